What follows belongs to an exercise in optimizing a design on an open flow for small area, a short achievable clock period and few clock cycles; a production flow would make more cautious choices. The RTL was checked by simulation tests, not by an equivalence proof against the original design. Order is by start time. A run may have started before the one above it ended, and the first run may already hold edits. Some runs may be left out. An edit can pass the tests and still lose a function that they never use.

==> design/flow/design.v <==
module fp_norm_round #(
    parameter W = 28
) (
    input                     sign,
    input  signed [11:0]      exp_in,
    input         [W-1:0]     mant,
    input                     sticky_in,
    output reg    [31:0]      result
);
    reg [6:0] lz;
    reg       found;
    integer   i;
    always @* begin
        lz    = 7'd0;
        found = 1'b0;
        for (i = W - 1; i >= 0; i = i - 1) begin
            if (!found) begin
                if (mant[i]) found = 1'b1;
                else lz = lz + 7'd1;
            end
        end
    end
    wire        [W-1:0] mant_n = mant << lz;
    wire signed [11:0]  e_n    = exp_in - $signed({5'd0, lz});
    reg [11:0]  sh;
    reg [7:0]   expf;
    reg [W-1:0] shifted;
    reg         lost;
    reg [23:0]  sig;
    reg         guard;
    reg         st;
    reg         rup;
    reg [30:0]  pk;
    always @* begin
        if (e_n >= 12'sd1) begin
            sh   = 12'd0;
            expf = e_n[7:0];
        end else begin
            sh   = 12'd1 - e_n;
            expf = 8'd0;
        end
        if (sh >= W) begin
            shifted = {W{1'b0}};
            lost    = |mant_n;
        end else begin
            shifted = mant_n >> sh;
            lost    = |(mant_n & ~({W{1'b1}} << sh));
        end
        sig    = shifted[W-1:W-24];
        guard  = shifted[W-25];
        st     = (|shifted[W-26:0]) | lost | sticky_in;
        rup    = guard & (st | sig[0]);
        pk = {expf, sig[22:0]} + {30'd0, rup};
        if (mant == {W{1'b0}})
            result = {sign, 31'd0};
        else if (e_n >= 12'sd255)
            result = {sign, 8'hFF, 23'd0};
        else
            result = {sign, pk};
    end
endmodule
module fp_mul (
    input  [31:0] a,
    input  [31:0] b,
    output [31:0] y
);
    wire [7:0]  ea = a[30:23];
    wire [7:0]  eb = b[30:23];
    wire [22:0] fa = a[22:0];
    wire [22:0] fb = b[22:0];
    wire        s  = a[31] ^ b[31];
    wire a_nan  = (ea == 8'hFF) && (fa != 23'd0);
    wire b_nan  = (eb == 8'hFF) && (fb != 23'd0);
    wire a_inf  = (ea == 8'hFF) && (fa == 23'd0);
    wire b_inf  = (eb == 8'hFF) && (fb == 23'd0);
    wire a_zero = (ea == 8'h00) && (fa == 23'd0);
    wire b_zero = (eb == 8'h00) && (fb == 23'd0);
    wire [23:0] ma = {ea != 8'h00, fa};
    wire [23:0] mb = {eb != 8'h00, fb};
    wire [7:0]  ea1 = (ea == 8'h00) ? 8'd1 : ea;
    wire [7:0]  eb1 = (eb == 8'h00) ? 8'd1 : eb;
    wire [47:0]        prod = ma * mb;
    wire signed [11:0] e    = $signed({4'd0, ea1}) + $signed({4'd0, eb1}) - 12'sd126;
    wire [31:0] rounded;
    fp_norm_round #(.W(48)) u_round (
        .sign     (s),
        .exp_in   (e),
        .mant     (prod),
        .sticky_in(1'b0),
        .result   (rounded)
    );
    assign y = (a_nan | b_nan | (a_inf & b_zero) | (b_inf & a_zero)) ? 32'h7FC00000 :
               (a_inf | b_inf)   ? {s, 8'hFF, 23'd0} :
               (a_zero | b_zero) ? {s, 31'd0} :
               rounded;
endmodule
module fp_add (
    input  [31:0] a,
    input  [31:0] b,
    input         sub,
    output [31:0] y
);
    wire [31:0] bb = {b[31] ^ sub, b[30:0]};
    wire a_nan = (a[30:23] == 8'hFF) && (a[22:0] != 23'd0);
    wire b_nan = (bb[30:23] == 8'hFF) && (bb[22:0] != 23'd0);
    wire a_inf = (a[30:23] == 8'hFF) && (a[22:0] == 23'd0);
    wire b_inf = (bb[30:23] == 8'hFF) && (bb[22:0] == 23'd0);
    wire        swap = bb[30:0] > a[30:0];
    wire [31:0] big  = swap ? bb : a;
    wire [31:0] sml  = swap ? a : bb;
    wire [7:0]  eb_raw = big[30:23];
    wire [7:0]  es_raw = sml[30:23];
    wire [7:0]  e_big  = (eb_raw == 8'h00) ? 8'd1 : eb_raw;
    wire [7:0]  e_sml  = (es_raw == 8'h00) ? 8'd1 : es_raw;
    wire [23:0] m_big  = {eb_raw != 8'h00, big[22:0]};
    wire [23:0] m_sml  = {es_raw != 8'h00, sml[22:0]};
    wire [7:0]  d      = e_big - e_sml;
    wire [27:0] a_ext = {1'b0, m_big, 3'b000};
    wire [27:0] s_ext = {1'b0, m_sml, 3'b000};
    reg  [27:0] s_al;
    always @* begin
        if (d >= 8'd28)
            s_al = {27'd0, |s_ext};
        else
            s_al = (s_ext >> d) | {27'd0, |(s_ext & ~({28{1'b1}} << d))};
    end
    wire        eff_sub = big[31] ^ sml[31];
    wire [27:0] sum     = eff_sub ? (a_ext - s_al) : (a_ext + s_al);
    wire        sign    = (sum == 28'd0) ? (a[31] & bb[31]) : big[31];
    wire signed [11:0] e = $signed({4'd0, e_big}) + 12'sd1;
    wire [31:0] rounded;
    fp_norm_round #(.W(28)) u_round (
        .sign     (sign),
        .exp_in   (e),
        .mant     (sum),
        .sticky_in(1'b0),
        .result   (rounded)
    );
    assign y = (a_nan | b_nan | (a_inf & b_inf & (a[31] != bb[31]))) ? 32'h7FC00000 :
               a_inf ? a :
               b_inf ? bb :
               rounded;
endmodule
module fp_div (
    input             clk,
    input             rst_n,
    input             start,
    input      [31:0] a,
    input      [31:0] b,
    output reg        done,
    output     [31:0] y
);
    localparam NQ = 27;    
    function [5:0] lzc24;
        input [23:0] m;
        integer k;
        reg f;
        begin
            lzc24 = 6'd0;
            f = 1'b0;
            for (k = 23; k >= 0; k = k - 1) begin
                if (!f) begin
                    if (m[k]) f = 1'b1;
                    else lzc24 = lzc24 + 6'd1;
                end
            end
        end
    endfunction
    wire [7:0]  ea  = a[30:23];
    wire [7:0]  eb  = b[30:23];
    wire [23:0] ma  = {ea != 8'h00, a[22:0]};
    wire [23:0] mb  = {eb != 8'h00, b[22:0]};
    wire [5:0]  lza = lzc24(ma);
    wire [5:0]  lzb = lzc24(mb);
    wire [7:0]  ea1 = (ea == 8'h00) ? 8'd1 : ea;
    wire [7:0]  eb1 = (eb == 8'h00) ? 8'd1 : eb;
    reg  [31:0]        ra, rb;      
    reg  [24:0]        rem;
    reg  [23:0]        dvs;
    reg  [NQ-1:0]      q;
    reg  signed [11:0] e;
    reg  [4:0]         cnt;
    reg                busy;
    always @(posedge clk) begin
        if (!rst_n) begin
            busy <= 1'b0;
            done <= 1'b0;
            cnt  <= 5'd0;
            ra   <= 32'd0;
            rb   <= 32'd0;
            rem  <= 25'd0;
            dvs  <= 24'd0;
            q    <= {NQ{1'b0}};
            e    <= 12'sd0;
        end else begin
            done <= 1'b0;
            if (start) begin
                ra   <= a;
                rb   <= b;
                rem  <= {1'b0, ma << lza};
                dvs  <= mb << lzb;
                e    <= $signed({4'd0, ea1}) - $signed({6'd0, lza})
                      - $signed({4'd0, eb1}) + $signed({6'd0, lzb}) + 12'sd127;
                q    <= {NQ{1'b0}};
                cnt  <= 5'd0;
                busy <= 1'b1;
            end else if (busy) begin
                if (rem >= {1'b0, dvs}) begin
                    q   <= {q[NQ-2:0], 1'b1};
                    rem <= (rem - {1'b0, dvs}) << 1;
                end else begin
                    q   <= {q[NQ-2:0], 1'b0};
                    rem <= rem << 1;
                end
                cnt <= cnt + 5'd1;
                if (cnt == NQ - 1) begin
                    busy <= 1'b0;
                    done <= 1'b1;
                end
            end
        end
    end
    wire [31:0] rounded;
    fp_norm_round #(.W(NQ)) u_round (
        .sign     (ra[31] ^ rb[31]),
        .exp_in   (e),
        .mant     (q),
        .sticky_in(rem != 25'd0),
        .result   (rounded)
    );
    wire [7:0]  rea = ra[30:23];
    wire [7:0]  reb = rb[30:23];
    wire a_nan  = (rea == 8'hFF) && (ra[22:0] != 23'd0);
    wire b_nan  = (reb == 8'hFF) && (rb[22:0] != 23'd0);
    wire a_inf  = (rea == 8'hFF) && (ra[22:0] == 23'd0);
    wire b_inf  = (reb == 8'hFF) && (rb[22:0] == 23'd0);
    wire a_zero = (rea == 8'h00) && (ra[22:0] == 23'd0);
    wire b_zero = (reb == 8'h00) && (rb[22:0] == 23'd0);
    wire s      = ra[31] ^ rb[31];
    assign y = (a_nan | b_nan | (a_inf & b_inf) | (a_zero & b_zero)) ? 32'h7FC00000 :
               (a_inf | b_zero) ? {s, 8'hFF, 23'd0} :
               (a_zero | b_inf) ? {s, 31'd0} :
               rounded;
endmodule
module biquad_fc (
    input             clk,
    input             rst_n,        
    input             coef_we,
    input      [2:0]  coef_sel,
    input      [31:0] coef_data,
    input             hist_clr,     
    input             in_valid,
    output            in_ready,
    input      [31:0] in_l,
    input      [31:0] in_r,
    output reg        out_valid,
    output reg [31:0] out_l,
    output reg [31:0] out_r
);
    localparam [31:0] F_ONE  = 32'h3F800000;
    localparam [31:0] F_ZERO = 32'h00000000;
    reg [31:0] b0, b1, b2, a0, a1, a2;
    reg [31:0] xl1, xl2, yl1, yl2;
    reg [31:0] xr1, xr2, yr1, yr2;
    reg [31:0] xin_l, xin_r;
    localparam [3:0] S_IDLE = 4'd0,
                     S_M0   = 4'd1,    
                     S_M1   = 4'd2,    
                     S_A1   = 4'd3,    
                     S_M2   = 4'd4,    
                     S_A2   = 4'd5,    
                     S_M3   = 4'd6,    
                     S_A3   = 4'd7,    
                     S_M4   = 4'd8,    
                     S_A4   = 4'd9,    
                     S_DIV  = 4'd10,   
                     S_WAIT = 4'd11;   
    reg [3:0]  state;
    reg        ch;          
    reg [31:0] t, p;
    assign in_ready = (state == S_IDLE);
    wire [31:0] x_cur  = ch ? xin_r : xin_l;
    wire [31:0] x1_cur = ch ? xr1 : xl1;
    wire [31:0] x2_cur = ch ? xr2 : xl2;
    wire [31:0] y1_cur = ch ? yr1 : yl1;
    wire [31:0] y2_cur = ch ? yr2 : yl2;
    reg  [31:0] mul_a, mul_b;
    always @* begin
        case (state)
            S_M0:    begin mul_a = b0; mul_b = x_cur;  end
            S_M1:    begin mul_a = b1; mul_b = x1_cur; end
            S_M2:    begin mul_a = b2; mul_b = x2_cur; end
            S_M3:    begin mul_a = a1; mul_b = y1_cur; end
            default: begin mul_a = a2; mul_b = y2_cur; end
        endcase
    end
    wire [31:0] mul_y;
    fp_mul u_mul (.a(mul_a), .b(mul_b), .y(mul_y));
    wire        add_sub = (state == S_A3) || (state == S_A4);
    wire [31:0] add_y;
    fp_add u_add (.a(t), .b(p), .sub(add_sub), .y(add_y));
    wire        div_done;
    wire [31:0] div_y;
    fp_div u_div (
        .clk  (clk),
        .rst_n(rst_n),
        .start(state == S_DIV),
        .a    (t),
        .b    (a0),
        .done (div_done),
        .y    (div_y)
    );
    always @(posedge clk) begin
        if (!rst_n) begin
            state     <= S_IDLE;
            ch        <= 1'b0;
            t         <= F_ZERO;
            p         <= F_ZERO;
            xin_l     <= F_ZERO;
            xin_r     <= F_ZERO;
            out_valid <= 1'b0;
            out_l     <= F_ZERO;
            out_r     <= F_ZERO;
            b0 <= F_ONE;  b1 <= F_ZERO; b2 <= F_ZERO;
            a0 <= F_ONE;  a1 <= F_ZERO; a2 <= F_ZERO;
            xl1 <= F_ZERO; xl2 <= F_ZERO; yl1 <= F_ZERO; yl2 <= F_ZERO;
            xr1 <= F_ZERO; xr2 <= F_ZERO; yr1 <= F_ZERO; yr2 <= F_ZERO;
        end else begin
            out_valid <= 1'b0;
            if (coef_we) begin
                case (coef_sel)
                    3'd0: b0 <= coef_data;
                    3'd1: b1 <= coef_data;
                    3'd2: b2 <= coef_data;
                    3'd3: a0 <= coef_data;
                    3'd4: a1 <= coef_data;
                    3'd5: a2 <= coef_data;
                    default: ;
                endcase
            end
            if (hist_clr) begin
                xl1 <= F_ZERO; xl2 <= F_ZERO; yl1 <= F_ZERO; yl2 <= F_ZERO;
                xr1 <= F_ZERO; xr2 <= F_ZERO; yr1 <= F_ZERO; yr2 <= F_ZERO;
            end
            case (state)
                S_IDLE: begin
                    if (in_valid) begin
                        xin_l <= in_l;
                        xin_r <= in_r;
                        ch    <= 1'b0;
                        state <= S_M0;
                    end
                end
                S_M0: begin t <= mul_y; state <= S_M1; end
                S_M1: begin p <= mul_y; state <= S_A1; end
                S_A1: begin t <= add_y; state <= S_M2; end
                S_M2: begin p <= mul_y; state <= S_A2; end
                S_A2: begin t <= add_y; state <= S_M3; end
                S_M3: begin p <= mul_y; state <= S_A3; end
                S_A3: begin t <= add_y; state <= S_M4; end
                S_M4: begin p <= mul_y; state <= S_A4; end
                S_A4: begin t <= add_y; state <= S_DIV; end
                S_DIV: state <= S_WAIT;
                S_WAIT: begin
                    if (div_done) begin
                        if (!ch) begin
                            xl2 <= xl1; xl1 <= xin_l;
                            yl2 <= yl1; yl1 <= div_y;
                            out_l <= div_y;
                            ch    <= 1'b1;
                            state <= S_M0;
                        end else begin
                            xr2 <= xr1; xr1 <= xin_r;
                            yr2 <= yr1; yr1 <= div_y;
                            out_r     <= div_y;
                            out_valid <= 1'b1;
                            state     <= S_IDLE;
                        end
                    end
                end
                default: state <= S_IDLE;
            endcase
        end
    end
endmodule
==> design/flow/run.sh <==
#!/bin/bash
# synth_recipe.tcl (not shown) runs the flow's synth.tcl, then flattens the netlist and writes it again
# the make line also repeats each setting of config.mk as NAME=value (left out here)
make -C /OpenROAD-flow-scripts/flow DESIGN_CONFIG=/design/flow/config.mk WORK_HOME=/design/flow/orfs CLKGATE_MAP_FILE= SYNTH_SCRIPT=/design/flow/synth_recipe.tcl finish
==> design/flow/config.mk <==
export PLATFORM = sky130hd
export DESIGN_NAME = biquad_fc
export DESIGN_NICKNAME = biquad_fc
export VERILOG_FILES = /design/flow/design.v
export SDC_FILE = /design/flow/constraint.sdc
export NUM_CORES = 4
export LEC_CHECK = 0
export CAP_MARGIN = 20
export CORE_MARGIN = 2
export CORE_UTILIZATION = 40
export PLACE_DENSITY = 0.6
export SLEW_MARGIN = 20
==> design/flow/constraint.sdc <==
create_clock -name core_clock -period 45.0 [get_ports {clk}]
set_input_delay 9.0000 -clock core_clock [delete_from_list [all_inputs] [get_ports {clk}]]
set_output_delay 9.0000 -clock core_clock [all_outputs]
set_load 0.01 [all_outputs]
==> metrics.log, run 1 <==
[metrics] average footprint of a synthesized cell: 7.104 µm²
[metrics] critical path fanouts, max: 38
[metrics] area of the multi-input gates: 79,520 µm²
[metrics] Post-synth top cells: sky130_fd_sc_hd__nand2_1 (2,395), sky130_fd_sc_hd__nor2_1 (1,370), sky130_fd_sc_hd__a21oi_1 (1,318)
[metrics] post-DR wirelength/cell: 23.55 µm
[metrics] area growth from synthesis to layout: 7.969%
[metrics] Remaining Overflow, GRT: 0
[metrics] master cell of the clock root buffer: sky130_fd_sc_hd__clkbuf_16
[metrics] total core area: 254,200 µm²
[metrics] cell mode on critical path: sky130_fd_sc_hd__ha_1
[metrics] half-perimeter wire length of the detailed placement result: 315,700 µm
[metrics] Post-Place Cell Area: 106,800 µm²
[metrics] most used flip-flop cell after synthesis: sky130_fd_sc_hd__dfxtp_1
[metrics] CTS buffer count: 92
[metrics] htree depth: 3
[metrics] number of cells in the design after placement: 17,230
[metrics] overall die area: 259,500 µm²
[metrics] number of antenna violations at the first check in global routing: 30
[metrics] dominant delay contributor by cell family on the critical path: compound AO/OA/AOI/OAI gates
[metrics] run status: timing/DRC/antenna clean
[metrics] critical path startpoint category: register
[metrics] number of DRC markers in iteration 0: 11,550
[metrics] CTS tree: built
[metrics] Max Transition Viols Final: 0
[metrics] number of distinct standard cells referenced by the synthesized netlist: 147
[metrics] Via Count: 106,200
[metrics] worst hold endpoint: yr2[28]
[metrics] vias in the first global route: 98,950
[metrics] count of boundary I/O pins: 170
[metrics] minimum clock period after layout: 41,740 ps
[metrics] largest net degree at the start of global routing: 152
[metrics] total detailed-routing wirelength: 410,300 µm
[metrics] synthesized net count: 15,470
[metrics] number of enable-type register cells in the synthesized netlist: 0
[metrics] category of the most critical setup path: register to register
[metrics] top area cells in the synthesized netlist: sky130_fd_sc_hd__dfxtp_1 (16%), sky130_fd_sc_hd__fa_1 (9.7%), sky130_fd_sc_hd__nand2_1 (8.8%)
[metrics] total negative slack for setup checks: 0 ps
[metrics] hold path start: yr1[28]
[metrics] area leader, netlist: sky130_fd_sc_hd__dfxtp_1
[metrics] Num Clock Sinks: 805
[metrics] proportion of layout cells with a drive suffix above 1: 6.257%
[metrics] worst slew margin relative to its limit: 17.14%
[metrics] standard-cell row count: 185
[metrics] number of setup violations in the final report: 0
[metrics] cell count after synthesis: 14,380
[metrics] Critical-path top delay cell: sky130_fd_sc_hd__dfxtp_1
[metrics] wire length of the first global-routing pass: 618,400 µm
[metrics] die width: 509.4 µm
[metrics] end of the worst register-to-register path: t[20]
[metrics] DRT Pass-1 Iters: 10
[metrics] area of the mapped netlist: 102,200 µm²
[metrics] final instance count without filler cells: 17,420
[metrics] #FFs+latches synth: 805
[metrics] CTS clk-pin slew, worst paths: 60 ps
[metrics] share of the clock period used by the worst path: 92.76%
[metrics] Least-Margin Pin Slew: 1230 ps
[metrics] weighted congestion at the end of routability-driven global placement: 1.051
[metrics] die height: 509.4 µm
[metrics] critical path required time: 45,620 ps
[metrics] data arrival time at the worst-slack endpoint: 42,360 ps
[metrics] post-synth top area share: 15.77%
[metrics] starting utilization of the core area: 40.20%
[metrics] number of routed nets with antenna violations: 0
[metrics] setup repair after global routing missed its margin: no
[metrics] total routing resource utilization after global routing: 30.45%
[metrics] most used standard cell by instance count after synthesis: sky130_fd_sc_hd__nand2_1
[metrics] Max Cap Viol: 0
[metrics] Vias per Instance: 6.096
[metrics] count of fill cells added during filler insertion: 26,630
[metrics] number of hold-repair buffers added at the cts stage: 0
[metrics] worst hold path depth: 2
[metrics] worst hold path class: register to register
[metrics] Yosys warnings: 6
[metrics] origin of the critical flop-to-flop path: state[0]
[metrics] longest individual stage delay on the worst path: 760 ps
[metrics] flop-to-flop setup slack: 3260 ps
[metrics] # port buffers: 169
[metrics] final net count: 15,040
[metrics] Final Hold Viols: 0
[metrics] drc violations: 0
[metrics] number of buffer and inverter instances along the worst setup path: 9
[metrics] clock skew: 110.1 ps
[metrics] cell depth of the worst flop-to-flop path: 181
[metrics] post-cts gate resize count: 0
[metrics] critical path endpoint category: register
[metrics] Async SR Flop Fraction: 0%
[metrics] clock latency on the worst-skew pair: 750 ps
[metrics] Reg area: 16,120 µm²
[metrics] register area share after synthesis: 15.77%
[metrics] post-CTS repair timing setup buffer count: 0
[metrics] post-route cell area: 110,300 µm²
[metrics] maximum clock rate: 23.96 MHz
[metrics] Max Buffers Root-to-Sink: 3
-- how the worst max path moves through the flow --
stage	startpoint	end	cells after the start
after floorplan	ch	t[18]	194
after global placement	state[1]	t[18]	174
after detailed placement	state[0]	t[18]	177
after CTS	state[0]	t[20]	177
after global routing	state[0]	t[18]	181
final	state[0]	t[20]	181
-- per-layer routing --
metal	global-route usage [%]	share of wire, %	vias to the layer above
li1	-	-	49670
met1	39.23	41	50860
met2	48.21	45	4658
met3	5.359	8.0	994
met4	16.75	6.3	14
met5	0	0.021	-
-- cell families after synthesis --
group,Yosys count,share of synthesized area (%)
and+or+nand+nor,5904,26.48
AOI/OAI and AO/OA,3587,22.26
buffers and inverters,1826,6.878
adders and majority gates,997,15.82
DFF,805,15.77
muxes,672,6.884
xor gates and xnor gates,591,5.902
-- worst reg2reg max path, delay by kind of cell (launching register included) --
kind	cells	cell delay (ps)
buffers and inverters	9	1700
adders and majority gates	36	12620
DFF	1	760
AOI/OAI and AO/OA	64	13090
xor gates and xnor gates	6	2240
muxes	13	2230
and+or+nand+nor	53	9080
-- cell usage in the layout, fill, tap and decap left out, types with 105 or more instances in the layout --
cell / count
sky130_fd_sc_hd__mux2_2: 140
sky130_fd_sc_hd__buf_4: 254
sky130_fd_sc_hd__nand3_1: 500
sky130_fd_sc_hd__dfxtp_1: 803
sky130_fd_sc_hd__and2_1: 158
sky130_fd_sc_hd__nand2_1: 2388
sky130_fd_sc_hd__nand4_1: 145
sky130_fd_sc_hd__inv_1: 863
sky130_fd_sc_hd__mux2i_1: 518
sky130_fd_sc_hd__nand2b_1: 132
sky130_fd_sc_hd__fa_1: 496
sky130_fd_sc_hd__clkdlybuf4s50_1: 168
sky130_fd_sc_hd__xor2_1: 176
sky130_fd_sc_hd__and3_1: 230
sky130_fd_sc_hd__a211oi_1: 136
sky130_fd_sc_hd__nor2_1: 1361
sky130_fd_sc_hd__a21oi_1: 1313
sky130_fd_sc_hd__nor4_1: 133
sky130_fd_sc_hd__a31oi_1: 154
sky130_fd_sc_hd__o22ai_1: 105
sky130_fd_sc_hd__o21ai_0: 661
sky130_fd_sc_hd__ha_1: 482
sky130_fd_sc_hd__a21o_1: 202
sky130_fd_sc_hd__o211ai_1: 109
sky130_fd_sc_hd__nor3_1: 348
sky130_fd_sc_hd__xnor2_1: 337
-- area by class of cell --
cell class | instances | share of cell area [%]
Tap cell | 3366 | 3.818
Inverter | 880 | 3.011
Timing Repair Buffer | 426 | 3.317
Sequential cell | 805 | 14.61
Antenna cell | 23 | 0.05217
Clock inverter | 41 | 0.6782
Clock buffer | 129 | 2.431
Multi-Input combinational cell | 11750 | 72.08
-- stage by stage --
step | setup slack (ps) | hold WS, ps | utilization, %
floorplan | 6928 | 431.5 | -
detailed placement | 3717 | 437.7 | 42.02
CTS | 3566 | 417.6 | 43.37
finish | 3256 | 431.7 | 43.41
global route | 15.42 | 448.1 | 43.39
global placement | 3751 | 430.6 | 42.02
Testbench counts, summed over its fixed seeds: cycles 1,262,376.
Power of run 1 is left out: the tool's default activity adds up to more than one toggle a clock period on the data nets, which glitch-free logic cannot reach.
==> run 2: changes to the inputs <==
==> design/flow/design.v (replaced) <==
module fp_norm_round #(
    parameter W = 28,
    parameter NORMALIZED = 0    
) (
    input                     sign,
    input  signed [11:0]      exp_in,
    input         [W-1:0]     mant,
    input                     sticky_in,
    output reg    [31:0]      result
);
    localparam P = (W <= 32) ? 32 : 64;
    reg [P-1:0] x;
    reg [6:0]   lz;
    always @* begin
        x  = {mant, {(P-W){1'b0}}};
        lz = 7'd0;
        if (NORMALIZED == 0) begin
        if (P == 64) begin
            if (x[P-1:P-32] == 32'd0) begin lz[5] = 1'b1; x = x << 32; end
        end
        if (x[P-1:P-16] == 16'd0) begin lz[4] = 1'b1; x = x << 16; end
        if (x[P-1:P-8]  == 8'd0)  begin lz[3] = 1'b1; x = x << 8;  end
        if (x[P-1:P-4]  == 4'd0)  begin lz[2] = 1'b1; x = x << 4;  end
        if (x[P-1:P-2]  == 2'd0)  begin lz[1] = 1'b1; x = x << 2;  end
        if (x[P-1]      == 1'b0)  begin lz[0] = 1'b1; x = x << 1;  end
        end
    end
    wire               is_zero = (NORMALIZED != 0) ? 1'b0 : ~x[P-1];
    wire [25:0]        m26     = x[P-1:P-26];
    wire               st0     = |x[P-27:0];
    wire signed [11:0] e_n     = exp_in - $signed({5'd0, lz});
    wire               denorm  = (e_n < 12'sd1);
    wire [11:0]        shw     = 12'd1 - e_n;
    wire [4:0]         sh      = !denorm ? 5'd0 : ((shw > 12'd31) ? 5'd31 : shw[4:0]);
    wire [57:0]        ext     = {m26, 32'd0} >> sh;
    wire [25:0]        sh26    = ext[57:32];
    wire               lost    = |ext[31:0];
    wire [23:0] sig   = sh26[25:2];
    wire        guard = sh26[1];
    wire        st    = sh26[0] | lost | st0 | sticky_in;
    wire        rup   = guard & (st | sig[0]);
    wire [7:0]  expf  = denorm ? 8'd0 : e_n[7:0];
    wire [30:0] pk    = {expf, sig[22:0]} + {30'd0, rup};
    always @* begin
        if (is_zero)
            result = {sign, 31'd0};
        else if (e_n >= 12'sd255)
            result = {sign, 8'hFF, 23'd0};
        else
            result = {sign, pk};
    end
endmodule
module fp_mul (
    input  [31:0] a,
    input  [31:0] b,
    output [31:0] y
);
    wire [7:0]  ea = a[30:23];
    wire [7:0]  eb = b[30:23];
    wire [22:0] fa = a[22:0];
    wire [22:0] fb = b[22:0];
    wire        s  = a[31] ^ b[31];
    wire a_nan  = (ea == 8'hFF) && (fa != 23'd0);
    wire b_nan  = (eb == 8'hFF) && (fb != 23'd0);
    wire a_inf  = (ea == 8'hFF) && (fa == 23'd0);
    wire b_inf  = (eb == 8'hFF) && (fb == 23'd0);
    wire a_zero = (ea == 8'h00) && (fa == 23'd0);
    wire b_zero = (eb == 8'h00) && (fb == 23'd0);
    wire [23:0] ma = {ea != 8'h00, fa};
    wire [23:0] mb = {eb != 8'h00, fb};
    wire [7:0]  ea1 = (ea == 8'h00) ? 8'd1 : ea;
    wire [7:0]  eb1 = (eb == 8'h00) ? 8'd1 : eb;
    wire [47:0]        prod = ma * mb;
    wire signed [11:0] e    = $signed({4'd0, ea1}) + $signed({4'd0, eb1}) - 12'sd126;
    wire [31:0] rounded;
    fp_norm_round #(.W(48)) u_round (
        .sign     (s),
        .exp_in   (e),
        .mant     (prod),
        .sticky_in(1'b0),
        .result   (rounded)
    );
    assign y = (a_nan | b_nan | (a_inf & b_zero) | (b_inf & a_zero)) ? 32'h7FC00000 :
               (a_inf | b_inf)   ? {s, 8'hFF, 23'd0} :
               (a_zero | b_zero) ? {s, 31'd0} :
               rounded;
endmodule
module fp_add (
    input  [31:0] a,
    input  [31:0] b,
    input         sub,
    output [31:0] y
);
    wire [31:0] bb = {b[31] ^ sub, b[30:0]};
    wire a_nan = (a[30:23] == 8'hFF) && (a[22:0] != 23'd0);
    wire b_nan = (bb[30:23] == 8'hFF) && (bb[22:0] != 23'd0);
    wire a_inf = (a[30:23] == 8'hFF) && (a[22:0] == 23'd0);
    wire b_inf = (bb[30:23] == 8'hFF) && (bb[22:0] == 23'd0);
    wire        swap = bb[30:0] > a[30:0];
    wire [31:0] big  = swap ? bb : a;
    wire [31:0] sml  = swap ? a : bb;
    wire [7:0]  eb_raw = big[30:23];
    wire [7:0]  es_raw = sml[30:23];
    wire [7:0]  e_big  = (eb_raw == 8'h00) ? 8'd1 : eb_raw;
    wire [7:0]  e_sml  = (es_raw == 8'h00) ? 8'd1 : es_raw;
    wire [23:0] m_big  = {eb_raw != 8'h00, big[22:0]};
    wire [23:0] m_sml  = {es_raw != 8'h00, sml[22:0]};
    wire [7:0]  d      = e_big - e_sml;
    wire [27:0] a_ext = {1'b0, m_big, 3'b000};
    wire [27:0] s_ext = {1'b0, m_sml, 3'b000};
    wire [4:0]  dsh   = (d >= 8'd28) ? 5'd31 : d[4:0];
    wire [55:0] s_sh  = {s_ext, 28'd0} >> dsh;
    wire [27:0] s_al  = s_sh[55:28] | {27'd0, |s_sh[27:0]};
    wire        eff_sub = big[31] ^ sml[31];
    wire [27:0] sum     = eff_sub ? (a_ext - s_al) : (a_ext + s_al);
    wire        sign    = (sum == 28'd0) ? (a[31] & bb[31]) : big[31];
    wire signed [11:0] e = $signed({4'd0, e_big}) + 12'sd1;
    wire [31:0] rounded;
    fp_norm_round #(.W(28)) u_round (
        .sign     (sign),
        .exp_in   (e),
        .mant     (sum),
        .sticky_in(1'b0),
        .result   (rounded)
    );
    assign y = (a_nan | b_nan | (a_inf & b_inf & (a[31] != bb[31]))) ? 32'h7FC00000 :
               a_inf ? a :
               b_inf ? bb :
               rounded;
endmodule
module fp_div (
    input             clk,
    input             load,
    input             iter,
    input      [31:0] a,
    input      [31:0] b,
    output     [31:0] y
);
    wire [7:0]  eb   = b[30:23];
    wire [23:0] mb   = {eb != 8'h00, b[22:0]};
    reg  [23:0] xb;
    reg  [4:0]  lzb;
    always @* begin
        xb  = mb;
        lzb = 5'd0;
        if (xb[23:8] == 16'd0) begin lzb[4] = 1'b1; xb = xb << 16; end
        if (xb[23:16] == 8'd0) begin lzb[3] = 1'b1; xb = xb << 8;  end
        if (xb[23:20] == 4'd0) begin lzb[2] = 1'b1; xb = xb << 4;  end
        if (xb[23:22] == 2'd0) begin lzb[1] = 1'b1; xb = xb << 2;  end
        if (xb[23] == 1'b0)    begin lzb[0] = 1'b1; xb = xb << 1;  end
    end
    reg  [23:0]        dvs;       
    reg  signed [11:0] deb;       
    always @(posedge clk) begin
        dvs <= xb;
        deb <= $signed({4'd0, (eb == 8'h00) ? 8'd1 : eb}) - $signed({7'd0, lzb});
    end
    wire [26:0] d27  = {3'b000, dvs};
    wire [26:0] nd27 = ~d27 + 27'd1;
    wire [7:0]  ea   = a[30:23];
    wire [23:0] ma   = {ea != 8'h00, a[22:0]};
    reg  [23:0] xa;
    reg  [4:0]  lza;
    always @* begin
        xa  = ma;
        lza = 5'd0;
        if (xa[23:8] == 16'd0) begin lza[4] = 1'b1; xa = xa << 16; end
        if (xa[23:16] == 8'd0) begin lza[3] = 1'b1; xa = xa << 8;  end
        if (xa[23:20] == 4'd0) begin lza[2] = 1'b1; xa = xa << 4;  end
        if (xa[23:22] == 2'd0) begin lza[1] = 1'b1; xa = xa << 2;  end
        if (xa[23] == 1'b0)    begin lza[0] = 1'b1; xa = xa << 1;  end
    end
    wire        lt   = xa < dvs;
    wire [26:0] x27  = lt ? {2'b00, xa, 1'b0} : {3'b000, xa};
    wire signed [11:0] e0 = $signed({4'd0, (ea == 8'h00) ? 8'd1 : ea}) - $signed({7'd0, lza})
                          - deb + 12'sd127 - (lt ? 12'sd1 : 12'sd0);
    reg  [26:0]        ws, wc;
    reg  [24:0]        qp, qn;
    reg  signed [11:0] e;
    reg                a_nan, a_inf, a_zero, sa;
    reg [26:0] s, c, m;
    reg [4:0]  h;
    reg [5:0]  dp, dn;
    reg        cin;
    integer    i;
    always @* begin
        s = ws;
        c = wc;
        for (i = 0; i < 6; i = i + 1) begin
            s = s << 1;
            c = c << 1;
            h = s[26:22] + c[26:22];
            if (!h[4]) begin                  
                dp[5 - i] = 1'b1; dn[5 - i] = 1'b0;
                m = ~d27; cin = 1'b1;
            end else if (h == 5'b11111) begin  
                dp[5 - i] = 1'b0; dn[5 - i] = 1'b0;
                m = 27'd0; cin = 1'b0;
            end else begin                    
                dp[5 - i] = 1'b0; dn[5 - i] = 1'b1;
                m = d27; cin = 1'b0;
            end
            {s, c} = {s ^ c ^ m, ((s & c) | (s & m) | (c & m)) << 1 | {26'd0, cin}};
        end
    end
    always @(posedge clk) begin
        if (load) begin
            ws     <= x27;
            wc     <= nd27;
            qp     <= 25'd1;
            qn     <= 25'd0;
            e      <= e0;
            a_nan  <= (ea == 8'hFF) && (a[22:0] != 23'd0);
            a_inf  <= (ea == 8'hFF) && (a[22:0] == 23'd0);
            a_zero <= (ea == 8'h00) && (a[22:0] == 23'd0);
            sa     <= a[31];
        end else if (iter) begin
            ws <= s;
            wc <= c;
            qp <= {qp[18:0], dp};
            qn <= {qn[18:0], dn};
        end
    end
    wire [26:0] wf   = ws + wc;
    wire        neg  = wf[26];
    wire [24:0] qc   = qp + ~qn + {24'd0, ~neg};
    wire        stk  = neg ? (wf != nd27) : (wf != 27'd0);
    wire [31:0] rounded;
    fp_norm_round #(.W(26), .NORMALIZED(1)) u_round (
        .sign     (sa ^ b[31]),
        .exp_in   (e),
        .mant     ({qc, 1'b0}),
        .sticky_in(stk),
        .result   (rounded)
    );
    wire b_nan  = (eb == 8'hFF) && (b[22:0] != 23'd0);
    wire b_inf  = (eb == 8'hFF) && (b[22:0] == 23'd0);
    wire b_zero = (eb == 8'h00) && (b[22:0] == 23'd0);
    wire s_y    = sa ^ b[31];
    assign y = (a_nan | b_nan | (a_inf & b_inf) | (a_zero & b_zero)) ? 32'h7FC00000 :
               (a_inf | b_zero) ? {s_y, 8'hFF, 23'd0} :
               (a_zero | b_inf) ? {s_y, 31'd0} :
               rounded;
endmodule
module biquad_fc (
    input             clk,
    input             rst_n,        
    input             coef_we,
    input      [2:0]  coef_sel,
    input      [31:0] coef_data,
    input             hist_clr,     
    input             in_valid,
    output            in_ready,
    input      [31:0] in_l,
    input      [31:0] in_r,
    output reg        out_valid,
    output     [31:0] out_l,
    output     [31:0] out_r
);
    localparam [31:0] F_ONE  = 32'h3F800000;
    localparam [31:0] F_ZERO = 32'h00000000;
    reg [31:0] b0, b1, b2, a0, a1, a2;
    reg [31:0] xl0, xl1, xl2, yl1, yl2;
    reg [31:0] xr0, xr1, xr2, yr1, yr2;
    reg [31:0] sl, sr, ql, qr;
    reg [31:0] p;
    assign out_l = yl1;
    assign out_r = yr1;
    reg [3:0] slot;
    reg       rdy;
    reg       v_nxt;    
    reg       v_cur;    
    reg       v_prv;    
    assign in_ready = rdy;
    wire accept = rdy & in_valid;
    reg [31:0] mul_a, mul_b;
    always @* begin
        case (slot)
            4'd0:    begin mul_a = a1; mul_b = yl1; end
            4'd1:    begin mul_a = a2; mul_b = v_prv ? yr1 : yr2; end
            4'd2:    begin mul_a = b2; mul_b = xr2; end
            4'd3:    begin mul_a = b0; mul_b = xl0; end
            4'd4:    begin mul_a = b1; mul_b = xl1; end
            4'd5:    begin mul_a = a1; mul_b = yr1; end
            4'd6:    begin mul_a = a2; mul_b = v_cur ? yl1 : yl2; end
            4'd7:    begin mul_a = b2; mul_b = xl2; end
            4'd8:    begin mul_a = b0; mul_b = xr0; end
            default: begin mul_a = b1; mul_b = xr1; end
        endcase
    end
    wire [31:0] mul_y;
    fp_mul u_mul (.a(mul_a), .b(mul_b), .y(mul_y));
    wire        add_left = (slot == 4'd1) || (slot == 4'd2) || (slot == 4'd5) || (slot == 4'd8);
    wire        add_sub  = (slot == 4'd1) || (slot == 4'd2) || (slot == 4'd6) || (slot == 4'd7);
    wire [31:0] add_a    = add_left ? sl : sr;
    wire [31:0] add_b    = (slot == 4'd2) ? ql : (slot == 4'd7) ? qr : p;
    wire [31:0] add_y;
    fp_add u_add (.a(add_a), .b(add_b), .sub(add_sub), .y(add_y));
    wire        div_load = (slot == 4'd3) || (slot == 4'd8);
    wire        div_iter = !div_load;
    wire [31:0] div_y;
    fp_div u_div (
        .clk (clk),
        .load(div_load),
        .iter(div_iter),
        .a   ((slot == 4'd3) ? sl : sr),
        .b   (a0),
        .y   (div_y)
    );
    always @(posedge clk) begin
        p <= mul_y;
        case (slot)
            4'd1, 4'd2, 4'd5, 4'd8: sl <= add_y;
            4'd4:                   sl <= p;
            default: ;
        endcase
        case (slot)
            4'd0, 4'd3, 4'd6, 4'd7: sr <= add_y;
            4'd9:                   sr <= p;
            default: ;
        endcase
        if (slot == 4'd7) ql <= p;
        if (slot == 4'd2) qr <= p;
        if (slot == 4'd2) begin
            xl0 <= in_l;
            xr0 <= in_r;
        end
        if (!rst_n) begin
            slot      <= 4'd0;
            rdy       <= 1'b0;
            v_nxt     <= 1'b0;
            v_cur     <= 1'b0;
            v_prv     <= 1'b0;
            out_valid <= 1'b0;
            b0 <= F_ONE;  b1 <= F_ZERO; b2 <= F_ZERO;
            a0 <= F_ONE;  a1 <= F_ZERO; a2 <= F_ZERO;
            xl1 <= F_ZERO; xl2 <= F_ZERO; yl1 <= F_ZERO; yl2 <= F_ZERO;
            xr1 <= F_ZERO; xr2 <= F_ZERO; yr1 <= F_ZERO; yr2 <= F_ZERO;
        end else begin
            slot      <= (slot == 4'd9) ? 4'd0 : slot + 4'd1;
            rdy       <= (slot == 4'd1);
            out_valid <= (slot == 4'd3) && v_prv;
            if (slot == 4'd2) v_nxt <= accept;
            if (slot == 4'd9) begin
                v_prv <= v_cur;
                v_cur <= v_nxt;
                v_nxt <= 1'b0;
            end
            if (coef_we) begin
                case (coef_sel)
                    3'd0: b0 <= coef_data;
                    3'd1: b1 <= coef_data;
                    3'd2: b2 <= coef_data;
                    3'd3: a0 <= coef_data;
                    3'd4: a1 <= coef_data;
                    3'd5: a2 <= coef_data;
                    default: ;
                endcase
            end
            if (hist_clr) begin
                xl1 <= F_ZERO; xl2 <= F_ZERO; yl1 <= F_ZERO; yl2 <= F_ZERO;
                xr1 <= F_ZERO; xr2 <= F_ZERO; yr1 <= F_ZERO; yr2 <= F_ZERO;
            end else begin
                if (slot == 4'd7 && v_nxt) begin
                    xl2 <= xl1;
                    xl1 <= xl0;
                end
                if (slot == 4'd8 && v_cur) begin
                    yl2 <= yl1;
                    yl1 <= div_y;
                end
                if (slot == 4'd2 && v_cur) begin
                    xr2 <= xr1;
                    xr1 <= xr0;
                end
                if (slot == 4'd3 && v_prv) begin
                    yr2 <= yr1;
                    yr1 <= div_y;
                end
            end
        end
    end
endmodule
--- a/design/flow/config.mk
+++ b/design/flow/config.mk
@@ -7,2 +7,3 @@
 export LEC_CHECK = 0
+export ABC_AREA = 1
 export CAP_MARGIN = 20
==> run 2 against run 1 <==
  * Still clean on timing, DRC and antenna
  * Synthesized cell count fell by 15%
  * Die area fell by 18%
  * Critical path depth fell by 82
  * Sequential share of layout area rose by 6.2 points
  * First-iteration DRC count fell by 31%
  * Clock skew fell by 42 ps
  * Cell count fell by 15%
  * Count of clock-buffer cells in the layout rose by 2
  * Via count fell by 22%
  * Fmax rose by 83%
  * Cell area fell by 18%
  * Worst setup slack improved by 19000 ps
==> metrics.log, run 2 <==
[metrics] run status: timing/DRC/antenna clean
[metrics] clock skew: 67.82 ps (-42.26 ps)
[metrics] final net count: 13,180 (-12%)
[metrics] category of the most critical setup path: register to register
[metrics] die height: 460.3 µm (-9.6%)
[metrics] proportion of layout cells with a drive suffix above 1: 3.762% (-2.5 points)
[metrics] half-perimeter wire length of the detailed placement result: 252,200 µm (-20%)
[metrics] average footprint of a synthesized cell: 6.800 µm² (-4.3%)
[metrics] worst slew margin relative to its limit: 21.45% (+4.3 points)
[metrics] number of hold-repair buffers added at the cts stage: 0 (unchanged)
[metrics] largest net degree at the start of global routing: 196 (+29%)
[metrics] most used flip-flop cell after synthesis: sky130_fd_sc_hd__dfxtp_1
[metrics] Hold Worst Slack: 436.8 ps (+5.162 ps)
[metrics] post-synth top area share: 15.27% (-0.51 points)
[metrics] Max Cap Viol: 0 (unchanged)
[metrics] critical path startpoint category: register
[metrics] number of enable-type register cells in the synthesized netlist: 208 (+208)
[metrics] starting utilization of the core area: 40.22% (about the same)
[metrics] area growth from synthesis to layout: 8.244%
[metrics] most common cell after layout, fill and taps aside: sky130_fd_sc_hd__nand2_1
[metrics] die width: 460.3 µm (-9.6%)
[metrics] # port buffers: 169 (unchanged)
[metrics] synthesized net count: 13,410 (-13%)
[metrics] share of the clock period used by the worst path: 50.76% (-42 points)
[metrics] critical path fanouts, max: 50 (+32%)
[metrics] minimum clock period after layout: 22,840 ps (-18,900 ps)
[metrics] wire length of the first global-routing pass: 488,100 µm (-21%)
[metrics] number of DRC markers in iteration 0: 7,986 (-31%)
[metrics] CTS buffer count: 92 (unchanged)
[metrics] Final Hold Viols: 0 (unchanged)
[metrics] overall die area: 211,900 µm² (-18%)
[metrics] post-CTS repair timing setup buffer count: 0 (unchanged)
[metrics] number of distinct standard cells referenced by the synthesized netlist: 82 (-44%)
[metrics] Max Buffers Root-to-Sink: 3 (unchanged)
[metrics] number of routed nets with antenna violations: 0 (unchanged)
[metrics] CTS clk-pin slew, worst paths: 70 ps (about the same)
[metrics] cell mode on critical path: sky130_fd_sc_hd__nand2_1
[metrics] count of fill cells added during filler insertion: 21,390 (-20%)
[metrics] maximum clock rate: 43.78 MHz (+83%)
[metrics] drc violations: 0 (unchanged)
[metrics] total negative slack for setup checks: 0 ps (unchanged)
[metrics] total core area: 207,100 µm² (-19%)
[metrics] Max Transition Viols Final: 0 (unchanged)
[metrics] number of antenna violations at the first check in global routing: 5 (-83%)
[metrics] register area share after synthesis: 22.55% (+6.8 points)
[metrics] data arrival time at the worst-slack endpoint: 23,460 ps (-18,900 ps)
[metrics] Critical-path top delay cell: sky130_fd_sc_hd__clkinv_1
[metrics] total detailed-routing wirelength: 322,700 µm (-21%)
[metrics] area of the mapped netlist: 83,270 µm² (-18%)
[metrics] Yosys warnings: 5 (-1)
[metrics] post-DR wirelength/cell: 21.68 µm (-7.9%)
[metrics] area leader, netlist: sky130_fd_sc_hd__fa_1
[metrics] Vias per Instance: 5.533 (-9.2%)
[metrics] dominant delay contributor by cell family on the critical path: simple AND/OR/NAND/NOR gates
[metrics] top area cells in the synthesized netlist: sky130_fd_sc_hd__fa_1 (15%), sky130_fd_sc_hd__dfxtp_1 (15%), sky130_fd_sc_hd__nand2_1 (13%)
[metrics] DRT Pass-1 Iters: 7 (-3)
[metrics] vias in the first global route: 79,600 (-20%)
[metrics] Num Clock Sinks: 834 (+3.6%)
[metrics] longest individual stage delay on the worst path: 860 ps (+100 ps)
[metrics] htree depth: 3 (unchanged)
[metrics] setup repair after global routing missed its margin: no
[metrics] cell count after synthesis: 12,250 (-15%)
[metrics] weighted congestion at the end of routability-driven global placement: 0.9930 (-5.5%)
[metrics] most frequent cells in the layout: sky130_fd_sc_hd__nand2_1 (2,856), sky130_fd_sc_hd__inv_1 (1,670), sky130_fd_sc_hd__o21ai_0 (1,315)
[metrics] critical path endpoint category: register
[metrics] number of buffer and inverter instances along the worst setup path: 21 (+12)
[metrics] critical path required time: 45,610 ps (about the same)
[metrics] Via Count: 82,350 (-22%)
[metrics] standard-cell row count: 167 (-9.7%)
[metrics] Async SR Flop Fraction: 0% (unchanged)
[metrics] post-cts gate resize count: 0 (unchanged)
[metrics] worst hold path class: register to register
[metrics] Least-Margin Pin Slew: 1167 ps (-62.52 ps)
[metrics] count of boundary I/O pins: 170 (unchanged)
[metrics] most used standard cell by instance count after synthesis: sky130_fd_sc_hd__nand2_1
[metrics] Post-synth top cells: sky130_fd_sc_hd__nand2_1 (2,860), sky130_fd_sc_hd__inv_1 (1,676), sky130_fd_sc_hd__o21ai_0 (1,320)
[metrics] clock latency on the worst-skew pair: 740 ps (about the same)
[metrics] Remaining Overflow, GRT: 0 (unchanged)
[metrics] total routing resource utilization after global routing: 29.84% (-0.61 points)
[metrics] master cell of the clock root buffer: sky130_fd_sc_hd__clkbuf_16
[metrics] CTS tree: built
[metrics] #FFs+latches synth: 834 (+3.6%)
[metrics] number of setup violations in the final report: 0 (unchanged)
-- run 2: cell types whose count changed after synthesis, sizes merged, moves of 179 or more --
cell | previous run | this run
mux2i | 519 | 16
o21ai | 709 | 1419
nand3 | 503 | 980
edfxtp | 0 | 208
a21oi | 1324 | 642
a21o | 202 | 17
nor2 | 1376 | 1180
xnor2 | 351 | 55
clkbuf | 816 | 502
dfxtp | 805 | 626
nor3 | 356 | 73
inv | 875 | 1701
and3 | 232 | 4
nand2 | 2398 | 2880
-- run 2: cells by family after synthesis --
| group | Yosys count | synth area share, % |
|---|---|---|
| multiplexers | 16 | 0.1923 |
| AND/OR/NAND/NOR | 5389 | 27.06 |
| adder cells (fa/ha/maj) | 1055 | 21.58 |
| buffers and inverters | 2361 | 10.90 |
| XOR/XNOR | 220 | 2.314 |
| AO/OA/AOI/OAI | 2372 | 15.40 |
| flip-flops | 834 | 22.55 |
-- run 2: through the flow --
step,worst slack [ps],std cells,utilization [%],instance area [µm²]
2_1_floorplan,28570,12250,-,83270
6_report,22160,14880,43.53,90140
5_1_grt,19890,14880,43.53,90140
3_3_place_gp,22240,14710,42.03,87020
4_1_cts,21760,14880,43.51,90100
3_5_place_dp,21770,14710,42.03,87040
-- run 2: worst paths after layout --
path	startpoint	to	slack [ps]	cells after the start
setup reg to reg	slot[2]	p[12]	22160	99
hold reg to reg	u_div.qp[10]	u_div.qp[16]	440	2
hold / removal	u_div.qp[10]	u_div.qp[16]	440	2
setup / recovery	slot[2]	p[12]	22160	99
-- run 2: routing by layer --
| metal | part of all wire, % | wire length [µm] | track usage, % |
|---|---|---|---|
| met1 | 41 | 131600 | 37.62 |
| met2 | 46 | 149400 | 49.28 |
| met3 | 6.6 | 21340 | 4.161 |
| met4 | 6.3 | 20430 | 16.18 |
| met5 | 0 | 0 | 0 |
-- run 2: worst reg2reg max path, delay by kind of cell (launching register included) --
family                     cells  cell delay (ps)
xor gates and xnor gates       3              660
AOI/OAI and AO/OA             20             3910
adders and majority gates     12             4710
DFF                            1              410
buffers and inverters         21             6360
and+or+nand+nor               43             6700
-- run 2: area by class of cell --
cell class	instances	area (µm²)	area share, %
clock inverter	39	401.6	0.4456
clock buffer	131	2664	2.955
timing repair buffer	298	2681	2.975
antenna	1	2.502	0.002776
tap	2788	3488	3.870
sequential	834	18780	20.84
multi-input combinational	9052	55580	61.66
inverter	1740	6539	7.254
Testbench counts for the RTL of run 2, summed over its fixed seeds: cycles 166,432.
Power of run 2 is left out for the same reason.
==> run 3: changes to the inputs <==
--- a/design/flow/design.v
+++ b/design/flow/design.v
@@ -53,2 +53,3 @@
 module fp_mul (
+    input         clk,
     input  [31:0] a,
@@ -72,7 +73,16 @@
     wire [7:0]  eb1 = (eb == 8'h00) ? 8'd1 : eb;
-    wire [47:0]        prod = ma * mb;
-    wire signed [11:0] e    = $signed({4'd0, ea1}) + $signed({4'd0, eb1}) - 12'sd126;
+    reg  [47:0]        prod;
+    reg  signed [11:0] e;
+    reg                rs, r_nan, r_inf, r_zero;
+    always @(posedge clk) begin
+        prod   <= ma * mb;
+        e      <= $signed({4'd0, ea1}) + $signed({4'd0, eb1}) - 12'sd126;
+        rs     <= s;
+        r_nan  <= a_nan | b_nan | (a_inf & b_zero) | (b_inf & a_zero);
+        r_inf  <= a_inf | b_inf;
+        r_zero <= a_zero | b_zero;
+    end
     wire [31:0] rounded;
     fp_norm_round #(.W(48)) u_round (
-        .sign     (s),
+        .sign     (rs),
         .exp_in   (e),
@@ -82,5 +92,5 @@
     );
-    assign y = (a_nan | b_nan | (a_inf & b_zero) | (b_inf & a_zero)) ? 32'h7FC00000 :
-               (a_inf | b_inf)   ? {s, 8'hFF, 23'd0} :
-               (a_zero | b_zero) ? {s, 31'd0} :
+    assign y = r_nan  ? 32'h7FC00000 :
+               r_inf  ? {rs, 8'hFF, 23'd0} :
+               r_zero ? {rs, 31'd0} :
                rounded;
@@ -98,2 +108,6 @@
     wire b_inf = (bb[30:23] == 8'hFF) && (bb[22:0] == 23'd0);
+    wire [7:0]  ea1 = (a[30:23] == 8'h00) ? 8'd1 : a[30:23];
+    wire [7:0]  eb1 = (bb[30:23] == 8'h00) ? 8'd1 : bb[30:23];
+    wire [7:0]  dab = ea1 - eb1;
+    wire [7:0]  dba = eb1 - ea1;
     wire        swap = bb[30:0] > a[30:0];
@@ -101,9 +115,6 @@
     wire [31:0] sml  = swap ? a : bb;
-    wire [7:0]  eb_raw = big[30:23];
-    wire [7:0]  es_raw = sml[30:23];
-    wire [7:0]  e_big  = (eb_raw == 8'h00) ? 8'd1 : eb_raw;
-    wire [7:0]  e_sml  = (es_raw == 8'h00) ? 8'd1 : es_raw;
-    wire [23:0] m_big  = {eb_raw != 8'h00, big[22:0]};
-    wire [23:0] m_sml  = {es_raw != 8'h00, sml[22:0]};
-    wire [7:0]  d      = e_big - e_sml;
+    wire [7:0]  e_big = swap ? eb1 : ea1;
+    wire [7:0]  d     = swap ? dba : dab;
+    wire [23:0] m_big = {big[30:23] != 8'h00, big[22:0]};
+    wire [23:0] m_sml = {sml[30:23] != 8'h00, sml[22:0]};
     wire [27:0] a_ext = {1'b0, m_big, 3'b000};
@@ -115,12 +126,28 @@
     wire [27:0] sum     = eff_sub ? (a_ext - s_al) : (a_ext + s_al);
-    wire        sign    = (sum == 28'd0) ? (a[31] & bb[31]) : big[31];
-    wire signed [11:0] e = $signed({4'd0, e_big}) + 12'sd1;
-    wire [31:0] rounded;
-    fp_norm_round #(.W(28)) u_round (
-        .sign     (sign),
-        .exp_in   (e),
-        .mant     (sum),
-        .sticky_in(1'b0),
-        .result   (rounded)
-    );
+    wire        zero    = (sum == 28'd0);
+    wire        sign    = zero ? (a[31] & bb[31]) : big[31];
+    wire [31:0] mark = (e_big < 8'd28) ? (32'h80000000 >> e_big[4:0]) : 32'd0;
+    reg  [31:0] xm, xs;
+    reg  [4:0]  lz;
+    always @* begin
+        xm = {sum, 4'd0} | mark;
+        xs = {sum, 4'd0};
+        lz = 5'd0;
+        if (xm[31:16] == 16'd0) begin lz[4] = 1'b1; xm = xm << 16; xs = xs << 16; end
+        if (xm[31:24] == 8'd0)  begin lz[3] = 1'b1; xm = xm << 8;  xs = xs << 8;  end
+        if (xm[31:28] == 4'd0)  begin lz[2] = 1'b1; xm = xm << 4;  xs = xs << 4;  end
+        if (xm[31:30] == 2'd0)  begin lz[1] = 1'b1; xm = xm << 2;  xs = xs << 2;  end
+        if (xm[31] == 1'b0)     begin lz[0] = 1'b1; xm = xm << 1;  xs = xs << 1;  end
+    end
+    wire        normal = xs[31];
+    wire [7:0]  expf   = normal ? (e_big + 8'd1 - {3'd0, lz}) : 8'd0;
+    wire [23:0] sig    = xs[31:8];
+    wire        guard  = xs[7];
+    wire        st     = |xs[6:4];
+    wire        rup    = guard & (st | sig[0]);
+    wire [30:0] pk     = {expf, sig[22:0]} + {30'd0, rup};
+    wire        ovf    = sum[27] & (e_big == 8'd254);
+    wire [31:0] rounded = zero ? {sign, 31'd0} :
+                          ovf  ? {sign, 8'hFF, 23'd0} :
+                                 {sign, pk};
     assign y = (a_nan | b_nan | (a_inf & b_inf & (a[31] != bb[31]))) ? 32'h7FC00000 :
@@ -291,10 +318,10 @@
     wire [31:0] mul_y;
-    fp_mul u_mul (.a(mul_a), .b(mul_b), .y(mul_y));
-    wire        add_left = (slot == 4'd1) || (slot == 4'd2) || (slot == 4'd5) || (slot == 4'd8);
-    wire        add_sub  = (slot == 4'd1) || (slot == 4'd2) || (slot == 4'd6) || (slot == 4'd7);
+    fp_mul u_mul (.clk(clk), .a(mul_a), .b(mul_b), .y(mul_y));
+    wire        add_left = (slot == 4'd2) || (slot == 4'd3) || (slot == 4'd6) || (slot == 4'd9);
+    wire        add_sub  = (slot == 4'd2) || (slot == 4'd3) || (slot == 4'd7) || (slot == 4'd8);
     wire [31:0] add_a    = add_left ? sl : sr;
-    wire [31:0] add_b    = (slot == 4'd2) ? ql : (slot == 4'd7) ? qr : p;
+    wire [31:0] add_b    = (slot == 4'd3) ? ql : (slot == 4'd8) ? qr : p;
     wire [31:0] add_y;
     fp_add u_add (.a(add_a), .b(add_b), .sub(add_sub), .y(add_y));
-    wire        div_load = (slot == 4'd3) || (slot == 4'd8);
+    wire        div_load = (slot == 4'd4) || (slot == 4'd9);
     wire        div_iter = !div_load;
@@ -305,3 +332,3 @@
         .iter(div_iter),
-        .a   ((slot == 4'd3) ? sl : sr),
+        .a   ((slot == 4'd4) ? sl : sr),
         .b   (a0),
@@ -312,4 +339,4 @@
         case (slot)
-            4'd1, 4'd2, 4'd5, 4'd8: sl <= add_y;
-            4'd4:                   sl <= p;
+            4'd2, 4'd3, 4'd6, 4'd9: sl <= add_y;
+            4'd5:                   sl <= p;
             default: ;
@@ -317,8 +344,8 @@
         case (slot)
-            4'd0, 4'd3, 4'd6, 4'd7: sr <= add_y;
-            4'd9:                   sr <= p;
+            4'd1, 4'd4, 4'd7, 4'd8: sr <= add_y;
+            4'd0:                   sr <= p;
             default: ;
         endcase
-        if (slot == 4'd7) ql <= p;
-        if (slot == 4'd2) qr <= p;
+        if (slot == 4'd8) ql <= p;
+        if (slot == 4'd3) qr <= p;
         if (slot == 4'd2) begin
@@ -341,3 +368,3 @@
             rdy       <= (slot == 4'd1);
-            out_valid <= (slot == 4'd3) && v_prv;
+            out_valid <= (slot == 4'd4) && v_prv;
             if (slot == 4'd2) v_nxt <= accept;
@@ -367,3 +394,3 @@
                 end
-                if (slot == 4'd8 && v_cur) begin
+                if (slot == 4'd9 && v_cur) begin
                     yl2 <= yl1;
@@ -375,3 +402,3 @@
                 end
-                if (slot == 4'd3 && v_prv) begin
+                if (slot == 4'd4 && v_prv) begin
                     yr2 <= yr1;
==> design/flow/flow/run.sh (new file) <==
#!/bin/bash
set -euo pipefail
bash standard.sh SETUP_SLACK_MARGIN=30 finish > make.log 2>&1
==> design/flow/standard.sh (new file) <==
#!/bin/bash
# synth_recipe.tcl (not shown) runs the flow's synth.tcl, then flattens the netlist and writes it again
# the make line also repeats each setting of config.mk as NAME=value (left out here)
make -C /OpenROAD-flow-scripts/flow DESIGN_CONFIG=/design/flow/config.mk WORK_HOME=/design/flow/orfs CLKGATE_MAP_FILE= SYNTH_SCRIPT=/design/flow/synth_recipe.tcl "${@:-finish}"
removed: design/flow/run.sh
==> run 3 against run 2 <==
  * Synthesized cell count down 1.9%
  * Count of clock-buffer cells in the layout is 20 higher
  * Routed wire length grew 2.2%
  * Sequential share of layout area grew 0.80 points
  * Critical path depth is 15 lower
  * Via count fell by 0.46%
  * Synthesized area up 0.22%
  * Critical endpoint is now u_div.ws[7]
  * Cell count down 0.46%
==> metrics.log, run 3 <==
[metrics] run status: timing/DRC/antenna clean
[metrics] Final Hold Viols: 0 (unchanged)
[metrics] Max Buffers Root-to-Sink: 3 (unchanged)
[metrics] count of boundary I/O pins: 170 (unchanged)
[metrics] average footprint of a synthesized cell: 6.946 µm² (+2.2%)
[metrics] #FFs+latches synth: 898 (+7.7%)
[metrics] Via Count: 81,970 (-0.46%)
[metrics] worst hold path class: register to register
[metrics] CTS tree: built
[metrics] die width: 460.8 µm (+0.11%)
[metrics] starting utilization of the core area: 40.26% (+0.047 points)
[metrics] Max Cap Viol: 0 (unchanged)
[metrics] Yosys warnings: 6 (+1)
[metrics] most common cell after layout, fill and taps aside: sky130_fd_sc_hd__nand2_1
[metrics] post-synth top area share: 16.55% (+1.3 points)
[metrics] number of cells in the design after placement: 14,500 (-1.4%)
[metrics] final instance count without filler cells: 14,820 (-0.46%)
[metrics] area growth from synthesis to layout: 11.19%
[metrics] half-perimeter wire length of the detailed placement result: 250,500 µm (-0.68%)
[metrics] critical path startpoint category: register
[metrics] critical path required time: 45,680 ps (+70 ps)
[metrics] post-DR wirelength/cell: 22.27 µm (+2.7%)
[metrics] weighted congestion at the end of routability-driven global placement: 1.021 (+2.8%)
[metrics] worst slew margin relative to its limit: 16.66% (-4.8 points)
[metrics] critical path endpoint category: register
[metrics] number of hold-repair buffers added at the cts stage: 0 (unchanged)
[metrics] number of routed nets with antenna violations: 0 (unchanged)
[metrics] # port buffers: 169 (unchanged)
[metrics] Remaining Overflow, GRT: 0 (unchanged)
[metrics] Vias per Instance: 5.533 (about the same)
[metrics] minimum clock period after layout: 14,290 ps (-8555 ps)
[metrics] drc violations: 0 (unchanged)
[metrics] total routing resource utilization after global routing: 30.15% (+0.31 points)
[metrics] final net count: 13,090 (-0.65%)
[metrics] category of the most critical setup path: register to register
[metrics] synthesized net count: 13,180 (-1.7%)
[metrics] total negative slack for setup checks: 0 ps (unchanged)
[metrics] wire length of the first global-routing pass: 487,100 µm (-0.20%)
[metrics] Critical-path top delay cell: sky130_fd_sc_hd__fa_1
[metrics] final setup margin: 30,710 ps (+8555 ps)
[metrics] critical path fanouts, max: 15 (-70%)
[metrics] share of the clock period used by the worst path: 31.75% (-19 points)
[metrics] proportion of layout cells with a drive suffix above 1: 5.552% (+1.8 points)
[metrics] number of setup violations in the final report: 0 (unchanged)
[metrics] longest individual stage delay on the worst path: 560 ps (-300 ps)
[metrics] area of the mapped netlist: 83,460 µm² (+0.22%)
[metrics] most frequent cells in the layout: sky130_fd_sc_hd__nand2_1 (2,643), sky130_fd_sc_hd__inv_1 (1,777), sky130_fd_sc_hd__o21ai_0 (1,329)
[metrics] worst setup timing slack at the placement stage: 26,620 ps (+4853 ps)
[metrics] flip-flop count of the largest register, all copies and words added: 48
[metrics] standard-cell row count: 167 (unchanged)
[metrics] overall die area: 212,300 µm² (+0.22%)
[metrics] cell count after synthesis: 12,020 (-1.9%)
[metrics] data arrival time at the worst-slack endpoint: 14,970 ps (-8490 ps)
[metrics] total detailed-routing wirelength: 329,900 µm (+2.2%)
[metrics] vias in the first global route: 77,850 (-2.2%)
[metrics] number of distinct standard cells referenced by the synthesized netlist: 72 (-12%)
[metrics] number of enable-type register cells in the synthesized netlist: 208 (unchanged)
[metrics] number of DRC markers in iteration 0: 8,101 (+1.4%)
[metrics] clock latency on the worst-skew pair: 790 ps (+50 ps)
[metrics] CTS buffer count: 103 (+12%)
[metrics] setup repair after global routing missed its margin: yes
[metrics] number of antenna violations at the first check in global routing: 23 (+18)
[metrics] DRT Pass-1 Iters: 7 (unchanged)
[metrics] most used standard cell by instance count after synthesis: sky130_fd_sc_hd__nand2_1
[metrics] largest net degree at the start of global routing: 108 (-45%)
[metrics] maximum clock rate: 70.00 MHz (+60%)
[metrics] Post-synth top cells: sky130_fd_sc_hd__nand2_1 (2,662), sky130_fd_sc_hd__inv_1 (1,790), sky130_fd_sc_hd__o21ai_0 (1,379)
[metrics] total core area: 207,300 µm² (+0.10%)
[metrics] htree depth: 3 (unchanged)
[metrics] master cell of the clock root buffer: sky130_fd_sc_hd__clkbuf_16
[metrics] area leader, netlist: sky130_fd_sc_hd__dfxtp_1
[metrics] most used flip-flop cell after synthesis: sky130_fd_sc_hd__dfxtp_1
[metrics] Max Transition Viols Final: 0 (unchanged)
[metrics] clock skew: 105.3 ps (+37.51 ps)
[metrics] Num Clock Sinks: 898 (+7.7%)
[metrics] Least-Margin Pin Slew: 1237 ps (+69.61 ps)
[metrics] CTS clk-pin slew, worst paths: 60 ps (about the same)
[metrics] cell mode on critical path: sky130_fd_sc_hd__inv_1
[metrics] register area share after synthesis: 24.04% (+1.5 points)
[metrics] most flop-heavy register: u_mul.prod
[metrics] die height: 460.8 µm (+0.11%)
[metrics] top area cells in the synthesized netlist: sky130_fd_sc_hd__dfxtp_1 (17%), sky130_fd_sc_hd__fa_1 (15%), sky130_fd_sc_hd__nand2_1 (12%)
[metrics] Async SR Flop Fraction: 0% (unchanged)
## run 3: metrics by stage
stage / hold slack (ps) / area (µm²) / util (%)
after floorplan: 388.3 / 83550 / -
after global placement: 421.4 / 87390 / 42.16
after detailed placement: 421.2 / 87390 / 42.16
after CTS: 428.9 / 91720 / 44.25
after global routing: 454.1 / 92780 / 44.76
final: 427.3 / 92790 / 44.77
## run 3: area by class of cell
cell class | instances | area [µm²]
Antenna cell | 14 | 35.03
Fill cell | 21400 | 114500
Timing Repair Buffer | 392 | 3618
Clock inverter | 44 | 546.8
Timing Repair inverter | 2 | 16.27
Sequential cell | 898 | 20070
Inverter | 1849 | 7076
Clock buffer | 151 | 2943
Multi-Input combinational cell | 8677 | 55000
Tap cell | 2788 | 3488
## run 3: what timing repair did
action	in CTS	in global routing
pin swaps	24	51
cloned	13	11
gates resized for setup	112	134
setup buffers	29	50
endpoints found under the hold margin	0	0
setup endpoints to repair	117	119
## run 3: logic make-up after synthesis
kind of cell	share of synthesized area, %
and+or+nand+nor	24.13
AOI/OAI and AO/OA	16.21
buffers and inverters	11.30
adders and majority gates	21.69
DFF	24.04
xor gates and xnor gates	2.340
muxes	0.2998
## run 3: path summary, 6_finish.rpt
path	from	end	slack (ps)	cells after the start
max	u_div.wc[21]	u_div.ws[7]	30710	84
min	u_div.qp[15]	u_div.qp[21]	430	2
max reg2reg	u_div.wc[21]	u_div.ws[7]	30710	84
min reg2reg	u_div.qp[15]	u_div.qp[21]	430	2
## run 3: layer usage
metal  share of wire [%]  global-route usage (%)
met5              0.0073                       0
met4                 5.8                   15.96
met3                 7.7                   4.465
met2                  45                   48.28
met1                  42                   39.23
## run 3: worst max-delay path, delay by kind of cell (launching register included)
family,cells,cell delay [ps]
compound gates,15,2080
fa+ha+maj,18,5890
buf+inv,24,2350
xor+xnor,5,720
flops,1,370
simple gates,22,2730
Testbench counts for the RTL of run 3, summed over its fixed seeds: cycles 166,440.
Power of run 3 is left out for the same reason.
==> run 4: changes to the inputs <==
==> design/flow/flow/run.sh (replaced) <==
#!/bin/bash
set -euo pipefail
bash standard.sh SETUP_SLACK_MARGIN=33 finish > make.log 2>&1
--- a/design/flow/config.mk
+++ b/design/flow/config.mk
@@ -13 +13,2 @@
 export SLEW_MARGIN = 20
+export TNS_END_PERCENT = 0
==> run 4 against run 3 <==
  * Still clean
  * Flip-flop and latch count stayed put
  * Synthesized area stayed put
  * First-iteration DRC count is 5.4% lower
  * Worst setup slack better by 910 ps
  * Routed wire length is 1.2% higher
==> metrics.log, run 4 <==
[metrics] run status: timing/DRC/antenna clean
[metrics] maximum clock rate: 74.76 MHz (+6.8%)
[metrics] flip-flop count of the largest register, all copies and words added: 48 (unchanged)
[metrics] minimum clock period after layout: 13,380 ps (-909.8 ps)
[metrics] vias in the first global route: 78,860 (+1.3%)
[metrics] layer with the highest usage: met2
[metrics] critical path fanouts, max: 7 (-8)
[metrics] worst slew margin relative to its limit: 16.87% (+0.21 points)
[metrics] setup repair after global routing missed its margin: yes
[metrics] most used standard cell by instance count after synthesis: sky130_fd_sc_hd__nand2_1
[metrics] average footprint of a synthesized cell: 6.946 µm² (unchanged)
[metrics] post-synth top area share: 16.55% (unchanged)
[metrics] Vias per Instance: 5.501 (-0.58%)
[metrics] half-perimeter wire length of the detailed placement result: 254,600 µm (+1.6%)
[metrics] htree depth: 3 (unchanged)
[metrics] compound-gate portion of the synthesized area: 16.21% (unchanged)
[metrics] Post-synth top cells: sky130_fd_sc_hd__nand2_1 (2,662), sky130_fd_sc_hd__inv_1 (1,790), sky130_fd_sc_hd__o21ai_0 (1,379)
[metrics] overall die area: 212,300 µm² (unchanged)
[metrics] post-synthesis share of cell area spent on full adders, half adders and majority gates: 21.69% (unchanged)
[metrics] number of setup violations in the final report: 0 (unchanged)
[metrics] starting utilization of the core area: 40.26% (unchanged)
[metrics] critical path required time: 45,660 ps (-20 ps)
[metrics] mux cell area share after synthesis: 0.2998% (unchanged)
[metrics] number of antenna violations at the first check in global routing: 24 (+4.3%)
[metrics] dominant delay contributor by cell family on the critical path: adder cells
[metrics] DRT Pass-1 Iters: 6 (-1)
[metrics] standard-cell row count: 167 (unchanged)
[metrics] Async SR Flop Fraction: 0% (unchanged)
[metrics] area growth from synthesis to layout: 12.43%
[metrics] number of DRC markers in iteration 0: 7,667 (-5.4%)
[metrics] Num Clock Sinks: 898 (unchanged)
[metrics] share of synthesized cell area in and, or, nand and nor gates: 24.13% (unchanged)
[metrics] GRT met2 Usage: 49.45% (+1.2 points)
[metrics] most common cell after layout, fill and taps aside: sky130_fd_sc_hd__nand2_1
[metrics] clock skew: 67.54 ps (-37.79 ps)
[metrics] weighted congestion at the end of routability-driven global placement: 0.9818 (-3.9%)
[metrics] synthesized net count: 13,180 (unchanged)
[metrics] CTS clk-pin slew, worst paths: 70 ps (about the same)
[metrics] largest net degree at the start of global routing: 111 (+2.8%)
[metrics] proportion of layout cells with a drive suffix above 1: 6.732% (+1.2 points)
[metrics] CTS buffer count: 103 (unchanged)
[metrics] number of enable-type register cells in the synthesized netlist: 208 (unchanged)
[metrics] category of the most critical setup path: register to register
[metrics] drc violations: 0 (unchanged)
[metrics] CTS tree: built
[metrics] clock latency on the worst-skew pair: 780 ps (about the same)
[metrics] # port buffers: 169 (unchanged)
[metrics] Yosys warnings: 6 (unchanged)
[metrics] parity-gate share of the synthesized area counting xor and xnor cells: 2.340% (unchanged)
[metrics] met1 GRT Util: 38.90% (-0.33 points)
[metrics] die height: 460.8 µm (unchanged)
[metrics] Via Count: 81,810 (-0.19%)
[metrics] register area share after synthesis: 24.04% (unchanged)
[metrics] Layout Utilization: 45.27% (+0.50 points)
[metrics] wire length of the first global-routing pass: 492,900 µm (+1.2%)
[metrics] Max Buffers Root-to-Sink: 3 (unchanged)
[metrics] worst hold path class: register to register
[metrics] master cell of the clock root buffer: sky130_fd_sc_hd__clkbuf_16
[metrics] Critical-path top delay cell: sky130_fd_sc_hd__fa_1
[metrics] share of the clock period used by the worst path: 29.72% (-2.0 points)
[metrics] longest individual stage delay on the worst path: 580 ps (+20 ps)
[metrics] Least-Margin Pin Slew: 1234 ps (-3.144 ps)
[metrics] #FFs+latches synth: 898 (unchanged)
[metrics] Max Cap Viol: 0 (unchanged)
[metrics] cell count after synthesis: 12,020 (unchanged)
[metrics] Max Transition Viols Final: 0 (unchanged)
[metrics] critical path endpoint category: register
[metrics] Final Hold Viols: 0 (unchanged)
[metrics] critical path startpoint category: register
[metrics] total negative slack for setup checks: 0 ps (unchanged)
[metrics] data arrival time at the worst-slack endpoint: 14,030 ps (-940 ps)
[metrics] most frequent cells in the layout: sky130_fd_sc_hd__nand2_1 (2,632), sky130_fd_sc_hd__inv_1 (1,763), sky130_fd_sc_hd__o21ai_0 (1,294)
[metrics] met3 capacity usage during global routing: 4.843% (+0.38 points)
[metrics] number of distinct standard cells referenced by the synthesized netlist: 72 (unchanged)
[metrics] number of buffer and inverter instances along the worst setup path: 16 (-33%)
[metrics] total core area: 207,300 µm² (unchanged)
[metrics] post-DR wirelength/cell: 22.45 µm (+0.82%)
[metrics] most flop-heavy register: u_mul.prod
[metrics] most used flip-flop cell after synthesis: sky130_fd_sc_hd__dfxtp_1
[metrics] count of boundary I/O pins: 170 (unchanged)
[metrics] area of the mapped netlist: 83,460 µm² (unchanged)
[metrics] Remaining Overflow, GRT: 0 (unchanged)
[metrics] number of routed nets with antenna violations: 0 (unchanged)
[metrics] largest family of logic cells by synthesized area: simple AND/OR/NAND/NOR gates
[metrics] total detailed-routing wirelength: 333,900 µm (+1.2%)
[metrics] final net count: 13,160 (+0.50%)
[metrics] top area cells in the synthesized netlist: sky130_fd_sc_hd__dfxtp_1 (17%), sky130_fd_sc_hd__fa_1 (15%), sky130_fd_sc_hd__nand2_1 (12%)
[metrics] area leader, netlist: sky130_fd_sc_hd__dfxtp_1
[metrics] die width: 460.8 µm (unchanged)
[metrics] total routing resource utilization after global routing: 30.60% (+0.44 points)
[metrics] cell mode on critical path: sky130_fd_sc_hd__nand2_8
[run 4: changes by cell type in the layout (fill, tap and decap cells not counted), moves of 10 or more]
cell                      change
sky130_fd_sc_hd__buf_4       +50
sky130_fd_sc_hd__o21ai_0     -35
sky130_fd_sc_hd__o21ai_1     +27
sky130_fd_sc_hd__inv_1       -14
sky130_fd_sc_hd__inv_2       +12
sky130_fd_sc_hd__nand2_1     -11
sky130_fd_sc_hd__nor2_1      -11
sky130_fd_sc_hd__a21oi_1     -10
sky130_fd_sc_hd__o21ai_2     +10
[run 4: final cells by class]
class	instances	area, µm²
diodes	8	20.02
clock buffers	148	3022
clock inverters	45	571.8
fillers	21490	113500
inverters	1849	7116
multi-input cells	8683	55400
flip-flops and latches	898	20080
well taps	2788	3488
repair buffers	446	4039
repair inverters	8	95.09
[run 4: what timing repair did]
item	CTS	global route
hold buffers	0	0
setup buffers	89	43
cloned	21	11
gates resized for setup	171	146
endpoints found under the setup margin	159	213
pin swaps	74	84
[run 4: logic make-up (layout without fill, tap and decap cells)]
family          count (synthesis)  after routing
buf+inv                      2457           2496
flops                         898            898
compound gates               2482           2482
mux                            25             25
other cells                     0              8
simple gates                 4865           4888
fa+ha+maj                    1065           1065
xor+xnor                      223            223
[run 4: path summary, 6_finish.rpt]
path                       end  cells after the start  slack (ps)          from
hold / removal          ql[16]                      0         430         p[16]
setup reg to reg  u_div.ws[17]                     73       31620  u_div.ws[21]
setup / recovery  u_div.ws[17]                     73       31620  u_div.ws[21]
hold reg to reg         ql[16]                      0         430         p[16]
[run 4: metal layers]
layer	part of all wire [%]	wire length [µm]
met3	7.3	24530
met4	6.2	20730
met2	46	151900
met5	0.035	116
met1	41	136600
[run 4: per-stage QoR]
stage | instance area [µm²] | hold WS, ps | setup slack, ps | std cells
floorplan | 83820 | 388.3 | 31560 | 12020
global placement | 87570 | 423.6 | 28040 | 14510
detailed placement | 87610 | 424.4 | 27690 | 14510
CTS | 92830 | 434.4 | 31450 | 14810
global route | 93820 | 453.4 | 30930 | 14870
finish | 93830 | 428.5 | 31620 | 14870
Power of run 4 is left out for the same reason.
==> run 5: changes to the inputs <==
--- a/design/flow/config.mk
+++ b/design/flow/config.mk
@@ -10,4 +10,4 @@
 export CORE_MARGIN = 2
-export CORE_UTILIZATION = 40
-export PLACE_DENSITY = 0.6
+export CORE_UTILIZATION = 55
+export PLACE_DENSITY = 0.7
 export SLEW_MARGIN = 20
==> run 5 against run 4 <==
  * Cell count is 5.8% lower
  * Critical endpoint unchanged
  * Critical path type unchanged
  * Critical path depth is 8 higher
  * Register-to-register slack worse by 820 ps
  * First-iteration DRC count is 30% higher
  * Worst hold slack hardly changed
  * Utilization is 16 points higher
==> metrics.log, run 5 <==
[metrics] most flop-heavy register: u_mul.prod
[metrics] number of DRC markers in iteration 0: 9,948 (+30%)
[metrics] Via Count: 83,310 (+1.8%)
[metrics] origin of the critical flop-to-flop path: u_div.wc[21]
[metrics] vias in the first global route: 80,120 (+1.6%)
[metrics] critical path endpoint category: register
[metrics] average footprint of a synthesized cell: 6.946 µm² (unchanged)
[metrics] weighted congestion at the end of routability-driven global placement: 1.015 (+3.4%)
[metrics] area leader, netlist: sky130_fd_sc_hd__dfxtp_1
[metrics] worst setup timing slack at the placement stage: 27,880 ps (+197.8 ps)
[metrics] CTS buffer count: 98 (-4.9%)
[metrics] Post-Place Cell Area: 86,540 µm² (-1.2%)
[metrics] number of antenna violations at the first check in global routing: 24 (unchanged)
[metrics] total routing resource utilization after global routing: 39.57% (+9.0 points)
[metrics] cell count along the critical path: 81 (+11%)
[metrics] most used flip-flop cell after synthesis: sky130_fd_sc_hd__dfxtp_1
[metrics] number of hold-repair buffers added at the cts stage: 0 (unchanged)
[metrics] share of the clock period used by the worst path: 31.54% (+1.8 points)
[metrics] count of fill cells added during filler insertion: 14,070 (-35%)
[metrics] cell count after synthesis: 12,020 (unchanged)
[metrics] end of the worst register-to-register path: u_div.ws[17]
[metrics] #FFs+latches synth: 898 (unchanged)
[metrics] drc violations: 0 (unchanged)
[metrics] clock latency on the worst-skew pair: 790 ps (about the same)
[metrics] total detailed-routing wirelength: 315,900 µm (-5.4%)
[metrics] overall die area: 154,900 µm² (-27%)
[metrics] worst slew margin relative to its limit: 19.35% (+2.5 points)
[metrics] proportion of layout cells with a drive suffix above 1: 5.327% (-1.4 points)
[metrics] starting utilization of the core area: 55.52% (+15 points)
[metrics] number of enable-type register cells in the synthesized netlist: 208 (unchanged)
[metrics] Post-synth top cells: sky130_fd_sc_hd__nand2_1 (2,662), sky130_fd_sc_hd__inv_1 (1,790), sky130_fd_sc_hd__o21ai_0 (1,379)
[metrics] wire length of the first global-routing pass: 476,200 µm (-3.4%)
[metrics] register area share after synthesis: 24.04% (unchanged)
[metrics] CTS tree: built
[metrics] worst hold path class: register to register
[metrics] critical path startpoint category: register
[metrics] cell mode on critical path: sky130_fd_sc_hd__nand2_8
[metrics] Critical-path top delay cell: sky130_fd_sc_hd__fa_1
[metrics] area of the mapped netlist: 83,460 µm² (unchanged)
[metrics] area growth from synthesis to layout: 9.481%
[metrics] minimum clock period after layout: 14,190 ps (+816.9 ps)
[metrics] standard-cell row count: 142 (-15%)
[metrics] synthesized net count: 13,180 (unchanged)
[metrics] number of routed nets with antenna violations: 0 (unchanged)
[metrics] dominant delay contributor by cell family on the critical path: adder cells
[metrics] final net count: 13,060 (-0.74%)
[metrics] post-synth top area share: 16.55% (unchanged)
[metrics] post-DR wirelength/cell: 22.54 µm (+0.42%)
[metrics] Least-Margin Pin Slew: 1197 ps (-36.76 ps)
[metrics] # port buffers: 169 (unchanged)
[metrics] CTS clk-pin slew, worst paths: 70 ps (about the same)
[metrics] die width: 393.5 µm (-15%)
[metrics] most common cell after layout, fill and taps aside: sky130_fd_sc_hd__nand2_1
[metrics] cell depth of the worst flop-to-flop path: 81 (+11%)
[metrics] DRT Pass-1 Iters: 7 (+1)
[metrics] longest individual stage delay on the worst path: 590 ps (about the same)
[metrics] Async SR Flop Fraction: 0% (unchanged)
[metrics] Max Cap Viol: 0 (unchanged)
[metrics] die height: 393.5 µm (-15%)
[metrics] top area cells in the synthesized netlist: sky130_fd_sc_hd__dfxtp_1 (17%), sky130_fd_sc_hd__fa_1 (15%), sky130_fd_sc_hd__nand2_1 (12%)
[metrics] Hold Worst Slack: 428.6 ps (+0.04600 ps)
[metrics] run status: timing/DRC/antenna clean
[metrics] half-perimeter wire length of the detailed placement result: 239,800 µm (-5.8%)
[metrics] setup repair after global routing missed its margin: yes
[metrics] final setup margin: 30,810 ps (-816.9 ps)
[metrics] worst setup path end: u_div.ws[17]
[metrics] number of setup violations in the final report: 0 (unchanged)
[metrics] post-route cell area: 91,370 µm² (-2.6%)
[metrics] data arrival time at the worst-slack endpoint: 14,860 ps (+830 ps)
[metrics] critical path required time: 45,670 ps (about the same)
[metrics] most frequent cells in the layout: sky130_fd_sc_hd__nand2_1 (2,638), sky130_fd_sc_hd__inv_1 (1,776), sky130_fd_sc_hd__o21ai_0 (1,338)
[metrics] number of distinct standard cells referenced by the synthesized netlist: 72 (unchanged)
[metrics] flop-to-flop setup slack: 30,810 ps (-820 ps)
[metrics] total core area: 150,300 µm² (-27%)
[metrics] Max Buffers Root-to-Sink: 3 (unchanged)
[metrics] Final Hold Viols: 0 (unchanged)
[metrics] largest net degree at the start of global routing: 111 (unchanged)
[metrics] flip-flop count of the largest register, all copies and words added: 48 (unchanged)
[metrics] Num Clock Sinks: 898 (unchanged)
[metrics] htree depth: 3 (unchanged)
[metrics] count of boundary I/O pins: 170 (unchanged)
[metrics] origin of the worst setup path: u_div.wc[21]
[metrics] hold path start: u_mul.rs
[metrics] Vias per Instance: 5.945 (+8.1%)
[metrics] maximum clock rate: 70.46 MHz (-5.8%)
[metrics] most used standard cell by instance count after synthesis: sky130_fd_sc_hd__nand2_1
[metrics] critical path fanouts, max: 16 (+9)
[metrics] category of the most critical setup path: register to register
[metrics] master cell of the clock root buffer: sky130_fd_sc_hd__clkbuf_16
[metrics] clock skew: 126.7 ps (+59.16 ps)
[metrics] Max Transition Viols Final: 0 (unchanged)
[metrics] number of buffer and inverter instances along the worst setup path: 19 (+3)
[metrics] Yosys warnings: 6 (unchanged)
[metrics] Remaining Overflow, GRT: 0 (unchanged)
[metrics] total negative slack for setup checks: 0 ps (unchanged)
## run 5: cell counts after synthesis
No cell type changed its count.
## run 5: worst min-delay path by stage
stage | depth (start not counted) | to | slack [ps]
floorplan | 2 | p[31] | 390
global placement | 2 | p[31] | 400
detailed placement | 2 | p[31] | 420
CTS | 2 | p[31] | 430
global route | 2 | p[31] | 440
finish | 2 | p[31] | 430
## run 5: final cells by class
class,count,area [µm²],area share (%)
clock buffer,130,2715,2.972
timing repair inverter,4,30.03,0.03287
sequential,898,20070,21.97
clock inverter,56,696.9,0.7628
multi-input combinational,8676,54890,60.08
tap,2016,2522,2.761
inverter,1849,7082,7.751
timing repair buffer,364,3312,3.625
antenna,20,50.05,0.05478
## run 5: timing repair
action	CTS	global route
pin swaps	30	20
setup buffers	42	14
gates cloned	16	6
resized for setup	103	41
setup endpoints to repair	162	205
## run 5: worst register-to-register path, delay by kind of cell, from the launching register on
family / cells / cell delay [ps]
xor gates and xnor gates: 5 / 690
and+or+nand+nor: 24 / 3110
buffers and inverters: 19 / 1550
AOI/OAI and AO/OA: 15 / 2300
DFF: 1 / 380
adders and majority gates: 18 / 6090
## run 5: logic make-up (layout without fill, tap and decap cells)
group / Yosys count / count (layout) / share of synthesized area (%)
XOR/XNOR: 223 / 223 / 2.340
AO/OA/AOI/OAI: 2482 / 2482 / 16.21
buffers and inverters: 2457 / 2403 / 11.30
flip-flops: 898 / 898 / 24.04
multiplexers: 25 / 25 / 0.2998
other: 0 / 20 / 0
AND/OR/NAND/NOR: 4865 / 4881 / 24.13
adder cells (fa/ha/maj): 1065 / 1065 / 21.69
## run 5: per-layer routing
layer,part of all wire (%),up-vias,GRT usage (%)
met1,38,39210,50.82
met4,6.9,4,24.08
met2,44,4703,61.26
li1,-,38330,-
met5,0.0079,-,0
met3,11,1064,8.292
## run 5: through the flow
| stage | cells | utilization [%] |
|---|---|---|
| final | 14010 | 60.79 |
| after global routing | 14010 | 60.78 |
| after CTS | 13970 | 60.48 |
| after detailed placement | 13730 | 57.57 |
| after global placement | 13730 | 57.57 |
| after floorplan | 12020 | - |
Power of run 5 is left out for the same reason.
==> run 6: changes to the inputs <==
--- a/design/flow/design.v
+++ b/design/flow/design.v
@@ -295,3 +295,3 @@
     assign out_r = yr1;
-    reg [3:0] slot;
+    reg [9:0] slot;     
     reg       rdy;
@@ -304,14 +304,14 @@
     always @* begin
-        case (slot)
-            4'd0:    begin mul_a = a1; mul_b = yl1; end
-            4'd1:    begin mul_a = a2; mul_b = v_prv ? yr1 : yr2; end
-            4'd2:    begin mul_a = b2; mul_b = xr2; end
-            4'd3:    begin mul_a = b0; mul_b = xl0; end
-            4'd4:    begin mul_a = b1; mul_b = xl1; end
-            4'd5:    begin mul_a = a1; mul_b = yr1; end
-            4'd6:    begin mul_a = a2; mul_b = v_cur ? yl1 : yl2; end
-            4'd7:    begin mul_a = b2; mul_b = xl2; end
-            4'd8:    begin mul_a = b0; mul_b = xr0; end
-            default: begin mul_a = b1; mul_b = xr1; end
-        endcase
+        mul_a = 32'd0;
+        mul_b = 32'd0;
+        if (slot[0]) begin mul_a = mul_a | a1; mul_b = mul_b | yl1; end
+        if (slot[1]) begin mul_a = mul_a | a2; mul_b = mul_b | (v_prv ? yr1 : yr2); end
+        if (slot[2]) begin mul_a = mul_a | b2; mul_b = mul_b | xr2; end
+        if (slot[3]) begin mul_a = mul_a | b0; mul_b = mul_b | xl0; end
+        if (slot[4]) begin mul_a = mul_a | b1; mul_b = mul_b | xl1; end
+        if (slot[5]) begin mul_a = mul_a | a1; mul_b = mul_b | yr1; end
+        if (slot[6]) begin mul_a = mul_a | a2; mul_b = mul_b | (v_cur ? yl1 : yl2); end
+        if (slot[7]) begin mul_a = mul_a | b2; mul_b = mul_b | xl2; end
+        if (slot[8]) begin mul_a = mul_a | b0; mul_b = mul_b | xr0; end
+        if (slot[9]) begin mul_a = mul_a | b1; mul_b = mul_b | xr1; end
     end
@@ -319,9 +319,9 @@
     fp_mul u_mul (.clk(clk), .a(mul_a), .b(mul_b), .y(mul_y));
-    wire        add_left = (slot == 4'd2) || (slot == 4'd3) || (slot == 4'd6) || (slot == 4'd9);
-    wire        add_sub  = (slot == 4'd2) || (slot == 4'd3) || (slot == 4'd7) || (slot == 4'd8);
+    wire        add_left = slot[2] || slot[3] || slot[6] || slot[9];
+    wire        add_sub  = slot[2] || slot[3] || slot[7] || slot[8];
     wire [31:0] add_a    = add_left ? sl : sr;
-    wire [31:0] add_b    = (slot == 4'd3) ? ql : (slot == 4'd8) ? qr : p;
+    wire [31:0] add_b    = slot[3] ? ql : slot[8] ? qr : p;
     wire [31:0] add_y;
     fp_add u_add (.a(add_a), .b(add_b), .sub(add_sub), .y(add_y));
-    wire        div_load = (slot == 4'd4) || (slot == 4'd9);
+    wire        div_load = slot[4] || slot[9];
     wire        div_iter = !div_load;
@@ -332,3 +332,3 @@
         .iter(div_iter),
-        .a   ((slot == 4'd4) ? sl : sr),
+        .a   (slot[4] ? sl : sr),
         .b   (a0),
@@ -338,15 +338,9 @@
         p <= mul_y;
-        case (slot)
-            4'd2, 4'd3, 4'd6, 4'd9: sl <= add_y;
-            4'd5:                   sl <= p;
-            default: ;
-        endcase
-        case (slot)
-            4'd1, 4'd4, 4'd7, 4'd8: sr <= add_y;
-            4'd0:                   sr <= p;
-            default: ;
-        endcase
-        if (slot == 4'd8) ql <= p;
-        if (slot == 4'd3) qr <= p;
-        if (slot == 4'd2) begin
+        if (slot[2] | slot[3] | slot[6] | slot[9]) sl <= add_y;
+        if (slot[5])                               sl <= p;
+        if (slot[1] | slot[4] | slot[7] | slot[8]) sr <= add_y;
+        if (slot[0])                               sr <= p;
+        if (slot[8]) ql <= p;
+        if (slot[3]) qr <= p;
+        if (slot[2]) begin
             xl0 <= in_l;
@@ -355,3 +349,3 @@
         if (!rst_n) begin
-            slot      <= 4'd0;
+            slot      <= 10'd1;
             rdy       <= 1'b0;
@@ -366,7 +360,7 @@
         end else begin
-            slot      <= (slot == 4'd9) ? 4'd0 : slot + 4'd1;
-            rdy       <= (slot == 4'd1);
-            out_valid <= (slot == 4'd4) && v_prv;
-            if (slot == 4'd2) v_nxt <= accept;
-            if (slot == 4'd9) begin
+            slot      <= {slot[8:0], slot[9]};
+            rdy       <= slot[1];
+            out_valid <= slot[4] && v_prv;
+            if (slot[2]) v_nxt <= accept;
+            if (slot[9]) begin
                 v_prv <= v_cur;
@@ -390,3 +384,3 @@
             end else begin
-                if (slot == 4'd7 && v_nxt) begin
+                if (slot[7] && v_nxt) begin
                     xl2 <= xl1;
@@ -394,3 +388,3 @@
                 end
-                if (slot == 4'd9 && v_cur) begin
+                if (slot[9] && v_cur) begin
                     yl2 <= yl1;
@@ -398,3 +392,3 @@
                 end
-                if (slot == 4'd2 && v_cur) begin
+                if (slot[2] && v_cur) begin
                     xr2 <= xr1;
@@ -402,3 +396,3 @@
                 end
-                if (slot == 4'd4 && v_prv) begin
+                if (slot[4] && v_prv) begin
                     yr2 <= yr1;
==> design/flow/flow/run.sh (replaced) <==
#!/bin/bash
set -euo pipefail
bash standard.sh SETUP_SLACK_MARGIN=36 finish > make.log 2>&1
==> run 6 against run 5 <==
  * Die area is 0.74% higher
  * Highest routed layer unchanged
  * Via count is 0.37% higher
  * Routed wire length is 3.2% higher
  * Flip-flop and latch count is 5 higher
  * Sequential share of layout area is 0.15 points lower
  * Global-route usage is 1.4 points higher
  * Still clean on timing, DRC and antenna
  * Critical path depth is 1 higher
  * First-iteration DRC count is 5.3% lower
  * Worst setup slack better by 290 ps
  * Non-clock buffer count is 51 higher
==> metrics.log, run 6 <==
[metrics] post-synth top area share: 16.55% (about the same)
[metrics] share of synthesized cell area in and, or, nand and nor gates: 21.86% (-2.3 points)
[metrics] weighted congestion at the end of routability-driven global placement: 1.036 (+2.1%)
[metrics] Critical-path top delay cell: sky130_fd_sc_hd__fa_1
[metrics] final instance count without filler cells: 14,170 (+1.1%)
[metrics] overall die area: 156,000 µm² (+0.74%)
[metrics] CTS buffer count: 102 (+4.1%)
[metrics] most flop-heavy register: u_mul.prod
[metrics] number of cells in the design after placement: 13,850 (+0.90%)
[metrics] wire length of the first global-routing pass: 488,700 µm (+2.6%)
[metrics] proportion of layout cells with a drive suffix above 1: 5.936% (+0.61 points)
[metrics] critical path fanouts, max: 34 (+18)
[metrics] Async SR Flop Fraction: 0% (unchanged)
[metrics] cell count after synthesis: 12,120 (+0.87%)
[metrics] share of the clock period used by the worst path: 30.90% (-0.64 points)
[metrics] flip-flop count of the largest register, all copies and words added: 48 (unchanged)
[metrics] largest net degree at the start of global routing: 239 (+120%)
[metrics] #FFs+latches synth: 903 (+0.56%)
[metrics] drc violations: 0 (unchanged)
[metrics] vias in the first global route: 80,180 (+0.076%)
[metrics] count of fill cells added during filler insertion: 14,270 (+1.5%)
[metrics] post-DR wirelength/cell: 23.02 µm (+2.1%)
[metrics] critical path required time: 45,490 ps (-180 ps)
[metrics] number of enable-type register cells in the synthesized netlist: 208 (unchanged)
[metrics] number of antenna violations at the first check in global routing: 36 (+50%)
[metrics] post-synthesis share of cell area spent on full adders, half adders and majority gates: 21.45% (-0.24 points)
[metrics] area growth from synthesis to layout: 10.03%
[metrics] Yosys warnings: 6 (unchanged)
[metrics] number of buffer and inverter instances along the worst setup path: 11 (-8)
[metrics] critical path endpoint category: register
[metrics] die height: 395.0 µm (+0.37%)
[metrics] area of the mapped netlist: 84,080 µm² (+0.75%)
[metrics] die width: 395.0 µm (+0.37%)
[metrics] setup repair after global routing missed its margin: yes
[metrics] parity-gate share of the synthesized area counting xor and xnor cells: 2.186% (-0.15 points)
[metrics] number of routed nets with antenna violations: 0 (unchanged)
[metrics] starting utilization of the core area: 55.35% (-0.17 points)
[metrics] mux cell area share after synthesis: 0.1681% (-0.13 points)
[metrics] Least-Margin Pin Slew: 1171 ps (-26.01 ps)
[metrics] average footprint of a synthesized cell: 6.938 µm² (-0.11%)
[metrics] half-perimeter wire length of the detailed placement result: 247,500 µm (+3.2%)
[metrics] critical path startpoint category: register
[metrics] Max Buffers Root-to-Sink: 3 (unchanged)
[metrics] longest individual stage delay on the worst path: 440 ps (-150 ps)
[metrics] compound-gate portion of the synthesized area: 18.52% (+2.3 points)
[metrics] Via Count: 83,620 (+0.37%)
[metrics] largest family of logic cells by synthesized area: simple AND/OR/NAND/NOR gates
[metrics] Num Clock Sinks: 903 (+0.56%)
[metrics] Max Transition Viols Final: 0 (unchanged)
[metrics] number of DRC markers in iteration 0: 9,422 (-5.3%)
[metrics] number of setup violations in the final report: 0 (unchanged)
[metrics] Max Cap Viol: 0 (unchanged)
[metrics] CTS clk-pin slew, worst paths: 70 ps (about the same)
[metrics] total detailed-routing wirelength: 326,100 µm (+3.2%)
[metrics] worst slew margin relative to its limit: 21.56% (+2.2 points)
[metrics] htree depth: 3 (unchanged)
[metrics] count of boundary I/O pins: 170 (unchanged)
[metrics] DRT Pass-1 Iters: 6 (-1)
[metrics] area leader, netlist: sky130_fd_sc_hd__dfxtp_1
[metrics] Remaining Overflow, GRT: 0 (unchanged)
[metrics] cell mode on critical path: sky130_fd_sc_hd__nand2_1
[metrics] master cell of the clock root buffer: sky130_fd_sc_hd__clkbuf_16
[metrics] category of the most critical setup path: register to register
[metrics] Final Hold Viols: 0 (unchanged)
[metrics] worst hold path class: register to register
[metrics] synthesized net count: 13,280 (+0.75%)
[metrics] dominant delay contributor by cell family on the critical path: simple AND/OR/NAND/NOR gates
[metrics] top area cells in the synthesized netlist: sky130_fd_sc_hd__dfxtp_1 (17%), sky130_fd_sc_hd__fa_1 (15%), sky130_fd_sc_hd__nand2_1 (11%)
[metrics] Post-synth top cells: sky130_fd_sc_hd__nand2_1 (2,521), sky130_fd_sc_hd__inv_1 (1,909), sky130_fd_sc_hd__o21ai_0 (1,535)
[metrics] number of distinct standard cells referenced by the synthesized netlist: 74 (+2.8%)
[metrics] Layout Utilization: 60.90% (+0.11 points)
[metrics] final net count: 13,190 (+0.98%)
[metrics] register area share after synthesis: 23.98% (-0.060 points)
[metrics] standard-cell row count: 143 (+0.70%)
[metrics] maximum clock rate: 71.91 MHz (+2.1%)
[metrics] total routing resource utilization after global routing: 40.92% (+1.4 points)
[metrics] most common cell after layout, fill and taps aside: sky130_fd_sc_hd__nand2_1
[metrics] Vias per Instance: 5.903 (-0.72%)
[metrics] CTS tree: built
[metrics] run status: timing/DRC/antenna clean
[metrics] minimum clock period after layout: 13,910 ps (-286.8 ps)
[metrics] clock latency on the worst-skew pair: 800 ps (about the same)
[metrics] total core area: 151,900 µm² (+1.1%)
[metrics] most used standard cell by instance count after synthesis: sky130_fd_sc_hd__nand2_1
[metrics] data arrival time at the worst-slack endpoint: 14,400 ps (-460 ps)
[metrics] # port buffers: 169 (unchanged)
[metrics] most frequent cells in the layout: sky130_fd_sc_hd__nand2_1 (2,502), sky130_fd_sc_hd__inv_1 (1,894), sky130_fd_sc_hd__o21ai_0 (1,510)
[metrics] most used flip-flop cell after synthesis: sky130_fd_sc_hd__dfxtp_1
[metrics] total negative slack for setup checks: 0 ps (unchanged)
[metrics] clock skew: 110.1 ps (-16.65 ps)
run 6: tightest hold or removal path: cells and delay by family (launching register included):
kind / cells / cell delay (ps)
buffers and inverters: 1 / 50
flip-flops: 1 / 310
AND/OR/NAND/NOR: 1 / 30
run 6: kinds of logic after synthesis:
| group | after synthesis |
|---|---|
| xor gates and xnor gates | 209 |
| DFF | 903 |
| buffers and inverters | 2600 |
| muxes | 14 |
| and+or+nand+nor | 4439 |
| adders and majority gates | 1060 |
| AOI/OAI and AO/OA | 2894 |
run 6: what timing repair did:
action                                  in CTS  in global routing
resized for setup                           85                 25
hold buffers                                 0                  0
setup buffers                               56                 20
gates cloned                                21                  2
pin swaps                                   39                 37
endpoints found under the setup margin     720                728
run 6: worst paths after layout:
check,start,to,slack (ps),cells past startpoint
setup / recovery,slot[6],sr[30],31090,82
hold reg to reg,u_mul.rs,p[31],430,2
setup reg to reg,slot[6],sr[30],31090,82
hold / removal,u_mul.rs,p[31],430,2
run 6: layer usage:
layer	vias to the layer above	wire, µm	global-route usage (%)
met5	-	110	0
li1	38860	-	-
met4	14	26490	27.66
met2	4386	145700	64.78
met1	39340	121100	50.08
met3	1025	32680	8.791
run 6: layout make-up:
class | count | area, µm² | share of cell area, %
tap | 2030 | 2540 | 2.746
clock inverter | 57 | 818.3 | 0.8845
clock buffer | 136 | 2875 | 3.108
timing repair inverter | 6 | 50.05 | 0.05410
inverter | 1963 | 7456 | 8.059
multi-input combinational | 8633 | 54880 | 59.32
timing repair buffer | 415 | 3656 | 3.952
antenna | 24 | 60.06 | 0.06492
sequential | 903 | 20180 | 21.81
run 6: metrics by stage:
stage                     hold slack [ps]  instance area, µm²  setup slack, ps
final                               427.4               92510            31090
after global routing                443.7               92490            30300
after CTS                           425.4               92150            31160
after detailed placement            409.9               87470            27040
after global placement              404.8               87440            27240
after floorplan                     388.3               84580            31260
Testbench counts for the RTL of run 6, summed over its fixed seeds: cycles 166,440.
Power of run 6 is left out for the same reason.
==> run 7: changes to the inputs <==
--- a/design/flow/config.mk
+++ b/design/flow/config.mk
@@ -10,4 +10,4 @@
 export CORE_MARGIN = 2
-export CORE_UTILIZATION = 55
-export PLACE_DENSITY = 0.7
+export CORE_UTILIZATION = 40
+export PLACE_DENSITY = 0.6
 export SLEW_MARGIN = 20
==> run 7 against run 6 <==
  * Still clean
  * Critical path depth increased by 6
  * Cell count increased by 5.5%
  * Via count decreased by 2.1%
  * Synthesized area unchanged
  * First-iteration DRC count decreased by 13%
  * Largest cell class unchanged
  * Highest routed layer is now met4
==> metrics.log, run 7 <==
[metrics] run status: timing/DRC/antenna clean
[metrics] wire length on met3: 22,420 µm (-31%)
[metrics] critical path endpoint category: register
[metrics] starting utilization of the core area: 40.16% (-15 points)
[metrics] worst setup path end: u_div.ws[6]
[metrics] most used standard cell by instance count after synthesis: sky130_fd_sc_hd__nand2_1
[metrics] half-perimeter wire length of the detailed placement result: 251,800 µm (+1.7%)
[metrics] number of DRC markers in iteration 0: 8,207 (-13%)
[metrics] post-synthesis share of cell area spent on full adders, half adders and majority gates: 21.45% (unchanged)
[metrics] #FFs+latches synth: 903 (unchanged)
[metrics] area growth from synthesis to layout: 10.94%
[metrics] Remaining Overflow, GRT: 0 (unchanged)
[metrics] most frequent cells in the layout: sky130_fd_sc_hd__nand2_1 (2,503), sky130_fd_sc_hd__inv_1 (1,896), sky130_fd_sc_hd__o21ai_0 (1,514)
[metrics] most flop-heavy register: u_mul.prod
[metrics] top area cells in the synthesized netlist: sky130_fd_sc_hd__dfxtp_1 (17%), sky130_fd_sc_hd__fa_1 (15%), sky130_fd_sc_hd__nand2_1 (11%)
[metrics] count of fill cells added during filler insertion: 21,580 (+51%)
[metrics] number of enable-type register cells in the synthesized netlist: 208 (unchanged)
[metrics] largest family of logic cells by synthesized area: simple AND/OR/NAND/NOR gates
[metrics] critical path fanouts, max: 13 (-62%)
[metrics] total core area: 209,400 µm² (+38%)
[metrics] critical path startpoint category: register
[metrics] mux cell area share after synthesis: 0.1681% (unchanged)
[metrics] most common cell after layout, fill and taps aside: sky130_fd_sc_hd__nand2_1
[metrics] category of the most critical setup path: register to register
[metrics] Critical-path top delay cell: sky130_fd_sc_hd__fa_1
[metrics] overall die area: 213,900 µm² (+37%)
[metrics] vias in the first global route: 78,370 (-2.3%)
[metrics] worst hold path class: register to register
[metrics] post-synth top area share: 16.55% (unchanged)
[metrics] cell depth of the worst flop-to-flop path: 88 (+7.3%)
[metrics] flip-flop count of the largest register, all copies and words added: 48 (unchanged)
[metrics] area of the mapped netlist: 84,080 µm² (unchanged)
[metrics] standard-cell row count: 168 (+17%)
[metrics] Max Transition Viols Final: 0 (unchanged)
[metrics] critical path required time: 45,560 ps (+70 ps)
[metrics] master cell of the clock root buffer: sky130_fd_sc_hd__clkbuf_16
[metrics] Yosys warnings: 6 (unchanged)
[metrics] clock latency on the worst-skew pair: 800 ps (about the same)
[metrics] worst hold path depth: 2 (unchanged)
[metrics] Max Buffers Root-to-Sink: 3 (unchanged)
[metrics] top layer reached by signal wires: met4
[metrics] final instance count without filler cells: 14,940 (+5.5%)
[metrics] number of antenna violations at the first check in global routing: 32 (-11%)
[metrics] worst slew margin relative to its limit: 22.18% (+0.62 points)
[metrics] share of synthesized cell area in and, or, nand and nor gates: 21.86% (unchanged)
[metrics] maximum clock rate: 71.12 MHz (-1.1%)
[metrics] CTS clk-pin slew, worst paths: 60 ps (about the same)
[metrics] setup repair after global routing missed its margin: yes
[metrics] CTS tree: built
[metrics] Num Clock Sinks: 903 (unchanged)
[metrics] origin of the critical flop-to-flop path: u_div.ws[21]
[metrics] die height: 462.5 µm (+17%)
[metrics] DRT Pass-1 Iters: 7 (+1)
[metrics] Least-Margin Pin Slew: 1163 ps (-8.079 ps)
[metrics] htree depth: 3 (unchanged)
[metrics] number of distinct standard cells referenced by the synthesized netlist: 74 (unchanged)
[metrics] longest individual stage delay on the worst path: 530 ps (+90 ps)
[metrics] total routing resource utilization after global routing: 29.85% (-11 points)
[metrics] total detailed-routing wirelength: 328,700 µm (+0.80%)
[metrics] Via Count: 81,900 (-2.1%)
[metrics] cell mode on critical path: sky130_fd_sc_hd__nor2_1
[metrics] synthesized net count: 13,280 (unchanged)
[metrics] number of hold-repair buffers added at the cts stage: 0 (unchanged)
[metrics] final net count: 13,170 (-0.17%)
[metrics] number of routed nets with antenna violations: 0 (unchanged)
[metrics] register area share after synthesis: 23.98% (unchanged)
[metrics] flop-to-flop setup slack: 30,940 ps (-160 ps)
[metrics] cell count after synthesis: 12,120 (unchanged)
[metrics] # port buffers: 169 (unchanged)
[metrics] Async SR Flop Fraction: 0% (unchanged)
[metrics] number of cells in the design after placement: 14,620 (+5.5%)
[metrics] largest net degree at the start of global routing: 240 (+0.42%)
[metrics] Hold Worst Slack: 417.4 ps (-10.05 ps)
[metrics] origin of the worst setup path: u_div.ws[21]
[metrics] count of boundary I/O pins: 170 (unchanged)
[metrics] total negative slack for setup checks: 0 ps (unchanged)
[metrics] most used flip-flop cell after synthesis: sky130_fd_sc_hd__dfxtp_1
[metrics] data arrival time at the worst-slack endpoint: 14,620 ps (+220 ps)
[metrics] post-DR wirelength/cell: 22.00 µm (-4.4%)
[metrics] weighted congestion at the end of routability-driven global placement: 0.9722 (-6.1%)
[metrics] parity-gate share of the synthesized area counting xor and xnor cells: 2.186% (unchanged)
[metrics] number of setup violations in the final report: 0 (unchanged)
[metrics] minimum clock period after layout: 14,060 ps (+155.0 ps)
[metrics] end of the worst register-to-register path: u_div.ws[6]
[metrics] drc violations: 0 (unchanged)
[metrics] average footprint of a synthesized cell: 6.938 µm² (unchanged)
[metrics] wire length on met1: 138,800 µm (+15%)
[metrics] CTS buffer count: 103 (+0.98%)
[metrics] proportion of layout cells with a drive suffix above 1: 5.632% (-0.30 points)
[metrics] Max Cap Viol: 0 (unchanged)
[metrics] Post-synth top cells: sky130_fd_sc_hd__nand2_1 (2,521), sky130_fd_sc_hd__inv_1 (1,909), sky130_fd_sc_hd__o21ai_0 (1,535)
[metrics] Vias per Instance: 5.482 (-7.1%)
[metrics] die width: 462.5 µm (+17%)
[metrics] share of the clock period used by the worst path: 31.25% (+0.34 points)
[metrics] clock skew: 116.2 ps (+6.167 ps)
[metrics] compound-gate portion of the synthesized area: 18.52% (unchanged)
[metrics] wire length of the first global-routing pass: 493,000 µm (+0.87%)
[metrics] area leader, netlist: sky130_fd_sc_hd__dfxtp_1
[metrics] Final Hold Viols: 0 (unchanged)
[metrics] Detail Route met2 WL: 150,100 µm (+3.1%)
[run 7: cells by family (layout without fill, tap and decap cells)]
family | after synthesis | in the layout
AND/OR/NAND/NOR | 4439 | 4455
AO/OA/AOI/OAI | 2894 | 2896
buffers and inverters | 2600 | 2554
adder cells (fa/ha/maj) | 1060 | 1060
flip-flops | 903 | 903
XOR/XNOR | 209 | 209
multiplexers | 14 | 14
other | 0 | 44
[run 7: worst min-delay path by stage]
stage / startpoint / to / slack (ps)
after floorplan: u_mul.rs / p[31] / 390
after global placement: u_mul.rs / p[31] / 400
after detailed placement: u_mul.rs / p[31] / 400
after CTS: u_mul.rs / p[31] / 410
after global routing: u_mul.rs / p[31] / 420
final: u_mul.rs / p[31] / 420
[run 7: layout make-up]
type / instances / area (µm²) / share of cell area [%]
multi-input combinational: 8634 / 54810 / 58.76
sequential: 903 / 20180 / 21.63
inverter: 1963 / 7457 / 7.994
tap: 2805 / 3510 / 3.762
timing repair buffer: 391 / 3436 / 3.683
clock buffer: 140 / 2943 / 3.155
clock inverter: 55 / 785.8 / 0.8424
antenna: 44 / 110.1 / 0.1180
timing repair inverter: 5 / 45.04 / 0.04829
[run 7: worst max-delay path: cells and delay by family (launching register included)]
family / cells / cell delay (ps)
AOI/OAI and AO/OA: 14 / 1750
xor gates and xnor gates: 5 / 720
adders and majority gates: 18 / 5900
buffers and inverters: 18 / 1520
DFF: 1 / 340
and+or+nand+nor: 33 / 3620
[run 7: timing repair]
item                       CTS  global route
setup buffers               52             9
pin swaps                   36            10
setup endpoints to repair  723           726
gates cloned                21             2
hold endpoints to repair     0             0
gates resized for setup     69            22
[run 7: routing by layer]
layer  vias to the layer above  GRT usage (%)
met2                      3246          48.29
met1                     39260          39.53
li1                      38820              -
met3                       587          3.744
met5                         -              0
met4                         0          14.17
[run 7: per-stage QoR]
step	instance area (µm²)	utilization (%)	worst slack, ps
after detailed placement	88340	42.20	26810
after CTS	92990	44.42	30980
after global placement	88340	42.20	26950
after floorplan	84580	-	31260
final	93280	44.56	30940
after global routing	93280	44.55	30070
Power of run 7 is left out for the same reason.
==> run 8: changes to the inputs <==
==> design/flow/design.v: back to that of run 3 <==
==> run 8 against run 7 <==
  * Register-to-register slack better by 690 ps
  * Die area is 0.74% lower
  * Fmax is 5.1% higher
  * Via count is 0.11% lower
  * Worst setup slack better by 690 ps
  * Sequential share of layout area is 0.24 points lower
  * Synthesized area is 0.75% lower
  * Synthesized cell count is 0.86% lower
  * Utilization is 0.71 points higher
  * Clock skew is 49 ps lower
  * Critical path depth is 15 lower
  * Routed wire length is 1.6% higher
  * Highest routed layer is now met5
==> metrics.log, run 8 <==
[metrics] Async SR Flop Fraction: 0% (unchanged)
[metrics] largest net degree at the start of global routing: 111 (-54%)
[metrics] Least-Margin Pin Slew: 1234 ps (+70.85 ps)
[metrics] worst hold path depth: 0 (-2)
[metrics] total negative slack for setup checks: 0 ps (unchanged)
[metrics] critical path fanouts, max: 7 (-6)
[metrics] met3 capacity usage during global routing: 4.843% (+1.1 points)
[metrics] most used standard cell by instance count after synthesis: sky130_fd_sc_hd__nand2_1
[metrics] category of the most critical setup path: register to register
[metrics] most frequent cells in the layout: sky130_fd_sc_hd__nand2_1 (2,632), sky130_fd_sc_hd__inv_1 (1,763), sky130_fd_sc_hd__o21ai_0 (1,294)
[metrics] CTS buffer count: 103 (unchanged)
[metrics] die height: 460.8 µm (-0.37%)
[metrics] die width: 460.8 µm (-0.37%)
[metrics] clock skew: 67.54 ps (-48.68 ps)
[metrics] most flop-heavy register: u_mul.prod
[metrics] starting utilization of the core area: 40.26% (+0.10 points)
[metrics] critical path required time: 45,660 ps (+100 ps)
[metrics] worst slew margin relative to its limit: 16.87% (-5.3 points)
[metrics] layer with the highest usage: met2
[metrics] cell depth of the worst flop-to-flop path: 73 (-17%)
[metrics] number of DRC markers in iteration 0: 7,667 (-6.6%)
[metrics] Max Cap Viol: 0 (unchanged)
[metrics] average footprint of a synthesized cell: 6.946 µm² (+0.11%)
[metrics] area growth from synthesis to layout: 12.43%
[metrics] Critical-path top delay cell: sky130_fd_sc_hd__fa_1
[metrics] CTS clk-pin slew, worst paths: 70 ps (about the same)
[metrics] register area share after synthesis: 24.04% (+0.060 points)
[metrics] drc violations: 0 (unchanged)
[metrics] Max Transition Viols Final: 0 (unchanged)
[metrics] standard-cell row count: 167 (-0.60%)
[metrics] GRT met2 Usage: 49.45% (+1.2 points)
[metrics] run status: timing/DRC/antenna clean
[metrics] origin of the critical flop-to-flop path: u_div.ws[21]
[metrics] Num Clock Sinks: 898 (-0.55%)
[metrics] half-perimeter wire length of the detailed placement result: 254,600 µm (+1.1%)
[metrics] Vias per Instance: 5.501 (+0.34%)
[metrics] hold path start: p[16]
[metrics] DRT Pass-1 Iters: 6 (-1)
[metrics] master cell of the clock root buffer: sky130_fd_sc_hd__clkbuf_16
[metrics] proportion of layout cells with a drive suffix above 1: 6.732% (+1.1 points)
[metrics] number of enable-type register cells in the synthesized netlist: 208 (unchanged)
[metrics] longest individual stage delay on the worst path: 580 ps (+50 ps)
[metrics] number of routed nets with antenna violations: 0 (unchanged)
[metrics] critical path startpoint category: register
[metrics] Yosys warnings: 6 (unchanged)
[metrics] minimum clock period after layout: 13,380 ps (-685.1 ps)
[metrics] clock latency on the worst-skew pair: 780 ps (-20 ps)
[metrics] Post-synth top cells: sky130_fd_sc_hd__nand2_1 (2,662), sky130_fd_sc_hd__inv_1 (1,790), sky130_fd_sc_hd__o21ai_0 (1,379)
[metrics] maximum clock rate: 74.76 MHz (+5.1%)
[metrics] area of the multi-input gates: 55,400 µm² (+1.1%)
[metrics] Remaining Overflow, GRT: 0 (unchanged)
[metrics] number of hold-repair buffers added at the cts stage: 0 (unchanged)
[metrics] overall die area: 212,300 µm² (-0.74%)
[metrics] end of the worst register-to-register path: u_div.ws[17]
[metrics] synthesized net count: 13,180 (-0.75%)
[metrics] worst hold path class: register to register
[metrics] Reg area: 20,080 µm² (-0.51%)
[metrics] post-synth top area share: 16.55% (about the same)
[metrics] CTS tree: built
[metrics] area leader, netlist: sky130_fd_sc_hd__dfxtp_1
[metrics] critical path endpoint category: register
[metrics] Max Buffers Root-to-Sink: 3 (unchanged)
[metrics] # port buffers: 169 (unchanged)
[metrics] wire length of the first global-routing pass: 492,900 µm (about the same)
[metrics] post-DR wirelength/cell: 22.45 µm (+2.0%)
[metrics] number of distinct standard cells referenced by the synthesized netlist: 72 (-2.7%)
[metrics] data arrival time at the worst-slack endpoint: 14,030 ps (-590 ps)
[metrics] top area cells in the synthesized netlist: sky130_fd_sc_hd__dfxtp_1 (17%), sky130_fd_sc_hd__fa_1 (15%), sky130_fd_sc_hd__nand2_1 (12%)
[metrics] Final Hold Viols: 0 (unchanged)
[metrics] number of setup violations in the final report: 0 (unchanged)
[metrics] flop-to-flop setup slack: 31,620 ps (+690 ps)
[metrics] met1 GRT Util: 38.90% (-0.62 points)
[metrics] most used flip-flop cell after synthesis: sky130_fd_sc_hd__dfxtp_1
[metrics] total detailed-routing wirelength: 333,900 µm (+1.6%)
[metrics] cell mode on critical path: sky130_fd_sc_hd__nand2_8
[metrics] flip-flop count of the largest register, all copies and words added: 48 (unchanged)
[metrics] vias in the first global route: 78,860 (+0.62%)
[metrics] Via Count: 81,810 (-0.11%)
[metrics] most common cell after layout, fill and taps aside: sky130_fd_sc_hd__nand2_1
[metrics] htree depth: 3 (unchanged)
[metrics] total core area: 207,300 µm² (-0.99%)
[metrics] count of fill cells added during filler insertion: 21,490 (-0.41%)
[metrics] #FFs+latches synth: 898 (-0.55%)
[metrics] number of antenna violations at the first check in global routing: 24 (-25%)
[metrics] Hold Worst Slack: 428.5 ps (+11.18 ps)
[metrics] count of boundary I/O pins: 170 (unchanged)
[metrics] Layout Utilization: 45.27% (+0.71 points)
[metrics] total routing resource utilization after global routing: 30.60% (+0.75 points)
[metrics] cell count after synthesis: 12,020 (-0.86%)
[metrics] worst hold endpoint: ql[16]
[metrics] setup repair after global routing missed its margin: yes
[metrics] final net count: 13,160 (-0.053%)
[metrics] weighted congestion at the end of routability-driven global placement: 0.9818 (+0.99%)
[metrics] share of the clock period used by the worst path: 29.72% (-1.5 points)
[metrics] area of the mapped netlist: 83,460 µm² (-0.75%)
## run 8: worst max-delay path: cells and delay by family, from the launching register on
kind	cells	cell delay, ps
AO/OA/AOI/OAI	15	2180
XOR/XNOR	4	640
flip-flops	1	350
buffers and inverters	16	1530
AND/OR/NAND/NOR	22	2750
adder cells (fa/ha/maj)	16	5770
## run 8: cell type report
class / instances / area share [%]
Clock inverter: 45 / 0.6094
Tap cell: 2788 / 3.718
Timing Repair Buffer: 446 / 4.305
Clock buffer: 148 / 3.220
Antenna cell: 8 / 0.02134
Inverter: 1849 / 7.584
Timing Repair inverter: 8 / 0.1013
Multi-Input combinational cell: 8683 / 59.04
Sequential cell: 898 / 21.40
## run 8: cell families (layout without fill, tap and decap cells)
| kind of cell | after synthesis | in the layout | share of synthesized area (%) |
|---|---|---|---|
| other cells | 0 | 8 | 0 |
| buf+inv | 2457 | 2496 | 11.30 |
| xor+xnor | 223 | 223 | 2.340 |
| mux | 25 | 25 | 0.2998 |
| fa+ha+maj | 1065 | 1065 | 21.69 |
| flops | 898 | 898 | 24.04 |
| compound gates | 2482 | 2482 | 16.21 |
| simple gates | 4865 | 4888 | 24.13 |
## run 8: routing by layer
metal / vias up / wire [µm] / share of wire [%]
li1: 38550 / - / -
met5: - / 116 / 0.035
met1: 39290 / 136600 / 41
met2: 3229 / 151900 / 46
met4: 16 / 20730 / 6.2
met3: 729 / 24530 / 7.3
## run 8: worst max-delay path by stage
stage / from / to / cells past startpoint
final: u_div.ws[21] / u_div.ws[17] / 73
after global routing: slot[1] / sl[30] / 93
after CTS: u_div.wc[21] / u_div.ws[22] / 78
after detailed placement: slot[0] / sl[30] / 86
after global placement: slot[0] / sl[30] / 86
after floorplan: u_div.ws[24] / u_div.ws[20] / 87
## run 8: per-stage QoR
stage / cells / cell area, µm² / worst slack, ps
6_report: 14870 / 93830 / 31620
5_1_grt: 14870 / 93820 / 30930
4_1_cts: 14810 / 92830 / 31450
3_5_place_dp: 14510 / 87610 / 27690
3_3_place_gp: 14510 / 87570 / 28040
2_1_floorplan: 12020 / 83820 / 31560
## run 8: timing repair
item / in CTS / in global routing
gates resized for setup: 171 / 146
cloned: 21 / 11
setup buffers: 89 / 43
endpoints found under the setup margin: 742 / 744
pin swaps: 74 / 84
Testbench counts for the RTL of run 8, summed over its fixed seeds: cycles 166,440.
Power of run 8 is left out for the same reason.
==> run 9: changes to the inputs <==
==> design/flow/design.v: back to that of run 6 <==
--- a/design/flow/config.mk
+++ b/design/flow/config.mk
@@ -10,4 +10,4 @@
 export CORE_MARGIN = 2
-export CORE_UTILIZATION = 40
-export PLACE_DENSITY = 0.6
+export CORE_UTILIZATION = 32
+export PLACE_DENSITY = 0.5
 export SLEW_MARGIN = 20
==> run 9 against run 8 <==
  * Still clean
  * Register-to-register slack got worse by 940 ps
  * Via count is 0.62% lower
  * Sequential share of layout area shrank 0.092 points
  * Count of clock-buffer cells in the layout fell by 3
  * Cell count grew 5.7%
  * Worst hold slack better by 2.5 ps
  * Non-clock buffer count down 8
  * Utilization fell by 9.1 points
==> metrics.log, run 9 <==
[metrics] cell depth of the worst flop-to-flop path: 86 (+18%)
[metrics] most common cell after layout, fill and taps aside: sky130_fd_sc_hd__nand2_1
[metrics] clock latency on the worst-skew pair: 820 ps (+40 ps)
[metrics] number of DRC markers in iteration 0: 7,391 (-3.6%)
[metrics] critical path startpoint category: register
[metrics] area of the mapped netlist: 84,080 µm² (+0.75%)
[metrics] Least-Margin Pin Slew: 1381 ps (+147.0 ps)
[metrics] Vias per Instance: 5.173 (-6.0%)
[metrics] number of setup violations in the final report: 0 (unchanged)
[metrics] critical path fanouts, max: 6 (-1)
[metrics] Num Clock Sinks: 903 (+0.56%)
[metrics] proportion of layout cells with a drive suffix above 1: 6.092% (-0.64 points)
[metrics] largest net degree at the start of global routing: 123 (+11%)
[metrics] flop-to-flop setup slack: 30,680 ps (-940 ps)
[metrics] most flop-heavy register: u_mul.prod
[metrics] Critical-path top delay cell: sky130_fd_sc_hd__fa_1
[metrics] worst hold endpoint: u_div.qp[19]
[metrics] area leader, netlist: sky130_fd_sc_hd__dfxtp_1
[metrics] # port buffers: 169 (unchanged)
[metrics] half-perimeter wire length of the detailed placement result: 266,300 µm (+4.6%)
[metrics] cell mode on critical path: sky130_fd_sc_hd__nor2_1
[metrics] clock skew: 115.1 ps (+47.51 ps)
[metrics] setup repair after global routing missed its margin: yes
[metrics] Max Cap Viol: 0 (unchanged)
[metrics] overall die area: 266,900 µm² (+26%)
[metrics] number of distinct standard cells referenced by the synthesized netlist: 74 (+2.8%)
[metrics] share of the clock period used by the worst path: 31.82% (+2.1 points)
[metrics] cell count after synthesis: 12,120 (+0.87%)
[metrics] total routing resource utilization after global routing: 25.57% (-5.0 points)
[metrics] Async SR Flop Fraction: 0% (unchanged)
[metrics] CTS tree: built
[metrics] Via Count: 81,310 (-0.62%)
[metrics] category of the most critical setup path: register to register
[metrics] Max Buffers Root-to-Sink: 3 (unchanged)
[metrics] master cell of the clock root buffer: sky130_fd_sc_hd__clkbuf_16
[metrics] Final Hold Viols: 0 (unchanged)
[metrics] maximum clock rate: 69.85 MHz (-6.6%)
[metrics] total negative slack for setup checks: 0 ps (unchanged)
[metrics] die height: 516.6 µm (+12%)
[metrics] count of boundary I/O pins: 170 (unchanged)
[metrics] CTS clk-pin slew, worst paths: 60 ps (about the same)
[metrics] most used standard cell by instance count after synthesis: sky130_fd_sc_hd__nand2_1
[metrics] die width: 516.6 µm (+12%)
[metrics] post-DR wirelength/cell: 22.10 µm (-1.5%)
[metrics] worst hold path class: register to register
[metrics] end of the worst register-to-register path: u_div.ws[4]
[metrics] wire length of the first global-routing pass: 516,600 µm (+4.8%)
[metrics] flip-flop count of the largest register, all copies and words added: 48 (unchanged)
[metrics] DRT Pass-1 Iters: 8 (+2)
[metrics] count of fill cells added during filler insertion: 27,980 (+30%)
[metrics] worst hold path depth: 2 (+2)
[metrics] synthesized net count: 13,280 (+0.75%)
[metrics] most used flip-flop cell after synthesis: sky130_fd_sc_hd__dfxtp_1
[metrics] #FFs+latches synth: 903 (+0.56%)
[metrics] worst slew margin relative to its limit: 7.603% (-9.3 points)
[metrics] register area share after synthesis: 23.98% (-0.060 points)
[metrics] Post-synth top cells: sky130_fd_sc_hd__nand2_1 (2,521), sky130_fd_sc_hd__inv_1 (1,909), sky130_fd_sc_hd__o21ai_0 (1,535)
[metrics] weighted congestion at the end of routability-driven global placement: 0.9388 (-4.4%)
[metrics] standard-cell row count: 188 (+13%)
[metrics] final net count: 13,220 (+0.45%)
[metrics] critical path required time: 45,580 ps (-80 ps)
[metrics] htree depth: 3 (unchanged)
[metrics] number of enable-type register cells in the synthesized netlist: 208 (unchanged)
[metrics] critical path endpoint category: register
[metrics] hold path start: u_div.qp[13]
[metrics] Max Transition Viols Final: 0 (unchanged)
[metrics] minimum clock period after layout: 14,320 ps (+940.7 ps)
[metrics] Layout Utilization: 36.18% (-9.1 points)
[metrics] run status: timing/DRC/antenna clean
[metrics] number of antenna violations at the first check in global routing: 42 (+75%)
[metrics] total detailed-routing wirelength: 347,300 µm (+4.0%)
[metrics] drc violations: 0 (unchanged)
[metrics] top area cells in the synthesized netlist: sky130_fd_sc_hd__dfxtp_1 (17%), sky130_fd_sc_hd__fa_1 (15%), sky130_fd_sc_hd__nand2_1 (11%)
[metrics] Remaining Overflow, GRT: 0 (unchanged)
[metrics] starting utilization of the core area: 32.12% (-8.1 points)
[metrics] area growth from synthesis to layout: 12.66%
[metrics] CTS buffer count: 108 (+4.9%)
[metrics] average footprint of a synthesized cell: 6.938 µm² (-0.11%)
[metrics] number of routed nets with antenna violations: 0 (unchanged)
[metrics] Yosys warnings: 6 (unchanged)
[metrics] data arrival time at the worst-slack endpoint: 14,900 ps (+870 ps)
[metrics] most frequent cells in the layout: sky130_fd_sc_hd__nand2_1 (2,502), sky130_fd_sc_hd__inv_1 (1,896), sky130_fd_sc_hd__o21ai_0 (1,519)
[metrics] longest individual stage delay on the worst path: 550 ps (-30 ps)
[metrics] total core area: 261,800 µm² (+26%)
[metrics] origin of the critical flop-to-flop path: u_div.ws[21]
[metrics] vias in the first global route: 79,080 (+0.28%)
[metrics] post-synth top area share: 16.55% (about the same)
-- run 9: what timing repair did --
action,4_1_cts,5_1_grt
setup buffers,65,19
hold buffers,0,0
cloned,21,2
hold endpoints to repair,0,0
resized for setup,63,35
endpoints found under the setup margin,723,727
pin swaps,46,22
-- run 9: metrics by stage --
| step | instance area [µm²] | cells | hold WS (ps) | worst slack (ps) |
|---|---|---|---|---|
| floorplan | 84580 | 12120 | 388.3 | 31260 |
| global placement | 89420 | 15350 | 418.4 | 26350 |
| detailed placement | 89420 | 15350 | 418.4 | 26300 |
| CTS | 94290 | 15640 | 434.3 | 30720 |
| global route | 94700 | 15710 | 452.4 | 29890 |
| finish | 94730 | 15720 | 431.0 | 30680 |
-- run 9: worst max-delay path: cells and delay by family (launching register included) --
family / cells / cell delay [ps]
xor gates and xnor gates: 5 / 720
AOI/OAI and AO/OA: 15 / 1930
and+or+nand+nor: 31 / 3870
buffers and inverters: 17 / 1370
DFF: 1 / 340
adders and majority gates: 18 / 5890
-- run 9: cell families (layout without fill, tap and decap cells) --
group	count (synthesis)	after routing	synth area share [%]
AND/OR/NAND/NOR	4439	4453	21.86
AO/OA/AOI/OAI	2894	2896	18.52
buffers and inverters	2600	2612	11.84
adder cells (fa/ha/maj)	1060	1060	21.45
flip-flops	903	903	23.98
XOR/XNOR	209	209	2.186
multiplexers	14	14	0.1681
other	0	54	0
-- run 9: metal layers --
layer  global-route usage (%)  wire (µm)  vias up
met1                    34.27     153300    39370
met5                        0          0        -
met3                    2.827      19150      477
met4                    10.77      16420        0
li1                         -          -    38920
met2                    41.60     158500     2542
-- run 9: how the worst max path moves through the flow --
stage               slack [ps]          from          end
finish                   30680  u_div.ws[21]  u_div.ws[4]
global route             29890  u_div.ws[21]  u_div.ws[3]
CTS                      30720  u_div.ws[21]  u_div.ws[4]
detailed placement       26300  u_div.ws[21]  u_div.ws[4]
global placement         26350  u_div.ws[21]  u_div.ws[4]
floorplan                31260  u_div.ws[21]  u_div.ws[6]
-- run 9: layout make-up --
type | instances | area, µm² | area share (%)
antenna | 54 | 135.1 | 0.1427
clock buffer | 145 | 2985 | 3.152
clock inverter | 59 | 843.3 | 0.8903
inverter | 1963 | 7461 | 7.876
multi-input combinational | 8632 | 54840 | 57.90
sequential | 903 | 20180 | 21.31
tap | 3515 | 4398 | 4.643
timing repair buffer | 438 | 3811 | 4.023
timing repair inverter | 7 | 66.31 | 0.07001
Testbench counts for the RTL of run 9, summed over its fixed seeds: cycles 166,440.
Power of run 9 is left out for the same reason.
==> run 10: changes to the inputs <==
==> design/flow/design.v: back to that of run 3 <==
==> design/flow/flow/run.sh (replaced) <==
#!/bin/bash
set -euo pipefail
bash standard.sh SETUP_SLACK_MARGIN=33 finish > make.log 2>&1
--- a/design/flow/config.mk
+++ b/design/flow/config.mk
@@ -8,7 +8,7 @@
 export ABC_AREA = 1
-export CAP_MARGIN = 20
+export CAP_MARGIN = 0
 export CORE_MARGIN = 2
-export CORE_UTILIZATION = 32
-export PLACE_DENSITY = 0.5
-export SLEW_MARGIN = 20
+export CORE_UTILIZATION = 40
+export PLACE_DENSITY = 0.6
+export SLEW_MARGIN = 0
 export TNS_END_PERCENT = 0
==> run 10 against run 9 <==
  * Largest cell class unchanged
  * Cell area fell by 0.87%
  * Via count rose by 0.90%
  * Clock skew fell by 16 ps
  * Critical path type unchanged
  * Still clean
  * Count of clock-buffer cells in the layout rose by 2
  * Global-route usage rose by 5.1 points
  * Cell count fell by 5.3%
  * Routed wire length fell by 3.6%
  * Register-to-register slack improved by 890 ps
==> metrics.log, run 10 <==
[metrics] DRT Pass-1 Iters: 7 (-1)
[metrics] worst hold path class: register to register
[metrics] Post-synth top cells: sky130_fd_sc_hd__nand2_1 (2,662), sky130_fd_sc_hd__inv_1 (1,790), sky130_fd_sc_hd__o21ai_0 (1,379)
[metrics] flip-flop count of the largest register, all copies and words added: 48 (unchanged)
[metrics] htree depth: 3 (unchanged)
[metrics] run status: timing/DRC/antenna clean
[metrics] top area cells in the synthesized netlist: sky130_fd_sc_hd__dfxtp_1 (17%), sky130_fd_sc_hd__fa_1 (15%), sky130_fd_sc_hd__nand2_1 (12%)
[metrics] proportion of layout cells with a drive suffix above 1: 6.863% (+0.77 points)
[metrics] Critical-path top delay cell: sky130_fd_sc_hd__fa_1
[metrics] worst slew margin relative to its limit: 14.73% (+7.1 points)
[metrics] Max Transition Viols Final: 0 (unchanged)
[metrics] data arrival time at the worst-slack endpoint: 14,050 ps (-850 ps)
[metrics] Remaining Overflow, GRT: 0 (unchanged)
[metrics] drc violations: 0 (unchanged)
[metrics] total detailed-routing wirelength: 334,900 µm (-3.6%)
[metrics] Least-Margin Pin Slew: 1266 ps (-115.2 ps)
[metrics] CTS buffer count: 105 (-2.8%)
[metrics] most used standard cell by instance count after synthesis: sky130_fd_sc_hd__nand2_1
[metrics] clock latency on the worst-skew pair: 770 ps (-50 ps)
[metrics] master cell of the clock root buffer: sky130_fd_sc_hd__clkbuf_16
[metrics] critical path endpoint category: register
[metrics] Num Clock Sinks: 898 (-0.55%)
[metrics] Final Hold Viols: 0 (unchanged)
[metrics] largest net degree at the start of global routing: 111 (-9.8%)
[metrics] number of antenna violations at the first check in global routing: 25 (-40%)
[metrics] wire length of the first global-routing pass: 493,300 µm (-4.5%)
[metrics] Yosys warnings: 6 (unchanged)
[metrics] die width: 460.8 µm (-11%)
[metrics] longest individual stage delay on the worst path: 530 ps (-20 ps)
[metrics] register area share after synthesis: 24.04% (+0.060 points)
[metrics] post-DR wirelength/cell: 22.49 µm (+1.8%)
[metrics] area of the multi-input gates: 55,450 µm² (+1.1%)
[metrics] total negative slack for setup checks: 0 ps (unchanged)
[metrics] starting utilization of the core area: 40.26% (+8.1 points)
[metrics] Max Cap Viol: 0 (unchanged)
[metrics] most used flip-flop cell after synthesis: sky130_fd_sc_hd__dfxtp_1
[metrics] most flop-heavy register: u_mul.prod
[metrics] Vias per Instance: 5.510 (+6.5%)
[metrics] half-perimeter wire length of the detailed placement result: 254,400 µm (-4.5%)
[metrics] critical path required time: 45,620 ps (+40 ps)
[metrics] count of boundary I/O pins: 170 (unchanged)
[metrics] die height: 460.8 µm (-11%)
[metrics] synthesized net count: 13,180 (-0.75%)
[metrics] clock skew: 98.77 ps (-16.29 ps)
[metrics] number of DRC markers in iteration 0: 7,874 (+6.5%)
[metrics] area of the mapped netlist: 83,460 µm² (-0.75%)
[metrics] Post-Place Cell Area: 87,570 µm² (-2.1%)
[metrics] worst hold path depth: 2 (unchanged)
[metrics] # port buffers: 169 (unchanged)
[metrics] overall die area: 212,300 µm² (-20%)
[metrics] number of distinct standard cells referenced by the synthesized netlist: 72 (-2.7%)
[metrics] cell count after synthesis: 12,020 (-0.86%)
[metrics] vias in the first global route: 78,760 (-0.41%)
[metrics] maximum clock rate: 74.47 MHz (+6.6%)
[metrics] most frequent cells in the layout: sky130_fd_sc_hd__nand2_1 (2,626), sky130_fd_sc_hd__inv_1 (1,766), sky130_fd_sc_hd__o21ai_0 (1,299)
[metrics] Max Buffers Root-to-Sink: 3 (unchanged)
[metrics] count of fill cells added during filler insertion: 21,380 (-24%)
[metrics] most common cell after layout, fill and taps aside: sky130_fd_sc_hd__nand2_1
[metrics] total core area: 207,300 µm² (-21%)
[metrics] number of enable-type register cells in the synthesized netlist: 208 (unchanged)
[metrics] Async SR Flop Fraction: 0% (unchanged)
[metrics] weighted congestion at the end of routability-driven global placement: 0.9818 (+4.6%)
[metrics] CTS clk-pin slew, worst paths: 60 ps (about the same)
[metrics] area leader, netlist: sky130_fd_sc_hd__dfxtp_1
[metrics] CTS tree: built
[metrics] post-route cell area: 93,910 µm² (-0.87%)
[metrics] standard-cell row count: 167 (-11%)
[metrics] category of the most critical setup path: register to register
[metrics] Via Count: 82,040 (+0.90%)
[metrics] total routing resource utilization after global routing: 30.64% (+5.1 points)
[metrics] minimum clock period after layout: 13,430 ps (-888.6 ps)
[metrics] final net count: 13,170 (-0.35%)
[metrics] number of routed nets with antenna violations: 0 (unchanged)
[metrics] area growth from synthesis to layout: 12.52%
[metrics] critical path startpoint category: register
[metrics] post-synth top area share: 16.55% (about the same)
[metrics] Reg area: 20,080 µm² (-0.51%)
[metrics] average footprint of a synthesized cell: 6.946 µm² (+0.11%)
[metrics] setup repair after global routing missed its margin: yes
[metrics] share of the clock period used by the worst path: 29.84% (-2.0 points)
[metrics] #FFs+latches synth: 898 (-0.55%)
[metrics] critical path fanouts, max: 10 (+4)
[metrics] number of setup violations in the final report: 0 (unchanged)
[metrics] cell depth of the worst flop-to-flop path: 79 (-8.1%)
run 10: cell count changes in the layout (fill, tap and decap cells not counted), sizes merged, moves of 30 or more:
| cell | previous run | this run |
|---|---|---|
| nand2 | 2548 | 2693 |
| a22o | 1 | 36 |
| o221ai | 36 | 3 |
| a221oi | 23 | 69 |
| nor2 | 1069 | 1248 |
| diode | 54 | 7 |
| o21ai | 1585 | 1433 |
| a22oi | 36 | 6 |
| inv | 1931 | 1835 |
| nand3 | 422 | 543 |
| a21oi | 923 | 691 |
run 10: repair_timing:
action,CTS,global route
hold buffers,0,0
endpoints found under the hold margin,0,0
gates resized for setup,186,135
setup buffers,66,78
cloned,22,12
endpoints found under the setup margin,158,207
pin swaps,80,99
run 10: kinds of logic after synthesis:
family | share of synthesized area (%)
AOI/OAI and AO/OA | 16.21
xor gates and xnor gates | 2.340
adders and majority gates | 21.69
buffers and inverters | 11.30
DFF | 24.04
muxes | 0.2998
and+or+nand+nor | 24.13
run 10: metrics by stage:
| step | worst slack [ps] | instances | utilization (%) | hold WS, ps |
|---|---|---|---|---|
| after floorplan | 31560 | 12020 | - | 388.3 |
| after global placement | 28040 | 14510 | 42.25 | 423.6 |
| after detailed placement | 27710 | 14510 | 42.25 | 423.5 |
| after CTS | 31420 | 14790 | 44.67 | 432.9 |
| after global routing | 30850 | 14890 | 45.30 | 452.9 |
| final | 31570 | 14890 | 45.30 | 429.8 |
run 10: per-layer routing:
layer,track usage (%),wire [µm],part of all wire (%),vias to the layer above
met5,0,149,0.044,-
met4,16.33,20890,6.2,16
met3,4.636,24890,7.4,776
li1,-,-,-,38580
met2,49.61,151900,45,3459
met1,39.31,137000,41,39200
run 10: worst max-delay path: cells and delay by family, from the launching register on:
kind / cells / cell delay, ps
fa+ha+maj: 17 / 5720
simple gates: 23 / 2880
buf+inv: 21 / 1830
compound gates: 14 / 1800
xor+xnor: 4 / 670
flops: 1 / 350
run 10: path summary, 6_finish.rpt:
check / start / to / slack, ps
hold / removal: u_div.qp[14] / u_div.qp[20] / 430
hold reg to reg: u_div.qp[14] / u_div.qp[20] / 430
setup reg to reg: u_div.wc[21] / u_div.ws[14] / 31570
setup / recovery: u_div.wc[21] / u_div.ws[14] / 31570
run 10: final cells by class:
class                   count  share of cell area, %
clock buffers             147                  3.162
repair inverters            9                 0.1266
flip-flops and latches    898                  21.38
multi-input cells        8685                  59.05
clock inverters            52                 0.6475
well taps                2788                  3.715
inverters                1849                  7.569
diodes                      7                0.01865
repair buffers            454                  4.330
Testbench counts for the RTL of run 10, summed over its fixed seeds: cycles 166,440.
Power of run 10 is left out for the same reason.

==> what the ideal ports hide <==
How much do the figures lean on ideal ports? The routed layouts below were timed once more, with nothing changed but the port constraints. Step 1 (the two cells are an assumption about what drives the block):
set clk [get_ports {clk}]
set_driving_cell -lib_cell sky130_fd_sc_hd__clkbuf_16 $clk
set_driving_cell -lib_cell sky130_fd_sc_hd__buf_2 [delete_from_list [all_inputs] $clk]
Step 2 times the ports against the registers' clock, not the clock port: input delays grow and output delays shrink by t, the midpoint of the rising clock arrivals with the driver on. Three values: ideal, step 1, step 2; two values: the first two.
| run | shift t [ns] | slack for setup (ns) | hold WS [ns] | worst register clock-pin slew, ns | worst slew at a driven data input, ns |
|---|---|---|---|---|---|
| run 1 | 0.806 | 3.256 / 3.256 / 3.256 | 0.432 / 0.432 / 0.432 | 0.07 / 0.07 | 0.22 |
| run 2 | 0.790 | 22.159 / 22.159 / 22.159 | 0.437 / 0.437 / 0.437 | 0.07 / 0.07 | 0.08 |
| run 3 | 0.833 | 30.714 / 30.714 / 30.714 | 0.427 / 0.427 / 0.427 | 0.08 / 0.08 | 0.23 |
| run 4 | 0.826 | 31.624 / 31.624 / 31.624 | 0.429 / 0.429 / 0.429 | 0.07 / 0.07 | 0.19 |
| run 5 | 0.801 | 30.807 / 30.807 / 30.807 | 0.429 / 0.429 / 0.429 | 0.08 / 0.08 | 0.20 |
| run 6 | 0.831 | 31.094 / 31.094 / 31.094 | 0.427 / 0.427 / 0.427 | 0.07 / 0.07 | 0.24 |
| run 7 | 0.827 | 30.939 / 30.939 / 30.939 | 0.417 / 0.417 / 0.417 | 0.08 / 0.08 | 0.29 |
| run 8 | 0.826 | 31.624 / 31.624 / 31.624 | 0.429 / 0.429 / 0.429 | 0.07 / 0.07 | 0.19 |
| run 9 | 0.846 | 30.683 / 30.683 / 30.683 | 0.431 / 0.431 / 0.431 | 0.07 / 0.07 | 0.27 |
| run 10 | 0.813 | 31.572 / 31.572 / 31.572 | 0.430 / 0.430 / 0.430 | 0.08 / 0.08 | 0.19 |
After both steps every run listed still meets setup and hold.
